What follows belongs to an exercise in optimizing a design on an open flow for small area; a production flow would make more cautious choices. In this exercise RTL edits were held to simulation tests only and were not proved equivalent to the original. The runs stand in the order in which they began. Some may have run side by side, so a run need not build on the results above it, and the first need not be the original design. The series may have gaps, and a smaller design here may also do less where the tests do not look. Power and IR drop assume default switching activity.

File: flow/config.mk
export PLATFORM = sky130hd
export DESIGN_NAME = ir_engine
export DESIGN_NICKNAME = ir_engine
export VERILOG_FILES = /design/flow/design.v
export SDC_FILE = /design/flow/constraint.sdc
export NUM_CORES = 4
export LEC_CHECK = 0
export CAP_MARGIN = 40
export CORE_MARGIN = 2
export CORE_UTILIZATION = 25
export PLACE_DENSITY = 0.45
export SLEW_MARGIN = 20
File: flow/constraint.sdc
create_clock -name core_clock -period 140.0 [get_ports {clk}]
set_input_delay 28.0000 -clock core_clock [delete_from_list [all_inputs] [get_ports {clk}]]
set_output_delay 28.0000 -clock core_clock [all_outputs]
set_load 0.01 [all_outputs]
File: flow/design.v
module ir_engine (
    input  wire        clk,
    input  wire        rst,           
    input  wire        us_step,       
    input  wire        ir_in,         
    input  wire        bus_valid,
    input  wire        bus_write,
    input  wire [7:0]  bus_addr,      
    input  wire [2:0]  bus_size,      
    input  wire [31:0] bus_wdata,
    output reg  [31:0] bus_rdata,
    output wire        ir_out,
    output wire        tx_active,
    output wire        irq
);
    reg [31:0] now_q;
    reg [5:0]  tick_q;
    reg        in_prev_q;
    reg        cap_en_q, capturing_q, ready_q, last_level_q;
    reg [4:0]  count_q;
    reg [22:0] ms_q;                  
    reg [9:0]  us_q;                  
    reg [31:0] last_edge_q, session_start_q;
    reg [2:0]  bank_size_q;
    reg [1:0]  collect_result_q;
    reg [4:0]  bcnt_q [0:3];
    reg [22:0] btot_q [0:3];
    reg [7:0]  mem_q  [0:79];         
    reg [15:0] txbuf_q [0:15];
    reg [31:0] carrier_q;
    reg [4:0]  tx_count_q;
    reg [15:0] tx_index_q;
    reg        tx_busy_q, tx_buf_q, ir_out_q;
    reg [1:0]  tx_slot_q;
    reg [4:0]  tx_idx_q;
    reg [18:0] tx_half_q;
    reg [18:0] ph_q;                  
    reg [15:0] el_q;                  
    reg        long_q, lost_q, tx_done_q, cmd_err_q, acc_err_q;
    reg        ien_rdy_q;
    reg [4:0]  ien_q;                 
    reg [15:0] cap_index_q;
    reg [7:0]  bank_sel_q;
    reg [15:0] bank_index_q;
    function [18:0] half_div;
        input [18:0] c;
        reg   [19:0] rem;
        reg   [37:0] sh;
        integer b;
        begin
            rem = 20'd500000;
            for (b = 18; b >= 0; b = b - 1) begin
                sh = {19'd0, c} << b;
                if (sh <= {18'd0, rem}) begin
                    rem = rem - sh[19:0];
                    half_div[b] = 1'b1;
                end else begin
                    half_div[b] = 1'b0;
                end
            end
        end
    endfunction
    wire        bus_go   = bus_valid & ~us_step;
    wire        acc_ok   = (bus_size == 3'd4) && (bus_addr[1:0] == 2'b00) && !bus_addr[7];
    wire [4:0]  ra       = bus_addr[6:2];
    reg  [2:0]  rd_slot;
    reg  [3:0]  rd_idx;
    always @* begin
        if (us_step) begin
            rd_slot = {1'b0, tx_slot_q};
            rd_idx  = tx_idx_q[3:0];
        end else begin                        
            rd_slot = ra[4] ? {1'b0, bank_sel_q[1:0]} : bank_size_q;
            rd_idx  = ra[4] ? bank_index_q[3:0] : cap_index_q[3:0];
        end
    end
    wire [7:0]  mem_rd  = mem_q[{rd_slot, rd_idx}];
    wire [3:0]  txr_idx = us_step ? tx_idx_q[3:0] : tx_index_q[3:0];
    wire [15:0] tx_rd   = txbuf_q[txr_idx];
    wire [31:0] t_step  = now_q + 32'd1;
    wire [31:0] dur     = t_step - last_edge_q;
    wire        dur_hi  = |dur[31:9];
    wire        db_ok   = dur_hi || dur[8:0] >= 9'd4;
    wire        in_rng  = !dur_hi && dur[8:0] >= 9'd6 && dur[8:0] <= 9'd250;
    wire        too_long = dur_hi || dur[8:0] > 9'd250;
    wire        sil     = dur_hi || dur[8:0] > 9'd300;
    wire        fire    = (tick_q == 6'd49);
    wire        accept  = (ir_in != in_prev_q) && cap_en_q && db_ok;
    wire        el_wrap = (ms_q == 23'd4294967) && (us_q == 10'd295);
    wire        us_top  = (us_q == 10'd999);
    wire [22:0] ms_inc  = el_wrap ? 23'd0 : (us_top ? ms_q + 23'd1 : ms_q);
    wire [9:0]  us_inc  = (el_wrap || us_top) ? 10'd0 : us_q + 10'd1;
    wire [4:0]  tx_n    = tx_buf_q ? tx_count_q : bcnt_q[tx_slot_q];
    wire [15:0] seg_d   = tx_buf_q ? tx_rd : {8'd0, mem_rd};
    wire [15:0] el_inc  = el_q + {15'd0, ~&el_q};
    wire [18:0] ph_inc  = ph_q + 19'd1;
    wire        in_mark = ~tx_idx_q[0];
    wire        tx_ev   = tx_busy_q && (in_mark ? (ph_inc == tx_half_q) : (el_inc == seg_d));
    wire        tx_tog  = in_mark && (el_inc < seg_d);
    reg  [15:0] tx_nz;
    integer     j;
    integer     jz;
    always @* for (jz = 0; jz < 16; jz = jz + 1) tx_nz[jz] = |txbuf_q[jz];
    wire        es_buf  = us_step ? tx_buf_q : bus_wdata[1];
    wire [4:0]  es_from = us_step ? tx_idx_q + 5'd1 : 5'd0;
    wire [4:0]  es_n    = us_step ? tx_n : (bus_wdata[1] ? tx_count_q : bcnt_q[bus_wdata[9:8]]);
    reg         es_found;
    reg  [4:0]  es_idx;
    always @* begin
        es_found = 1'b0;
        es_idx   = es_n;
        for (j = 15; j >= 0; j = j - 1) begin
            if (j >= es_from && j < es_n && (!es_buf || tx_nz[j])) begin
                es_found = 1'b1;
                es_idx   = j;
            end
        end
    end
    wire [7:0]  op  = bus_wdata[7:0];
    wire [7:0]  arg = bus_wdata[15:8];
    wire        cmd_bad = (|bus_wdata[31:16]) || (op > 8'h06) || (arg != 8'd0 && op != 8'h05);
    wire        car_ok  = (carrier_q != 32'd0) && (carrier_q <= 32'd500000);
    wire [18:0] half_now = half_div(carrier_q[18:0]);
    reg [31:0] rv;
    reg        cap_we, tx_we, bank_we;
    reg        tx_enter, tx_start;
    reg [31:0] now_d, last_edge_d, session_start_d, carrier_d;
    reg [5:0]  tick_d;
    reg        in_prev_d, cap_en_d, capturing_d, ready_d, last_level_d;
    reg [4:0]  count_d;
    reg [22:0] ms_d;
    reg [9:0]  us_d;
    reg [2:0]  bank_size_d;
    reg [1:0]  collect_result_d;
    reg [4:0]  tx_count_d;
    reg [15:0] tx_index_d, cap_index_d, bank_index_d;
    reg        tx_busy_d, tx_buf_d, ir_out_d;
    reg [1:0]  tx_slot_d;
    reg [4:0]  tx_idx_d;
    reg [18:0] tx_half_d, ph_d;
    reg [15:0] el_d;
    reg        long_d, lost_d, tx_done_d, cmd_err_d, acc_err_d, ien_rdy_d;
    reg [4:0]  ien_d;
    reg [7:0]  bank_sel_d;
    task session_reset;
        begin
            capturing_d = 1'b0;
            ready_d     = 1'b0;
            count_d     = 5'd0;
            ms_d        = 23'd0;
        end
    endtask
    task finalise;
        begin
            ms_d        = ms_inc;
            capturing_d = 1'b0;
            ready_d     = 1'b1;
        end
    endtask
    always @* begin
        now_d = now_q; tick_d = tick_q; in_prev_d = in_prev_q;
        cap_en_d = cap_en_q; capturing_d = capturing_q; ready_d = ready_q;
        last_level_d = last_level_q; count_d = count_q; ms_d = ms_q; us_d = us_q;
        last_edge_d = last_edge_q; session_start_d = session_start_q;
        bank_size_d = bank_size_q; collect_result_d = collect_result_q;
        carrier_d = carrier_q; tx_count_d = tx_count_q; tx_index_d = tx_index_q;
        tx_busy_d = tx_busy_q; tx_buf_d = tx_buf_q; ir_out_d = ir_out_q;
        tx_slot_d = tx_slot_q; tx_idx_d = tx_idx_q; tx_half_d = tx_half_q;
        ph_d = ph_q; el_d = el_q;
        long_d = long_q; lost_d = lost_q; tx_done_d = tx_done_q;
        cmd_err_d = cmd_err_q; acc_err_d = acc_err_q; ien_rdy_d = ien_rdy_q; ien_d = ien_q;
        cap_index_d = cap_index_q; bank_sel_d = bank_sel_q; bank_index_d = bank_index_q;
        cap_we = 1'b0; tx_we = 1'b0; bank_we = 1'b0;
        tx_enter = 1'b0; tx_start = 1'b0;
        rv = 32'd0;
        if (us_step) begin
            now_d  = t_step;
            tick_d = fire ? 6'd0 : tick_q + 6'd1;
            if (capturing_q) begin
                ms_d = ms_inc;
                us_d = us_inc;
            end
            in_prev_d = ir_in;
            if (accept) begin
                last_edge_d  = t_step;
                last_level_d = ir_in;
                if (!capturing_q) begin
                    if (!ir_in) begin
                        if (ready_q) lost_d = 1'b1;
                        count_d = 5'd0;
                        ms_d = 23'd0;
                        us_d = 10'd0;
                        ready_d = 1'b0;
                        capturing_d = 1'b1;
                        session_start_d = t_step;
                    end
                end else if (in_rng) begin
                    if (!count_q[4]) begin
                        cap_we  = 1'b1;
                        count_d = count_q + 5'd1;
                    end else begin
                        finalise();
                    end
                end else if (too_long) begin
                    long_d = 1'b1;
                end
            end
            if (fire && capturing_q && !accept && sil && count_q > 5'd3)
                finalise();
            el_d = el_inc;
            ph_d = ph_inc;
            if (tx_ev) begin
                if (tx_tog) begin
                    ir_out_d = ~ir_out_q;
                    ph_d = 19'd0;
                end else begin
                    tx_enter = 1'b1;
                end
            end
        end else if (bus_go) begin
            if (!acc_ok) begin
                acc_err_d = 1'b1;
            end else if (!bus_write) begin
                case (ra)
                    5'h00: rv = {11'd0, acc_err_q, cmd_err_q, tx_done_q, lost_q, long_q,
                                 6'd0, collect_result_q, in_prev_q, last_level_q,
                                 bank_size_q[2], tx_busy_q, cap_en_q,
                                 ready_q, ready_q, capturing_q};
                    5'h01: rv = {11'd0, ien_q, 14'd0, ien_rdy_q, 1'b0};
                    5'h02: acc_err_d = 1'b1;
                    5'h03: rv = now_q;
                    5'h04: rv = {27'd0, count_q};
                    5'h05: rv = {9'd0, capturing_q ? 23'd0 : ms_q};
                    5'h06: rv = {16'd0, cap_index_q};
                    5'h07: if (cap_index_q[15:5] == 11'd0 && cap_index_q[4:0] < count_q)
                               rv = {24'd0, mem_rd};
                    5'h08: rv = last_edge_q;
                    5'h09: rv = last_edge_q;
                    5'h0A: rv = session_start_q;
                    5'h0B: rv = {29'd0, bank_size_q};
                    5'h0C: rv = {24'd0, bank_sel_q};
                    5'h0D: if (bank_sel_q < {5'd0, bank_size_q})
                               rv = {27'd0, bcnt_q[bank_sel_q[1:0]]};
                    5'h0E: if (bank_sel_q < {5'd0, bank_size_q})
                               rv = {9'd0, btot_q[bank_sel_q[1:0]]};
                    5'h0F: if (bank_sel_q < {5'd0, bank_size_q})
                               rv = {30'd0, bank_sel_q[1:0]};
                    5'h10: rv = {16'd0, bank_index_q};
                    5'h11: if (bank_sel_q < {5'd0, bank_size_q} &&
                               bank_index_q < {11'd0, bcnt_q[bank_sel_q[1:0]]})
                               rv = {24'd0, mem_rd};
                    5'h12: rv = carrier_q;
                    5'h13: rv = {27'd0, tx_count_q};
                    5'h14: rv = {16'd0, tx_index_q};
                    5'h15: if (tx_index_q[15:4] == 12'd0) rv = {16'd0, tx_rd};
                    5'h16: rv = {27'd0, tx_idx_q};
                    5'h17: rv = {13'd0, tx_half_q};
                    5'h18: rv = 32'd16;
                    5'h19: rv = 32'd4;
                    5'h1A: rv = 32'd3;
                    5'h1B: rv = 32'd4;
                    5'h1C: rv = 32'd6;
                    5'h1D: rv = 32'd250;
                    5'h1E: rv = 32'd300;
                    default: rv = 32'd50;
                endcase
            end else begin
                case (ra)
                    5'h00: begin
                        if (bus_wdata[16]) long_d    = 1'b0;
                        if (bus_wdata[17]) lost_d    = 1'b0;
                        if (bus_wdata[18]) tx_done_d = 1'b0;
                        if (bus_wdata[19]) cmd_err_d = 1'b0;
                        if (bus_wdata[20]) acc_err_d = 1'b0;
                    end
                    5'h01: begin
                        ien_rdy_d = bus_wdata[1];
                        ien_d     = bus_wdata[20:16];
                    end
                    5'h06: cap_index_d  = bus_wdata[15:0];
                    5'h0C: bank_sel_d   = bus_wdata[7:0];
                    5'h10: bank_index_d = bus_wdata[15:0];
                    5'h12: carrier_d    = bus_wdata;
                    5'h14: tx_index_d   = bus_wdata[15:0];
                    5'h13: begin
                        if (tx_busy_q || bus_wdata > 32'd16) acc_err_d = 1'b1;
                        else tx_count_d = bus_wdata[4:0];
                    end
                    5'h15: begin
                        if (tx_busy_q || tx_index_q[15:4] != 12'd0 || bus_wdata[31:16] != 16'd0)
                            acc_err_d = 1'b1;
                        else begin
                            tx_we = 1'b1;
                            tx_index_d = {11'd0, {1'b0, tx_index_q[3:0]} + 5'd1};
                        end
                    end
                    5'h02: begin
                        if (cmd_bad) begin
                            cmd_err_d = 1'b1;
                        end else begin
                            case (op[2:0])
                                3'd1: begin session_reset(); cap_en_d = 1'b1; end
                                3'd2: cap_en_d = 1'b0;
                                3'd3: session_reset();
                                3'd4: begin
                                    if (!ready_q) begin
                                        collect_result_d = 2'd0;
                                    end else if (count_q <= 5'd3) begin
                                        session_reset();
                                        collect_result_d = 2'd2;
                                    end else if (bank_size_q[2]) begin
                                        collect_result_d = 2'd3;
                                    end else begin
                                        bank_we = 1'b1;
                                        bank_size_d = bank_size_q + 3'd1;
                                        session_reset();
                                        collect_result_d = 2'd1;
                                    end
                                end
                                3'd5, 3'd6: begin
                                    if (tx_busy_q || !car_ok ||
                                        (!op[1] && arg >= {5'd0, bank_size_q})) begin
                                        cmd_err_d = 1'b1;
                                    end else begin
                                        tx_start  = 1'b1;
                                        tx_enter  = 1'b1;
                                        tx_half_d = half_now;
                                        tx_buf_d  = op[1];
                                        tx_slot_d = arg[1:0];
                                        tx_busy_d = 1'b1;
                                    end
                                end
                                default: ;
                            endcase
                        end
                    end
                    default: acc_err_d = 1'b1;
                endcase
            end
        end
        if (tx_enter) begin
            el_d = 16'd0;
            ph_d = 19'd0;
            tx_idx_d = es_idx;
            if (!es_found) begin
                ir_out_d  = 1'b0;
                tx_busy_d = 1'b0;
                tx_done_d = 1'b1;
            end else begin
                ir_out_d  = ~es_idx[0];
            end
        end
    end
    always @(posedge clk) begin
        if (rst) begin
            now_q <= 32'd0; tick_q <= 6'd0; in_prev_q <= 1'b1;
            cap_en_q <= 1'b0; capturing_q <= 1'b0; ready_q <= 1'b0;
            last_level_q <= 1'b1; count_q <= 5'd0; ms_q <= 23'd0;
            last_edge_q <= 32'd0; session_start_q <= 32'd0;
            bank_size_q <= 3'd0; collect_result_q <= 2'd0;
            carrier_q <= 32'd38000; tx_count_q <= 5'd0; tx_index_q <= 16'd0;
            tx_busy_q <= 1'b0; ir_out_q <= 1'b0; tx_idx_q <= 5'd0; tx_half_q <= 19'd0;
            long_q <= 1'b0; lost_q <= 1'b0; tx_done_q <= 1'b0; cmd_err_q <= 1'b0;
            acc_err_q <= 1'b0; ien_rdy_q <= 1'b0; ien_q <= 5'd0;
            cap_index_q <= 16'd0; bank_sel_q <= 8'd0; bank_index_q <= 16'd0;
        end else begin
            now_q <= now_d; tick_q <= tick_d; in_prev_q <= in_prev_d;
            cap_en_q <= cap_en_d; capturing_q <= capturing_d; ready_q <= ready_d;
            last_level_q <= last_level_d; count_q <= count_d; ms_q <= ms_d;
            last_edge_q <= last_edge_d; session_start_q <= session_start_d;
            bank_size_q <= bank_size_d; collect_result_q <= collect_result_d;
            carrier_q <= carrier_d; tx_count_q <= tx_count_d; tx_index_q <= tx_index_d;
            tx_busy_q <= tx_busy_d; ir_out_q <= ir_out_d; tx_idx_q <= tx_idx_d;
            tx_half_q <= tx_half_d;
            long_q <= long_d; lost_q <= lost_d; tx_done_q <= tx_done_d; cmd_err_q <= cmd_err_d;
            acc_err_q <= acc_err_d; ien_rdy_q <= ien_rdy_d; ien_q <= ien_d;
            cap_index_q <= cap_index_d; bank_sel_q <= bank_sel_d; bank_index_q <= bank_index_d;
        end
    end
    always @(posedge clk) begin
        us_q <= us_d;
        tx_buf_q <= tx_buf_d;
        tx_slot_q <= tx_slot_d;
        ph_q <= ph_d;
        el_q <= el_d;
        bus_rdata <= rv;
    end
    always @(posedge clk) begin
        if (!rst) begin
            if (cap_we)
                mem_q[{bank_size_q, count_q[3:0]}] <= dur[7:0];
            if (tx_we)
                txbuf_q[tx_index_q[3:0]] <= bus_wdata[15:0];
            if (bank_we) begin
                bcnt_q[bank_size_q[1:0]] <= count_q;
                btot_q[bank_size_q[1:0]] <= ms_q;
            end
        end
    end
    assign ir_out    = ir_out_q;
    assign tx_active = tx_busy_q;
    assign irq = (ready_q   & ien_rdy_q) | (long_q    & ien_q[0]) |
                 (lost_q    & ien_q[1])  | (tx_done_q & ien_q[2]) |
                 (cmd_err_q & ien_q[3])  | (acc_err_q & ien_q[4]);
endmodule
File: flow/run.sh
#!/bin/bash
# synth_recipe.tcl (not shown) runs the flow's synth.tcl, then flattens the netlist and writes it again
# the make line also repeats each setting of config.mk as NAME=value (left out here)
make -C /OpenROAD-flow-scripts/flow DESIGN_CONFIG=/design/flow/config.mk WORK_HOME=/design/flow/orfs CLKGATE_MAP_FILE= SYNTH_SCRIPT=/design/flow/synth_recipe.tcl finish
==> reports/summary.txt, run 1 <==
syn_area_per_cell -> 11.1 um2
Hold/Removal Path Class -> reg -> reg
Post-synth top cells -> edfxtp_1 (1,021), nand2_1 (589), nor2_1 (549)
final slew viol count -> 0
First-pass DRT Iterations -> 8
CP most frequent cell -> a21oi_1
number of DRC markers in iteration 0 -> 5,293
total routed wirelength -> 265,000 um
area growth from synthesis to layout -> 16.0%
post-CTS resize count -> 0
Die Span X -> 551 um
synth top area cells -> edfxtp_1 (41%), dfxtp_1 (9.1%), mux4_2 (7.8%), ha_1 (6.6%), a21oi_1 (3.2%)
WL/cell -> 24.2 um
final setup margin -> 99.73 ns
worst skew pair latency -> 0.84 ns
post-detail-place hpwl -> 187,000 um
Max IR drop VDD -> 0.0126 mV
I/O Pins -> 84
HP Start -> session_start_q[0]$_SDFFE_PP0P_
Setup-failing EPs final -> 0
CTS tree -> built
crit-path max cell delay -> 0.73 ns
top-area cell type share of the netlist area -> 41.0%
hold endpoint -> session_start_q[0]$_SDFFE_PP0P_
# rows -> 200
initial antenna violation count -> 9
Netlist cell types -> 90
Leakage -> 0.0307 uW
CP arrival -> 41.01 ns
TritonCTS Sinks -> 1,362
Starting Density -> 25.2%
drt via density -> 5.17
Worst Tran Pin Value -> 1.03 ns
Clock Skew -> 0.0838 ns
FF-to-FF path depth -> 153
Worst-path clk slew -> 0.06 ns
Post-synth top flop -> edfxtp_1
Yosys warnings -> 1
pwr dens -> 10.4 mW/mm2
Slowest cell on crit path -> a2111oi_1
RSZ-0062 raised after global routing -> false
Root Driver -> clkbuf_16
Post-CTS Setup Bufs -> 0
routed vias -> 56,500
Layout fillers -> 30,500
pin count of the biggest net entering global routing -> 81
die area -> 0.304 mm2
post-synth top area cell -> edfxtp_1
GRT Overall Usage -> 17.0%
Worst Setup Start Kind -> flip-flop
hold path depth -> 2
Core Area -> 0.297 mm2
fin crit period -> 40.27 ns
total gr overflow -> 0
type of destination of the critical path -> flip-flop
CTS Hold Bufs -> 0
r2r setup slk -> 99.73 ns
CP required -> 140.74 ns
share of cells above drive strength 1 -> 12.7%
Post-synth EDFFs -> 1,021
post-route setup TNS -> 0 ns
Post-Syn Area -> 0.0748 mm2
ys async rst share -> 0%
DP Worst Slack -> 99.61 ns
clk buf depth -> 3
GP Congestion -> 0.899
FF-to-FF End -> tx_half_q[0]$_SDFFE_PP0P_
Hold Fails Final Rpt -> 0
global-route wire length before repair -> 385,000 um
ratio of final minimum period to clock period -> 28.8%
cell with the most instances after synthesis -> edfxtp_1
number of global-route vias before repair -> 55,200
Max Cap Viol -> 0
Post-DRT Antenna Nets -> 0
status -> complete, no violations
path type of the worst setup path -> reg -> reg
fin nets -> 7,310
Max H-tree Level -> 4
f_max -> 24.8 MHz
Synth Register Bits -> 1,362
# DRC -> 0
die height -> 551 um
PortBufs -> 83
Synth Instances -> 6,723
worst-path fanout max -> 21
post-route core utilization -> 29.2%
worst r2r src -> carrier_q[13]$_SDFFE_PP0P_
register area share after synthesis -> 50.1%
max_slew headroom -> 30.8%
number of buffers created by CTS -> 152
registers in the layout, summed over array words and instances, names as in the netlist, 3 cells and up, named ones only:
register	count
cap_index_q	16
tick_q	6
tx_index_q	16
bank_size_q	3
btot_q	92
count_q	5
tx_count_q	5
session_start_q	32
bank_index_q	16
tx_idx_q	5
tx_half_q	19
bcnt_q	20
now_q	32
el_q	16
txbuf_q	256
ph_q	19
mem_q	640
ms_q	23
bank_sel_q	8
bus_rdata	32
ien_q	5
carrier_q	32
last_edge_q	32
us_q	10
cells in the final DEF (no fill, tap or decap), types with 61 or more instances in the layout:
cell / count
edfxtp_1: 1021
nand2_1: 589
nor2_1: 547
a21oi_1: 467
ha_1: 394
dfxtp_1: 339
inv_1: 291
mux4_2: 260
o21ai_0: 232
buf_4: 210
a211oi_1: 175
nor3_1: 169
nand3_1: 158
clkbuf_16: 152
xnor2_1: 123
mux2i_1: 120
xor2_1: 116
nor4_1: 110
a21o_1: 97
nor2b_1: 96
nand4_1: 94
clkdlybuf4s50_1: 73
o21a_1: 71
a22oi_1: 71
and3_1: 61
area by class of cell:
cell class / count / area, um2 / share of cell area (%)
diodes: 7 / 17.5 / 0.0202
clock buffers: 193 / 4060 / 4.68
clock inverters: 89 / 1050 / 1.21
inverters: 301 / 1130 / 1.30
multi-input cells: 4714 / 35200 / 40.6
flip-flops and latches: 1362 / 37500 / 43.2
well taps: 3939 / 4930 / 5.68
repair buffers: 330 / 2900 / 3.34
kinds of logic after synthesis:
kind of cell | after synthesis | synth area share [%]
simple gates | 2123 | 13.7
compound gates | 1548 | 13.6
flops | 1362 | 50.1
buf+inv | 647 | 3.29
fa+ha+maj | 400 | 6.75
mux | 399 | 9.71
xor+xnor | 243 | 2.84
other cells | 1 | 0.00501
how the worst max path moves through the flow:
| stage | startpoint | endpoint | slack, ns | cells past startpoint |
|---|---|---|---|---|
| 2_1_floorplan | carrier_q[2]$_SDFFE_PP0P_ | tx_half_q[0]$_SDFFE_PP0P_ | 105.32 | 158 |
| 3_3_place_gp | carrier_q[13]$_SDFFE_PP0P_ | tx_half_q[0]$_SDFFE_PP0P_ | 98.96 | 143 |
| 3_5_place_dp | carrier_q[13]$_SDFFE_PP0P_ | tx_half_q[0]$_SDFFE_PP0P_ | 99.61 | 149 |
| 4_1_cts | carrier_q[13]$_SDFFE_PP0P_ | tx_half_q[0]$_SDFFE_PP0P_ | 99.39 | 149 |
| 5_1_grt | carrier_q[13]$_SDFFE_PP0P_ | tx_half_q[0]$_SDFFE_PP0P_ | 96.32 | 153 |
| 6_report | carrier_q[13]$_SDFFE_PP0P_ | tx_half_q[0]$_SDFFE_PP0P_ | 99.73 | 153 |
report_power, final:
part	switching, uW	internal, uW	total [uW]	leakage, uW
clock network	173	232	406	0.00248
registers	3.40	440	444	0.0123
logic	35.9	18.2	54.2	0.0159
total	213	691	904	0.0307
metrics by stage:
step	power [uW]	cell area [um2]	instances	hold WS, ns
after floorplan	484	74800	6723	0.432
after global placement	504	80800	10600	0.443
after detailed placement	507	81400	10600	0.451
after CTS	914	86500	10900	0.460
after global routing	933	86800	10900	0.490
final	904	86800	10900	0.460
critical path: cells and delay by family (launching register included):
| family | cells | cell delay [ns] |
|---|---|---|
| AO/OA/AOI/OAI | 80 | 21.30 |
| XOR/XNOR | 2 | 0.45 |
| AND/OR/NAND/NOR | 36 | 8.44 |
| adder cells (fa/ha/maj) | 18 | 5.79 |
| multiplexers | 3 | 0.91 |
| buffers and inverters | 14 | 2.58 |
| flip-flops | 1 | 0.62 |
routing by layer:
layer  track usage [%]  routed length, um  up-vias
met2              28.2             125000     1767
met1              23.0             119000    28600
met4              5.37               8220        4
met5                 0                 23        -
li1                  -                  -    25800
met3              1.98              13000      373
==> run 2: changes to the inputs <==
==> flow/flow/run.sh (new file) <==
#!/bin/bash
# Layout flow: the standard synthesis, then an area-oriented re-mapping of its
# combinational logic (registers, their names and cell types untouched), then
# the standard layout steps from the re-mapped netlist.
set -euo pipefail
W=$(pwd)
R=$W/orfs/results/$FLOW_PLATFORM/ir_engine/base
LIB=$FLOW_HOME/platforms/$FLOW_PLATFORM/lib/sky130_fd_sc_hd__tt_025C_1v80.lib

# 1. standard synthesis
bash standard.sh synth > $W/flow_synth.log 2>&1

# 2. re-map the combinational logic
cp $R/1_2_yosys.v $W/std_synth.v
DU=$(grep -o -- "-dont_use [^ ]*" $W/orfs/logs/$FLOW_PLATFORM/ir_engine/base/1_2_yosys.log | sort -u | tr '\n' ' ')
KEEP=$(grep -o "sky130_fd_sc_hd__[a-z0-9_]*" $W/std_synth.v | sort -u | grep -E "__(e?df|sdf|dl|conb)" | tr '\n' ' ')
cat > $W/resyn.abc <<EOS
strash
&get -n
&deepsyn -T 60
&put
dch -f
map -a
EOS
yosys -l $W/flow_resyn.log -p "
read_liberty -ignore_miss_func $LIB
read_verilog $W/std_synth.v
hierarchy -top $FLOW_TOP
blackbox $KEEP
flatten
opt -purge
abc -liberty $LIB $DU -script $W/resyn.abc
opt_clean -purge
setundef -zero
splitnets
opt_clean -purge
hilomap -singleton -hicell sky130_fd_sc_hd__conb_1 HI -locell sky130_fd_sc_hd__conb_1 LO
insbuf -buf sky130_fd_sc_hd__buf_4 A X
opt_clean -purge
check
tee -o $W/resyn_stat.txt stat -liberty $LIB
write_verilog -noattr -nohex -nodec $W/resyn.v
" > /dev/null
cp $W/resyn.v $R/1_2_yosys.v
touch $R/1_2_yosys.v $R/1_2_yosys.sdc
rm -f $R/1_synth.odb $R/1_synth.sdc

# 3. standard layout from the re-mapped netlist
bash standard.sh > $W/flow_layout.log 2>&1
==> flow/standard.sh (new file) <==
#!/bin/bash
# synth_recipe.tcl (not shown) runs the flow's synth.tcl, then flattens the netlist and writes it again
# the make line also repeats each setting of config.mk as NAME=value (left out here)
make -C /OpenROAD-flow-scripts/flow DESIGN_CONFIG=/design/flow/config.mk WORK_HOME=/design/flow/orfs CLKGATE_MAP_FILE= SYNTH_SCRIPT=/design/flow/synth_recipe.tcl "${@:-finish}"
removed: flow/run.sh
==> run 2 against run 1 <==
- synthesized cell count is 11% lower
- maximum frequency fell by 13%
- combinational power rose by 4%
- cell count decreased by 10%
- critical path depth increased by 154
- cell area shrank 15%
- clock skew increased by 0.0082 ns
- total power barely moved
- clock power grew 1%
- largest cell class unchanged
==> reports/summary.txt, run 2 <==
Max Cap Viol -> 0 (unchanged)
die height -> 499 um (-9.5%)
clk buf depth -> 3 (unchanged)
area growth from synthesis to layout -> 20.0%
syn_area_per_cell -> 10.2 um2 (-8.5%)
Layout fillers -> 25,000 (-18%)
sw power -> 219 uW (+3.0%)
CTS tree -> built
most frequent cells in the layout -> edfxtp_1 (1,021), nor2_1 (870), clkinv_1 (710)
TritonCTS Sinks -> 1,362 (unchanged)
post-route setup TNS -> 0 ns (unchanged)
Worst Tran Pin Value -> 0.912 ns (-0.116 ns)
clock network power share -> 45.5% (+0.6 points)
pwr dens -> 12.3 mW/mm2 (+18%)
Worst path depth -> 307 (+100%)
GRT Overall Usage -> 18.9% (+1.9 points)
Max H-tree Level -> 4 (unchanged)
I/O Pins -> 84 (unchanged)
fin crit period -> 46.29 ns (+6.02 ns)
combinational power share -> 6.2% (+0.2 points)
Post-Syn Area -> 0.0612 mm2 (-18%)
Hold/Removal Path Class -> reg -> reg
Slowest cell on crit path -> nand2_1
most common cell after layout, fill and taps aside -> edfxtp_1
number of global-route vias before repair -> 48,900 (-12%)
worst-path fanout max -> 22 (+4.8%)
Seq pwr share -> 48.3% (-0.8 points)
First-pass DRT Iterations -> 8 (unchanged)
number of DRC markers in iteration 0 -> 5,441 (+2.8%)
Yosys warnings -> 1 (unchanged)
# rows -> 181 (-9.5%)
Leakage -> 0.0235 uW (-23%)
GP Congestion -> 0.913 (+1.5%)
internal power -> 685 uW (-0.91%)
Synth Instances -> 6,012 (-11%)
Placement Cell Area -> 0.0681 mm2 (-16%)
global-route wire length before repair -> 348,000 um (-9.7%)
drt via density -> 5.22 (+1.1%)
Setup-failing EPs final -> 0 (unchanged)
Hold Fails Final Rpt -> 0 (unchanged)
hold slack final -> 0.444 ns (-0.0158 ns)
total gr overflow -> 0 (unchanged)
Root Driver -> clkbuf_16
path type of the worst setup path -> reg -> reg
share of cells above drive strength 1 -> 8.65% (-4.1 points)
switching share of power -> 24.2% (+0.70 points)
Starting Density -> 25.2% (about the same)
Max IR drop VDD -> 0.0116 mV (-8.2%)
r2r setup slk -> 93.71 ns (-6.02 ns)
fin nets -> 6,538 (-11%)
Die Span X -> 499 um (-9.5%)
crit-path max cell delay -> 0.51 ns (-0.22 ns)
type of destination of the critical path -> flip-flop
Worst Setup Start Kind -> flip-flop
post-CTS resize count -> 0 (unchanged)
final slew viol count -> 0 (unchanged)
WL/cell -> 24.6 um (+1.8%)
CP arrival -> 46.98 ns (+5.97 ns)
FF-to-FF path depth -> 307 (+100%)
Bufs and invs on worst path -> 44 (+30)
CP most frequent cell -> nand2_1
Post-Layout Inst Area -> 0.0735 mm2 (-15%)
CP required -> 140.69 ns (-0.05 ns)
number of buffers created by CTS -> 151 (-0.66%)
die area -> 0.249 mm2 (-18%)
number of flip-flops in the largest register -> 640 (unchanged)
# DRC -> 0 (unchanged)
worst skew pair latency -> 0.85 ns (about the same)
CTS Hold Bufs -> 0 (unchanged)
f_max -> 21.6 MHz (-13%)
ratio of final minimum period to clock period -> 33.1% (+4.3 points)
PortBufs -> 83 (unchanged)
post-detail-place hpwl -> 170,000 um (-9.3%)
Post-CTS Setup Bufs -> 0 (unchanged)
initial antenna violation count -> 9 (unchanged)
RSZ-0062 raised after global routing -> false
hold path depth -> 2 (unchanged)
status -> complete, no violations
Clock Skew -> 0.0920 ns (+0.00822 ns)
routed vias -> 51,200 (-9.3%)
delay-heaviest family, CP -> simple AND/OR/NAND/NOR gates
Post-DRT Antenna Nets -> 0 (unchanged)
pin count of the biggest net entering global routing -> 67 (-17%)
max_slew headroom -> 38.4% (+7.6 points)
Worst-path clk slew -> 0.06 ns (about the same)
total routed wirelength -> 242,000 um (-8.6%)
Core Area -> 0.243 mm2 (-18%)
## run 2: power by group through the flow
stage | clock [uW] | sequential [uW] | combinational (uW)
2_1_floorplan | 0 | 445 | 28.2
3_3_place_gp | 0 | 445 | 54.4
3_5_place_dp | 0 | 445 | 55.4
4_1_cts | 419 | 436 | 55.6
5_1_grt | 434 | 436 | 59.9
6_report | 411 | 436 | 56.1
## run 2: per-layer routing
metal | wire length [um] | global-route usage (%) | up-vias | share of wire (%)
met4 | 7310 | 5.75 | 0 | 3.0
met3 | 16600 | 2.74 | 372 | 6.9
li1 | - | - | 23300 | -
met2 | 109000 | 29.8 | 2092 | 45
met5 | 0 | 0 | - | 0
met1 | 109000 | 26.5 | 25500 | 45
## run 2: cell type report
type / instances / area, um2 / area share [%]
diodes: 3 / 7.51 / 0.0102
clock buffers: 194 / 4070 / 5.54
clock inverters: 81 / 1050 / 1.44
inverters: 691 / 2590 / 3.53
multi-input cells: 3960 / 21400 / 29.1
flip-flops and latches: 1362 / 37500 / 51.0
well taps: 3202 / 4010 / 5.45
repair buffers: 323 / 2860 / 3.90
## run 2: worst paths after layout
| path | startpoint | end |
|---|---|---|
| hold reg to reg | session_start_q[7]$_SDFFE_PP0P_ | session_start_q[7]$_SDFFE_PP0P_ |
| hold / removal | session_start_q[7]$_SDFFE_PP0P_ | session_start_q[7]$_SDFFE_PP0P_ |
| setup / recovery | carrier_q[17]$_SDFFE_PP0P_ | tx_half_q[0]$_SDFFE_PP0P_ |
| setup reg to reg | carrier_q[17]$_SDFFE_PP0P_ | tx_half_q[0]$_SDFFE_PP0P_ |
## run 2: per-stage QoR
stage	setup WS [ns]	std cells	util [%]	total power, uW
6_report	93.71	9816	30.2	904
5_1_grt	87.34	9814	30.2	930
4_1_cts	94.40	9784	30.1	910
3_5_place_dp	94.65	9509	28.0	500
3_3_place_gp	95.89	9450	27.7	499
2_1_floorplan	102.99	6013	-	473
## run 2: tightest hold or removal path: stages (launching register included)
cell and delay, ns:
dfxtp_1 0.30, clkinv_1 0.05, a21oi_1 0.05
==> run 3: changes to the inputs <==
==> flow/config.mk (replaced) <==
export PLATFORM = sky130hd
export DESIGN_NAME = ir_engine
export DESIGN_NICKNAME = ir_engine
export VERILOG_FILES = /design/flow/design.v
export SDC_FILE = /design/flow/constraint.sdc
export NUM_CORES = 4
export LEC_CHECK = 0
export CAP_MARGIN = 20
export CORE_MARGIN = 2
export CORE_UTILIZATION = 45
export CTS_BUF_LIST = sky130_fd_sc_hd__clkbuf_8
export PLACE_DENSITY = 0.65
export SLEW_MARGIN = 20
==> run 3 against run 2 <==
- critical path depth increased by 2
- via count increased by 1.5%
- largest cell class unchanged
- clock power decreased by 18%
- count of clock-buffer cells in the layout increased by 37
- utilization increased by 21 points
- combinational power decreased by 4.6%
- global-route usage increased by 12 points
- critical path type unchanged
- cell count decreased by 14%
- worst setup slack improved by 0.48 ns
- wire length decreased by 10%
- highest routed layer is now met5
- flip-flop and latch count unchanged
==> reports/summary.txt, run 3 <==
GRT Overall Usage -> 30.4% (+12 points)
First-pass DRT Iterations -> 6 (-2)
CP arrival -> 46.68 ns (-0.30 ns)
I/O Pins -> 84 (unchanged)
Die Span X -> 373 um (-25%)
pwr dens -> 11.8 mW/mm2 (-4.0%)
Synth Instances -> 6,012 (unchanged)
most frequent cells in the layout -> edfxtp_1 (1,021), nor2_1 (873), clkinv_1 (712)
Starting Density -> 45.3% (+20 points)
f_max -> 21.8 MHz (+1.1%)
worst-path fanout max -> 22 (unchanged)
Post-Syn Area -> 0.0612 mm2 (unchanged)
max_slew headroom -> 13.9% (-25 points)
GP Congestion -> 0.982 (+7.6%)
syn_area_per_cell -> 10.2 um2 (unchanged)
CTS Hold Bufs -> 0 (unchanged)
pin count of the biggest net entering global routing -> 83 (+24%)
ratio of final minimum period to clock period -> 32.7% (-0.35 points)
fin crit period -> 45.81 ns (-0.484 ns)
global-route wire length before repair -> 318,000 um (-8.6%)
crit path from -> carrier_q[17]$_SDFFE_PP0P_
Setup-failing EPs final -> 0 (unchanged)
Hold Fails Final Rpt -> 0 (unchanged)
FF-to-FF End -> tx_half_q[0]$_SDFFE_PP0P_
CP most frequent cell -> nand2_1
total gr overflow -> 0 (unchanged)
routed vias -> 52,000 (+1.5%)
post-detail-place hpwl -> 149,000 um (-12%)
Clock Skew -> 0.0950 ns (+0.00300 ns)
CTS tree -> built
PortBufs -> 83 (unchanged)
die area -> 0.139 mm2 (-44%)
fin nets -> 6,504 (-0.52%)
Overall Power -> 825 uW (-8.7%)
hold slack final -> 0.459 ns (+0.0145 ns)
total routed wirelength -> 218,000 um (-10%)
number of flip-flops in the largest register -> 640 (unchanged)
Max Cap Viol -> 0 (unchanged)
Yosys warnings -> 1 (unchanged)
Post-Layout Inst Area -> 0.0698 mm2 (-5.0%)
path type of the worst setup path -> reg -> reg
most common cell after layout, fill and taps aside -> edfxtp_1
post-CTS resize count -> 0 (unchanged)
status -> complete, no violations
clk buf depth -> 3 (unchanged)
# DRC -> 0 (unchanged)
initial antenna violation count -> 12 (+3)
final slew viol count -> 0 (unchanged)
crit-path max cell delay -> 0.51 ns (about the same)
CP required -> 140.88 ns (+0.19 ns)
worst skew pair latency -> 1.02 ns (+0.17 ns)
Worst Setup Start Kind -> flip-flop
post-route setup TNS -> 0 ns (unchanged)
drt via density -> 6.18 (+18%)
TritonCTS Sinks -> 1,362 (unchanged)
die height -> 373 um (-25%)
number of buffers created by CTS -> 214 (+42%)
Worst Tran Pin Value -> 1.26 ns (+0.347 ns)
Post-CTS Setup Bufs -> 0 (unchanged)
Hold/Removal Path Class -> reg -> reg
worst r2r src -> carrier_q[17]$_SDFFE_PP0P_
Cell Count, Final, Fillers Out -> 8,415 (-14%)
Max H-tree Level -> 4 (unchanged)
Worst-path clk slew -> 0.06 ns (about the same)
Leakage -> 0.0229 uW (-2.4%)
Max IR drop VDD -> 0.00972 mV (-16%)
Placement Cell Area -> 0.0655 mm2 (-3.8%)
type of destination of the critical path -> flip-flop
Core Area -> 0.135 mm2 (-44%)
Slowest cell on crit path -> clkinv_1
Root Driver -> clkbuf_8
area growth from synthesis to layout -> 14.0%
Critical Path End -> tx_half_q[0]$_SDFFE_PP0P_
r2r setup slk -> 94.19 ns (+0.48 ns)
number of global-route vias before repair -> 48,400 (-0.89%)
number of DRC markers in iteration 0 -> 6,625 (+22%)
share of cells above drive strength 1 -> 7.93% (-0.72 points)
RSZ-0062 raised after global routing -> false
placed cell count -> 8,019 (-16%)
Post-DRT Antenna Nets -> 0 (unchanged)
# rows -> 135 (-25%)
WL/cell -> 25.8 um (+4.9%)
FF-to-FF path depth -> 309 (+0.65%)
-- run 3: how the worst min path moves through the flow --
stage	startpoint	end	slack [ns]	cells past startpoint
final	session_start_q[30]$_SDFFE_PP0P_	session_start_q[30]$_SDFFE_PP0P_	0.46	2
after global routing	session_start_q[7]$_SDFFE_PP0P_	session_start_q[7]$_SDFFE_PP0P_	0.48	2
after CTS	session_start_q[7]$_SDFFE_PP0P_	session_start_q[7]$_SDFFE_PP0P_	0.45	2
after detailed placement	session_start_q[7]$_SDFFE_PP0P_	session_start_q[7]$_SDFFE_PP0P_	0.44	2
after global placement	session_start_q[7]$_SDFFE_PP0P_	session_start_q[7]$_SDFFE_PP0P_	0.44	2
after floorplan	session_start_q[7]$_SDFFE_PP0P_	session_start_q[7]$_SDFFE_PP0P_	0.42	2
-- run 3: through the flow --
stage,worst slack [ns],util (%)
after floorplan,102.99,-
after global placement,96.75,48.4
after detailed placement,95.20,48.4
after CTS,95.00,51.6
after global routing,87.52,51.6
final,94.19,51.6
-- run 3: area by class of cell --
cell class	count	area (um2)
Fill cell	12100	65500
Antenna cell	4	10.0
Tap cell	1781	2230
Clock buffer	231	3180
Timing Repair Buffer	226	1910
Clock inverter	160	1070
Inverter	691	2590
Multi-Input combinational cell	3960	21400
Sequential cell	1362	37500
-- run 3: critical path: cells and delay by family, from the launching register on --
family                   cells  cell delay, ns
adder cells (fa/ha/maj)      2            0.74
AO/OA/AOI/OAI              102           15.23
AND/OR/NAND/NOR            155           22.19
XOR/XNOR                     3            0.69
buffers and inverters       47            6.37
flip-flops                   1            0.36
-- run 3: power by group --
group          internal (uW)  switching, uW
Combinational           14.4           39.1
Sequential               435           2.02
Clock                    168            167
Total                    617            208
-- run 3: layer usage --
layer | GRT usage (%) | routed length [um] | up-vias
li1 | - | - | 23200
met1 | 42.9 | 88600 | 25300
met2 | 46.9 | 97300 | 3019
met3 | 5.71 | 23400 | 459
met4 | 11.1 | 8040 | 14
met5 | 0 | 92 | -
==> run 4: changes to the inputs <==
--- a/flow/design.v
+++ b/flow/design.v
@@ -42,24 +42,28 @@
     reg [15:0] cap_index_q;
     reg [7:0]  bank_sel_q;
     reg [15:0] bank_index_q;
-    function [18:0] half_div;
-        input [18:0] c;
-        reg   [19:0] rem;
-        reg   [37:0] sh;
-        integer b;
-        begin
-            rem = 20'd500000;
-            for (b = 18; b >= 0; b = b - 1) begin
-                sh = {19'd0, c} << b;
-                if (sh <= {18'd0, rem}) begin
-                    rem = rem - sh[19:0];
-                    half_div[b] = 1'b1;
-                end else begin
-                    half_div[b] = 1'b0;
-                end
-            end
+    wire [18:0] dv_c = carrier_q[18:0];
+    wire [18:0] half_now;
+    wire [18:0] dv_r [0:19];
+    assign dv_r[19] = 19'd500000;
+    genvar gb;
+    generate for (gb = 18; gb >= 0; gb = gb - 1) begin : dv
+        localparam integer W = 19 - gb;
+        wire [W-1:0] hi = dv_r[gb+1][18:gb];
+        wire [W:0]   df = {1'b0, hi} - {1'b0, dv_c[W-1:0]};
+        wire         cz;
+        if (W < 19) begin : g_hi
+            assign cz = ~|dv_c[18:W];
+        end else begin : g_full
+            assign cz = 1'b1;
+        end
+        assign half_now[gb] = cz & ~df[W];
+        if (gb > 0) begin : g_mid
+            assign dv_r[gb] = {half_now[gb] ? df[W-1:0] : hi, dv_r[gb+1][gb-1:0]};
+        end else begin : g_last
+            assign dv_r[gb] = half_now[gb] ? df[W-1:0] : hi;
         end
-    endfunction
+    end endgenerate
     wire        bus_go   = bus_valid & ~us_step;
     wire        acc_ok   = (bus_size == 3'd4) && (bus_addr[1:0] == 2'b00) && !bus_addr[7];
     wire [4:0]  ra       = bus_addr[6:2];
@@ -120,7 +124,6 @@
     wire [7:0]  arg = bus_wdata[15:8];
     wire        cmd_bad = (|bus_wdata[31:16]) || (op > 8'h06) || (arg != 8'd0 && op != 8'h05);
     wire        car_ok  = (carrier_q != 32'd0) && (carrier_q <= 32'd500000);
-    wire [18:0] half_now = half_div(carrier_q[18:0]);
     reg [31:0] rv;
     reg        cap_we, tx_we, bank_we;
     reg        tx_enter, tx_start;
@@ -147,7 +150,6 @@
             capturing_d = 1'b0;
             ready_d     = 1'b0;
             count_d     = 5'd0;
-            ms_d        = 23'd0;
         end
     endtask
     task finalise;
@@ -230,7 +232,7 @@
                     5'h02: acc_err_d = 1'b1;
                     5'h03: rv = now_q;
                     5'h04: rv = {27'd0, count_q};
-                    5'h05: rv = {9'd0, capturing_q ? 23'd0 : ms_q};
+                    5'h05: rv = {9'd0, ready_q ? ms_q : 23'd0};
                     5'h06: rv = {16'd0, cap_index_q};
                     5'h07: if (cap_index_q[15:5] == 11'd0 && cap_index_q[4:0] < count_q)
                                rv = {24'd0, mem_rd};
@@ -355,7 +357,7 @@
         if (rst) begin
             now_q <= 32'd0; tick_q <= 6'd0; in_prev_q <= 1'b1;
             cap_en_q <= 1'b0; capturing_q <= 1'b0; ready_q <= 1'b0;
-            last_level_q <= 1'b1; count_q <= 5'd0; ms_q <= 23'd0;
+            last_level_q <= 1'b1; count_q <= 5'd0;
             last_edge_q <= 32'd0; session_start_q <= 32'd0;
             bank_size_q <= 3'd0; collect_result_q <= 2'd0;
             carrier_q <= 32'd38000; tx_count_q <= 5'd0; tx_index_q <= 16'd0;
@@ -366,7 +368,7 @@
         end else begin
             now_q <= now_d; tick_q <= tick_d; in_prev_q <= in_prev_d;
             cap_en_q <= cap_en_d; capturing_q <= capturing_d; ready_q <= ready_d;
-            last_level_q <= last_level_d; count_q <= count_d; ms_q <= ms_d;
+            last_level_q <= last_level_d; count_q <= count_d;
             last_edge_q <= last_edge_d; session_start_q <= session_start_d;
             bank_size_q <= bank_size_d; collect_result_q <= collect_result_d;
             carrier_q <= carrier_d; tx_count_q <= tx_count_d; tx_index_q <= tx_index_d;
@@ -379,6 +381,7 @@
     end
     always @(posedge clk) begin
         us_q <= us_d;
+        ms_q <= ms_d;
         tx_buf_q <= tx_buf_d;
         tx_slot_q <= tx_slot_d;
         ph_q <= ph_d;
--- a/flow/flow/run.sh
+++ b/flow/flow/run.sh
@@ -46,4 +46,6 @@
 rm -f $R/1_synth.odb $R/1_synth.sdc
 
 # 3. standard layout from the re-mapped netlist
-bash standard.sh > $W/flow_layout.log 2>&1
+# clock tree without dummy balancing loads
+CTS="-sink_clustering_enable -repair_clock_nets -dont_use_dummy_load -buf_list sky130_fd_sc_hd__clkbuf_8"
+bash standard.sh "CTS_ARGS=$CTS" finish > $W/flow_layout.log 2>&1
--- a/flow/config.mk
+++ b/flow/config.mk
@@ -8,6 +8,5 @@
 export CAP_MARGIN = 20
 export CORE_MARGIN = 2
 export CORE_UTILIZATION = 45
-export CTS_BUF_LIST = sky130_fd_sc_hd__clkbuf_8
 export PLACE_DENSITY = 0.65
 export SLEW_MARGIN = 20
==> run 4 against run 3 <==
- via count down 3.5%
- still clean
- cell count down 4.5%
- register-to-register slack worse by 0.10 ns
- critical path type unchanged
- global-route usage about the same
- wire length down 2.0%
- largest power group unchanged
==> reports/summary.txt, run 4 <==
status -> complete, no violations
most frequent cells in the layout -> edfxtp_1 (1,044), nor2_1 (843), nand2_1 (688)
GP Congestion -> 1.02 (+4.3%)
global-route wire length before repair -> 310,000 um (-2.5%)
Post-CTS Setup Bufs -> 0 (unchanged)
syn_area_per_cell -> 10.4 um2 (+1.7%)
post-detail-place hpwl -> 147,000 um (-1.4%)
Seq pwr share -> 57.5% (+4.6 points)
drt via density -> 6.25 (+1.0%)
max_slew headroom -> 14.2% (+0.31 points)
Starting Density -> 45.4% (+0.094 points)
HP Start -> session_start_q[22]$_SDFFE_PP0P_
Post-DRT Antenna Nets -> 0 (unchanged)
TritonCTS Sinks -> 1,362 (unchanged)
combinational power share -> 6.6% (about the same)
GRT Overall Usage -> 30.5% (about the same)
fin crit period -> 45.91 ns (+0.104 ns)
post-route setup TNS -> 0 ns (unchanged)
# rows -> 134 (-0.74%)
number of global-route vias before repair -> 46,900 (-3.2%)
I/O Pins -> 84 (unchanged)
clk buf depth -> 3 (unchanged)
total routed wirelength -> 213,000 um (-2.0%)
final setup margin -> 94.09 ns (-0.104 ns)
path type of the worst setup path -> reg -> reg
post-CTS resize count -> 0 (unchanged)
Leakage -> 0.0215 uW (-6.3%)
clock network power share -> 35.9% (-4.7 points)
Hold/Removal Path Class -> reg -> reg
Worst-path clk slew -> 0.06 ns (about the same)
pwr dens -> 11.4 mW/mm2 (-3.3%)
# DRC -> 0 (unchanged)
PortBufs -> 83 (unchanged)
number of flip-flops in the largest register -> 640 (unchanged)
number of DRC markers in iteration 0 -> 6,326 (-4.5%)
switching share of power -> 23.8% (-1.5 points)
number of buffers created by CTS -> 216 (+0.93%)
pin count of the biggest net entering global routing -> 83 (unchanged)
WL/cell -> 26.5 um (+2.6%)
Yosys warnings -> 1 (unchanged)
Worst Tran Pin Value -> 1.28 ns (+0.0192 ns)
die area -> 0.137 mm2 (-1.1%)
Worst Setup Start Kind -> flip-flop
CTS Hold Bufs -> 0 (unchanged)
final slew viol count -> 0 (unchanged)
Post-Syn Area -> 0.0605 mm2 (-1.2%)
crit-path max cell delay -> 0.50 ns (about the same)
f_max -> 21.8 MHz (-0.23%)
Layout fillers -> 12,100 (-0.083%)
initial antenna violation count -> 6 (-6)
Synth Instances -> 5,844 (-2.8%)
worst skew pair latency -> 1.00 ns (-0.02 ns)
ratio of final minimum period to clock period -> 32.8% (+0.074 points)
Overall Power -> 773 uW (-6.3%)
Setup-failing EPs final -> 0 (unchanged)
total gr overflow -> 0 (unchanged)
fin nets -> 6,318 (-2.9%)
Bufs and invs on worst path -> 46 (-2.1%)
Root Driver -> clkbuf_8
Core Area -> 0.133 mm2 (-1.4%)
Die Span X -> 371 um (-0.57%)
worst r2r src -> carrier_q[17]$_SDFFE_PP0P_
post-route core utilization -> 50.7% (-0.90 points)
hold slack final -> 0.460 ns (+0.000628 ns)
Max IR drop VDD -> 0.00999 mV (+2.8%)
DP Worst Slack -> 95.04 ns (-0.161 ns)
CP required -> 140.78 ns (-0.10 ns)
delay-heaviest family, CP -> simple AND/OR/NAND/NOR gates
RSZ-0062 raised after global routing -> false
die height -> 371 um (-0.57%)
type of destination of the critical path -> flip-flop
Max Cap Viol -> 0 (unchanged)
sw power -> 184 uW (-12%)
Clock Skew -> 0.153 ns (+0.0584 ns)
routed vias -> 50,200 (-3.5%)
CP most frequent cell -> nor2_1
internal power -> 589 uW (-4.5%)
share of cells above drive strength 1 -> 6.73% (-1.2 points)
most common cell after layout, fill and taps aside -> edfxtp_1
worst-path fanout max -> 18 (-18%)
Slowest cell on crit path -> nand3_1
Max H-tree Level -> 4 (unchanged)
CTS tree -> built
crit path from -> carrier_q[17]$_SDFFE_PP0P_
First-pass DRT Iterations -> 6 (unchanged)
CP arrival -> 46.69 ns (about the same)
Hold Fails Final Rpt -> 0 (unchanged)
area growth from synthesis to layout -> 11.8%
==> run 4: changes by cell type in the layout (fill, tap and decap cells not counted), moves of 18 or more <==
cell / previous run / this run
a21oi_1: 338 / 282
a31oi_1: 49 / 30
clkinv_1: 712 / 651
clkinv_2: 19 / 0
dfxtp_1: 341 / 318
edfxtp_1: 1021 / 1044
inv_1: 90 / 0
nand3_1: 205 / 187
nor2_1: 873 / 843
o2111ai_1: 18 / 37
o21ai_0: 358 / 337
o22ai_1: 281 / 394
==> run 4: final cells by class <==
type	count	area, um2	area share [%]
flip-flops and latches	1362	37700	55.7
multi-input cells	3823	20500	30.4
clock buffers	216	2970	4.39
inverters	659	2470	3.65
well taps	1768	2210	3.27
repair buffers	207	1750	2.59
diodes	2	5.00	0.00739
==> run 4: power by group through the flow <==
stage / logic (uW) / registers, uW / clock network (uW)
after floorplan: 27.1 / 452 / 0
after global placement: 49.6 / 452 / 0
after detailed placement: 50.2 / 452 / 0
after CTS: 50.4 / 444 / 280
after global routing: 54.8 / 444 / 296
final: 51.4 / 444 / 277
==> run 4: worst register-to-register path, delay by kind of cell (launching register included) <==
| kind | cells | cell delay, ns |
|---|---|---|
| AND/OR/NAND/NOR | 152 | 20.58 |
| AO/OA/AOI/OAI | 106 | 15.52 |
| buffers and inverters | 46 | 6.47 |
| adder cells (fa/ha/maj) | 8 | 2.54 |
| flip-flops | 1 | 0.33 |
| XOR/XNOR | 1 | 0.25 |
==> run 4: final timing paths <==
| kind | to | slack, ns | depth (start not counted) |
|---|---|---|---|
| worst min-delay path | session_start_q[22]$_SDFFE_PP0P_ | 0.46 | 2 |
| worst max-delay path | tx_half_q[0]$_SDFFE_PP0P_ | 94.09 | 313 |
| worst max register to register | tx_half_q[0]$_SDFFE_PP0P_ | 94.09 | 313 |
| worst min register to register | session_start_q[22]$_SDFFE_PP0P_ | 0.46 | 2 |
==> run 4: per-layer routing <==
layer | wire length (um) | part of all wire, % | up-vias | track usage (%)
li1 | - | - | 22400 | -
met2 | 93800 | 44 | 2951 | 46.0
met4 | 9800 | 4.6 | 6 | 13.5
met1 | 86500 | 41 | 24300 | 42.1
met3 | 23000 | 11 | 506 | 6.68
met5 | 38 | 0.018 | - | 0
==> run 4: per-stage QoR <==
step	area (um2)	cells
after floorplan	60500	5844
after global placement	64700	7819
after detailed placement	64700	7819
after CTS	67700	8035
after global routing	67700	8036
final	67700	8037
==> run 5: changes to the inputs <==
--- a/flow/flow/run.sh
+++ b/flow/flow/run.sh
@@ -18,9 +18,8 @@
 strash
 &get -n
 &deepsyn -T 60
+&nf -a -R 1000
 &put
-dch -f
-map -a
 EOS
 yosys -l $W/flow_resyn.log -p "
 read_liberty -ignore_miss_func $LIB
@@ -47,5 +46,5 @@
 
 # 3. standard layout from the re-mapped netlist
 # clock tree without dummy balancing loads
-CTS="-sink_clustering_enable -repair_clock_nets -dont_use_dummy_load -buf_list sky130_fd_sc_hd__clkbuf_8"
-bash standard.sh "CTS_ARGS=$CTS" finish > $W/flow_layout.log 2>&1
+CTS="-sink_clustering_enable -repair_clock_nets -dont_use_dummy_load -buf_list sky130_fd_sc_hd__clkbuf_8 -sink_clustering_size 18 -sink_clustering_max_diameter 50"
+bash standard.sh "CTS_ARGS=$CTS" "BUFFER_PORTS_ARGS=-buffer_cell sky130_fd_sc_hd__buf_1" finish > $W/flow_layout.log 2>&1
==> run 5 against run 4 <==
- global-route usage decreased by 0.42 points
- count of clock-buffer cells in the layout decreased by 99
- cell count decreased by 12%
- total power decreased by 12%
- still clean
- cell area decreased by 4.1%
- flip-flop and latch count unchanged
- worst setup slack got worse by 5.5 ns
- combinational power decreased by 15%
- wire length decreased by 2.3%
- sequential share of layout area increased by 2.4 points
- sequential power about the same
- highest routed layer unchanged
==> reports/summary.txt, run 5 <==
Post-Syn Area -> 0.0594 mm2 (-1.9%)
CP required -> 140.77 ns (about the same)
Core Area -> 0.131 mm2 (-1.7%)
pin count of the biggest net entering global routing -> 84 (+1.2%)
PortBufs -> 83 (unchanged)
First-pass DRT Iterations -> 7 (+1)
most frequent cells in the layout -> edfxtp_1 (1,044), nor2_1 (533), nand2_1 (456)
final slew viol count -> 0 (unchanged)
fin crit period -> 51.42 ns (+5.51 ns)
Max H-tree Level -> 3 (-1)
path type of the worst setup path -> reg -> reg
most common cell after layout, fill and taps aside -> edfxtp_1
# DRC -> 0 (unchanged)
Root Driver -> clkbuf_8
CP most frequent cell -> maj3_1
Setup-failing EPs final -> 0 (unchanged)
internal power -> 523 uW (-11%)
crit path from -> carrier_q[18]$_SDFFE_PP0P_
Bufs and invs on worst path -> 10 (-78%)
Leakage -> 0.0206 uW (-4.0%)
Hold/Removal Path Class -> reg -> reg
clk buf depth -> 3 (unchanged)
Yosys warnings -> 1 (unchanged)
CP arrival -> 52.19 ns (+5.50 ns)
GP Congestion -> 0.969 (-5.4%)
RSZ-0062 raised after global routing -> false
Worst-path clk slew -> 0.07 ns (about the same)
drt via density -> 6.59 (+5.5%)
Die Span X -> 367 um (-0.96%)
syn_area_per_cell -> 11.9 um2 (+15%)
I/O Pins -> 84 (unchanged)
die height -> 367 um (-0.96%)
worst skew pair latency -> 0.89 ns (-0.11 ns)
worst r2r src -> carrier_q[18]$_SDFFE_PP0P_
Worst Tran Pin Value -> 1.19 ns (-0.0904 ns)
Multi-input gate area -> 0.0216 mm2 (+5.1%)
Layout fillers -> 11,800 (-2.5%)
share of cells above drive strength 1 -> 6.01% (-0.73 points)
Max Cap Viol -> 0 (unchanged)
Synth Instances -> 4,982 (-15%)
crit-path max cell delay -> 0.67 ns (+0.17 ns)
status -> complete, no violations
number of flip-flops in the largest register -> 640 (unchanged)
clock network power share -> 29.0% (-6.9 points)
Clock Skew -> 0.172 ns (+0.0184 ns)
CTS Hold Bufs -> 0 (unchanged)
hold slack final -> 0.451 ns (-0.00843 ns)
# rows -> 133 (-0.75%)
final setup margin -> 88.58 ns (-5.51 ns)
HP Start -> session_start_q[27]$_SDFFE_PP0P_
type of destination of the critical path -> flip-flop
Worst Setup Start Kind -> flip-flop
die area -> 0.135 mm2 (-1.9%)
area growth from synthesis to layout -> 9.29%
GRT Overall Usage -> 30.0% (-0.42 points)
switching share of power -> 23.5% (-0.29 points)
ratio of final minimum period to clock period -> 36.7% (+3.9 points)
WL/cell -> 29.4 um (+11%)
DP Worst Slack -> 88.85 ns (-6.19 ns)
delay-heaviest family, CP -> adder cells
register area -> 0.0377 mm2 (unchanged)
number of DRC markers in iteration 0 -> 6,776 (+7.1%)
routed vias -> 46,700 (-6.9%)
sw power -> 161 uW (-13%)
Post-Layout Inst Area -> 0.0649 mm2 (-4.1%)
post-CTS resize count -> 0 (unchanged)
Slowest cell on crit path -> nor4_1
post-detail-place hpwl -> 141,000 um (-4.1%)
fin nets -> 5,379 (-15%)
total routed wirelength -> 208,000 um (-2.3%)
global-route wire length before repair -> 301,000 um (-2.8%)
initial antenna violation count -> 15 (+9)
total gr overflow -> 0 (unchanged)
Seq pwr share -> 64.5% (+7.0 points)
pwr dens -> 10.5 mW/mm2 (-7.7%)
Max IR drop VDD -> 0.00710 mV (-29%)
Placement Cell Area -> 0.0632 mm2 (-2.3%)
max_slew headroom -> 20.1% (+5.9 points)
Starting Density -> 45.3% (-0.091 points)
Post-CTS Setup Bufs -> 0 (unchanged)
number of global-route vias before repair -> 43,600 (-7.1%)
CTS tree -> built
TritonCTS Sinks -> 1,362 (unchanged)
combinational power share -> 6.4% (-0.2 points)
worst-path fanout max -> 21 (+3)
Hold Fails Final Rpt -> 0 (unchanged)
post-route setup TNS -> 0 ns (unchanged)
Post-DRT Antenna Nets -> 0 (unchanged)
number of buffers created by CTS -> 117 (-46%)
f_max -> 19.4 MHz (-11%)
-- run 5: power groups by stage --
stage | logic (uW) | clock network, uW | registers (uW)
floorplan | 22.4 | 0 | 449
global placement | 42.1 | 0 | 450
detailed placement | 42.5 | 0 | 450
CTS | 42.6 | 200 | 441
global route | 46.1 | 214 | 442
finish | 43.9 | 199 | 441
-- run 5: layout make-up --
class                           instances  area share [%]
Sequential cell                      1362            58.1
Multi-Input combinational cell       3541            33.3
Tap cell                             1755            3.38
Clock buffer                          117            2.48
Timing Repair Buffer                  229            2.23
Inverter                               79           0.457
Antenna cell                            7          0.0270
-- run 5: per-stage QoR --
| stage | util (%) | instances | total power [uW] |
|---|---|---|---|
| CTS | 49.4 | 7083 | 684 |
| global placement | 48.2 | 6965 | 492 |
| global route | 49.5 | 7087 | 702 |
| detailed placement | 48.2 | 6966 | 493 |
| finish | 49.5 | 7090 | 684 |
| floorplan | - | 4982 | 471 |
-- run 5: final timing paths --
kind | endpoint | slack [ns] | cells after the start
max | tx_half_q[0]$_SDFFE_PP0P_ | 88.58 | 222
min | session_start_q[27]$_SDFFE_PP0P_ | 0.45 | 2
max reg2reg | tx_half_q[0]$_SDFFE_PP0P_ | 88.58 | 222
min reg2reg | session_start_q[27]$_SDFFE_PP0P_ | 0.45 | 2
-- run 5: per-layer routing --
layer  GRT usage (%)  wire length, um
met5           0.427              150
met4            14.5            10700
met3            6.03            23400
met2            45.1            91100
met1            41.7            82800
-- run 5: worst min-delay path, cell delays in order, from the launching register on --
cell and delay (ns):
dfxtp_1 0.32, nand2_1 0.04, o21ai_0 0.05
==> run 6: changes to the inputs <==
--- a/flow/flow/run.sh
+++ b/flow/flow/run.sh
@@ -46,5 +46,5 @@
 
 # 3. standard layout from the re-mapped netlist
 # clock tree without dummy balancing loads
-CTS="-sink_clustering_enable -repair_clock_nets -dont_use_dummy_load -buf_list sky130_fd_sc_hd__clkbuf_8 -sink_clustering_size 18 -sink_clustering_max_diameter 50"
+CTS="-sink_clustering_enable -repair_clock_nets -dont_use_dummy_load -buf_list sky130_fd_sc_hd__clkbuf_8 -sink_clustering_size 16 -sink_clustering_max_diameter 50"
 bash standard.sh "CTS_ARGS=$CTS" "BUFFER_PORTS_ARGS=-buffer_cell sky130_fd_sc_hd__buf_1" finish > $W/flow_layout.log 2>&1
==> run 6 against run 5 <==
- still clean
- total power grew 1.8%
- register-to-register slack lost 0.05 ns
- cell area grew 0.28%
- worst setup slack lost 0.053 ns
- sequential power is essentially flat
- largest cell class unchanged
- highest routed layer unchanged
==> reports/summary.txt, run 6 <==
status -> complete, no violations
# DRC -> 0 (unchanged)
Clock Skew -> 0.112 ns (-0.0601 ns)
# rows -> 133 (unchanged)
pin count of the biggest net entering global routing -> 84 (unchanged)
CP arrival -> 52.27 ns (+0.08 ns)
GP Congestion -> 0.969 (unchanged)
Max Cap Viol -> 0 (unchanged)
post-route setup TNS -> 0 ns (unchanged)
crit-path max cell delay -> 0.71 ns (+0.04 ns)
First-pass DRT Iterations -> 8 (+1)
RSZ-0062 raised after global routing -> false
Slowest cell on crit path -> nor4_1
most frequent cells in the layout -> edfxtp_1 (1,044), nor2_1 (533), nand2_1 (456)
fin nets -> 5,392 (+0.24%)
ratio of final minimum period to clock period -> 36.8% (+0.038 points)
initial antenna violation count -> 14 (-1)
Worst Setup Start Kind -> flip-flop
Yosys warnings -> 1 (unchanged)
worst-path fanout max -> 21 (unchanged)
syn_area_per_cell -> 11.9 um2 (unchanged)
WL/cell -> 29.4 um (about the same)
Post-CTS Setup Bufs -> 0 (unchanged)
area growth from synthesis to layout -> 9.59%
Hold/Removal Path Class -> reg -> reg
Post-Layout Inst Area -> 0.0651 mm2 (+0.28%)
worst skew pair latency -> 0.91 ns (+0.02 ns)
number of flip-flops in the largest register -> 640 (unchanged)
f_max -> 19.4 MHz (-0.10%)
Worst-path clk slew -> 0.07 ns (about the same)
share of cells above drive strength 1 -> 6.23% (+0.23 points)
most common cell after layout, fill and taps aside -> edfxtp_1
hold path depth -> 2 (unchanged)
final slew viol count -> 0 (unchanged)
Cell Count, Final, Fillers Out -> 7,104 (+0.20%)
Die Span X -> 367 um (unchanged)
post-detail-place hpwl -> 141,000 um (unchanged)
Post-DRT Antenna Nets -> 0 (unchanged)
GRT Overall Usage -> 30.2% (+0.16 points)
FF-to-FF path depth -> 222 (unchanged)
CTS Hold Bufs -> 0 (unchanged)
Setup-failing EPs final -> 0 (unchanged)
placed cell count -> 6,966 (unchanged)
Leakage -> 0.0207 uW (+0.45%)
Hold Fails Final Rpt -> 0 (unchanged)
fin crit period -> 51.47 ns (+0.0535 ns)
drt via density -> 6.60 (+0.22%)
total gr overflow -> 0 (unchanged)
PortBufs -> 83 (unchanged)
CP required -> 140.80 ns (+0.03 ns)
number of global-route vias before repair -> 43,600 (+0.16%)
Synth Instances -> 4,982 (unchanged)
number of buffers created by CTS -> 130 (+11%)
post-CTS resize count -> 0 (unchanged)
Layout fillers -> 11,800 (+0.017%)
clk buf depth -> 3 (unchanged)
CTS tree -> built
number of DRC markers in iteration 0 -> 6,909 (+2.0%)
CP most frequent cell -> maj3_1
Root Driver -> clkbuf_8
Post-Syn Area -> 0.0594 mm2 (unchanged)
Placement Cell Area -> 0.0632 mm2 (unchanged)
Max IR drop VDD -> 0.00848 mV (+19%)
die height -> 367 um (unchanged)
Core Area -> 0.131 mm2 (unchanged)
type of destination of the critical path -> flip-flop
path type of the worst setup path -> reg -> reg
die area -> 0.135 mm2 (unchanged)
Max H-tree Level -> 4 (+1)
max_slew headroom -> 15.8% (-4.3 points)
global-route wire length before repair -> 302,000 um (+0.21%)
pwr dens -> 10.7 mW/mm2 (+1.5%)
total routed wirelength -> 209,000 um (+0.21%)
I/O Pins -> 84 (unchanged)
Worst Tran Pin Value -> 1.25 ns (+0.0641 ns)
TritonCTS Sinks -> 1,362 (unchanged)
routed vias -> 46,900 (+0.42%)
Starting Density -> 45.3% (unchanged)
-- run 6: changes by cell type in the layout (fill, tap and decap cells not counted) --
cell      change
clkbuf_8     +13
diode_2       +1
-- run 6: worst paths after layout --
| kind | start | to | slack [ns] |
|---|---|---|---|
| min | session_start_q[27]$_SDFFE_PP0P_ | session_start_q[27]$_SDFFE_PP0P_ | 0.45 |
| min reg2reg | session_start_q[27]$_SDFFE_PP0P_ | session_start_q[27]$_SDFFE_PP0P_ | 0.45 |
| max reg2reg | carrier_q[18]$_SDFFE_PP0P_ | tx_half_q[0]$_SDFFE_PP0P_ | 88.53 |
| max | carrier_q[18]$_SDFFE_PP0P_ | tx_half_q[0]$_SDFFE_PP0P_ | 88.53 |
-- run 6: cell type report --
type / count / area [um2] / share of cell area (%)
inverter: 79 / 297 / 0.456
timing repair buffer: 229 / 1440 / 2.22
antenna: 8 / 20.0 / 0.0308
multi-input combinational: 3541 / 21600 / 33.2
clock buffer: 130 / 1790 / 2.75
tap: 1755 / 2200 / 3.38
sequential: 1362 / 37700 / 58.0
-- run 6: critical path, delay by kind of cell (launching register included) --
kind            cells  cell delay, ns
xor+xnor            1            0.12
buf+inv            10            1.28
compound gates     77           14.63
mux                 1            0.40
flops               1            0.36
simple gates       75           13.21
fa+ha+maj          58           21.30
-- run 6: routing by layer --
layer  part of all wire [%]  wire [um]  track usage [%]  vias to the layer above
met4                    5.1      10600             14.3                       12
met2                     44      91900             45.4                     2883
met3                     11      23300             6.57                      524
li1                       -          -                -                    20400
met1                     40      82800             41.7                    23100
met5                  0.041         85                0                        -
-- run 6: power breakdown --
| group | internal, uW | switching (uW) |
|---|---|---|
| Combinational | 12.1 | 31.7 |
| Clock | 82.8 | 128 |
| Sequential | 437 | 4.01 |
| Total | 532 | 164 |
-- run 6: metrics by stage --
stage | utilization, % | power, uW | setup WS (ns) | hold slack, ns
finish | 49.6 | 696 | 88.53 | 0.448
floorplan | - | 471 | 91.85 | 0.417
global placement | 48.2 | 492 | 90.08 | 0.433
global route | 49.6 | 714 | 84.35 | 0.484
CTS | 49.6 | 696 | 88.65 | 0.456
detailed placement | 48.2 | 493 | 88.85 | 0.443
==> run 7: changes to the inputs <==
==> flow/config.mk (replaced) <==
export PLATFORM = sky130hd
export DESIGN_NAME = ir_engine
export DESIGN_NICKNAME = ir_engine
export VERILOG_FILES = /design/flow/design.v
export SDC_FILE = /design/flow/constraint.sdc
export NUM_CORES = 4
export LEC_CHECK = 0
export CAP_MARGIN = 10
export CORE_MARGIN = 2
export CORE_UTILIZATION = 55
export PLACE_DENSITY = 0.7
export SLEW_MARGIN = 10
==> run 7 against run 6 <==
- via count hardly changed
- flip-flop and latch count unchanged
- wire length shrank 4.9%
- non-clock buffer count up 6
- worst hold slack better by 0.0044 ns
- largest cell class unchanged
==> reports/summary.txt, run 7 <==
initial antenna violation count -> 13 (-1)
ratio of final minimum period to clock period -> 37.2% (+0.39 points)
worst skew pair latency -> 0.87 ns (-0.04 ns)
Multi-input gate area -> 0.0216 mm2 (-0.10%)
max_slew headroom -> 15.5% (-0.36 points)
Hold Fails Final Rpt -> 0 (unchanged)
PortBufs -> 83 (unchanged)
Worst Tran Pin Value -> 1.26 ns (+0.00424 ns)
number of flip-flops in the largest register -> 640 (unchanged)
CTS Hold Bufs -> 0 (unchanged)
routed vias -> 46,900 (-0.017%)
Max IR drop VDD -> 0.00786 mV (-7.2%)
Starting Density -> 55.5% (+10 points)
HP Start -> last_level_q$_SDFFE_PP1P_
First-pass DRT Iterations -> 8 (unchanged)
Slowest cell on crit path -> nor3_2
WL/cell -> 29.4 um (about the same)
Core Area -> 0.107 mm2 (-18%)
post-CTS resize count -> 0 (unchanged)
r2r setup slk -> 87.98 ns (-0.55 ns)
Post-CTS Setup Bufs -> 0 (unchanged)
total gr overflow -> 0 (unchanged)
post-route setup TNS -> 0 ns (unchanged)
# DRC -> 0 (unchanged)
drt via density -> 6.94 (+5.1%)
area growth from synthesis to layout -> 8.93%
FF-to-FF path depth -> 223 (+0.45%)
f_max -> 19.2 MHz (-1.1%)
Worst Setup Start Kind -> flip-flop
clk buf depth -> 3 (unchanged)
syn_area_per_cell -> 11.9 um2 (unchanged)
final slew viol count -> 0 (unchanged)
RSZ-0062 raised after global routing -> false
most common cell after layout, fill and taps aside -> edfxtp_1
post-detail-place hpwl -> 135,000 um (-4.7%)
TritonCTS Sinks -> 1,362 (unchanged)
CTS tree -> built
status -> complete, no violations
post-route core utilization -> 60.4% (+11 points)
pwr dens -> 10.8 mW/mm2 (+0.80%)
fin crit period -> 52.02 ns (+0.546 ns)
share of cells above drive strength 1 -> 6.39% (+0.16 points)
GP Congestion -> 1.03 (+6.8%)
total routed wirelength -> 198,000 um (-4.9%)
CP most frequent cell -> maj3_1
crit-path max cell delay -> 0.77 ns (+0.06 ns)
Worst-path clk slew -> 0.06 ns (about the same)
I/O Pins -> 84 (unchanged)
number of buffers created by CTS -> 134 (+3.1%)
global-route wire length before repair -> 291,000 um (-3.6%)
hold endpoint -> last_level_q$_SDFFE_PP1P_
register area -> 0.0377 mm2 (unchanged)
Hold/Removal Path Class -> reg -> reg
die area -> 0.111 mm2 (-18%)
Setup-failing EPs final -> 0 (unchanged)
Synth Instances -> 4,982 (unchanged)
path type of the worst setup path -> reg -> reg
number of global-route vias before repair -> 43,700 (+0.069%)
Clock Skew -> 0.115 ns (+0.00284 ns)
Root Driver -> clkbuf_8
CP required -> 140.74 ns (-0.06 ns)
FF-to-FF End -> tx_half_q[0]$_SDFFE_PP0P_
number of DRC markers in iteration 0 -> 7,477 (+8.2%)
worst-path fanout max -> 22 (+4.8%)
pin count of the biggest net entering global routing -> 84 (unchanged)
Layout fillers -> 8,614 (-27%)
worst r2r src -> carrier_q[17]$_SDFFE_PP0P_
CP arrival -> 52.76 ns (+0.49 ns)
Post-DRT Antenna Nets -> 0 (unchanged)
Max H-tree Level -> 4 (unchanged)
Max Cap Viol -> 0 (unchanged)
Yosys warnings -> 1 (unchanged)
# rows -> 120 (-9.8%)
type of destination of the critical path -> flip-flop
Post-Syn Area -> 0.0594 mm2 (unchanged)
Die Span X -> 333 um (-9.4%)
hold path depth -> 2 (unchanged)
die height -> 333 um (-9.4%)
most frequent cells in the layout -> edfxtp_1 (1,044), nor2_1 (533), nand2_1 (456)
Leakage -> 0.0208 uW (+0.22%)
GRT Overall Usage -> 35.3% (+5.1 points)
fin nets -> 5,402 (+0.19%)
[run 7: cell type report]
type / count / share of cell area (%)
Antenna cell: 6 / 0.0232
Clock buffer: 134 / 2.85
Inverter: 79 / 0.459
Multi-Input combinational cell: 3541 / 33.4
Sequential cell: 1362 / 58.3
Tap cell: 1403 / 2.71
Timing Repair Buffer: 235 / 2.26
[run 7: metrics by stage]
step / power [uW] / hold WS, ns / area, um2 / instances / worst slack (ns)
2_1_floorplan: 471 / 0.417 / 59400 / 4982 / 91.85
3_3_place_gp: 491 / 0.430 / 62800 / 6620 / 89.78
3_5_place_dp: 492 / 0.439 / 62800 / 6620 / 88.35
4_1_cts: 696 / 0.447 / 64600 / 6754 / 88.26
5_1_grt: 714 / 0.480 / 64700 / 6757 / 82.92
6_report: 697 / 0.453 / 64700 / 6760 / 87.98
[run 7: worst max-delay path: cells and delay by family, from the launching register on]
| family | cells | cell delay (ns) |
|---|---|---|
| adders and majority gates | 58 | 21.48 |
| AOI/OAI and AO/OA | 75 | 13.88 |
| and+or+nand+nor | 75 | 13.65 |
| buffers and inverters | 13 | 2.03 |
| muxes | 1 | 0.40 |
| DFF | 1 | 0.37 |
| xor gates and xnor gates | 1 | 0.11 |
[run 7: how the worst max path moves through the flow]
stage | cells after the start | slack, ns | start | to
floorplan | 211 | 91.85 | carrier_q[0]$_SDFFE_PP0P_ | tx_half_q[0]$_SDFFE_PP0P_
global route | 224 | 82.92 | carrier_q[17]$_SDFFE_PP0P_ | tx_half_q[0]$_SDFFE_PP0P_
detailed placement | 223 | 88.35 | carrier_q[17]$_SDFFE_PP0P_ | tx_half_q[0]$_SDFFE_PP0P_
CTS | 223 | 88.26 | carrier_q[17]$_SDFFE_PP0P_ | tx_half_q[0]$_SDFFE_PP0P_
finish | 223 | 87.98 | carrier_q[17]$_SDFFE_PP0P_ | tx_half_q[0]$_SDFFE_PP0P_
global placement | 223 | 89.78 | carrier_q[17]$_SDFFE_PP0P_ | tx_half_q[0]$_SDFFE_PP0P_
[run 7: per-layer routing]
| metal | global-route usage, % | wire length, um | up-vias |
|---|---|---|---|
| met1 | 50.5 | 78000 | 22800 |
| met2 | 50.7 | 83900 | 3155 |
| li1 | - | - | 20400 |
| met5 | 0 | 126 | - |
| met4 | 14.8 | 9450 | 20 |
| met3 | 9.72 | 27000 | 516 |
[run 7: power breakdown]
part | internal, uW | total (uW) | switching, uW
Combinational | 12.2 | 43.1 | 30.9
Sequential | 437 | 441 | 4.31
Clock | 85.2 | 213 | 127
==> run 8: changes to the inputs <==
--- a/flow/flow/run.sh
+++ b/flow/flow/run.sh
@@ -46,5 +46,5 @@
 
 # 3. standard layout from the re-mapped netlist
 # clock tree without dummy balancing loads
-CTS="-sink_clustering_enable -repair_clock_nets -dont_use_dummy_load -buf_list sky130_fd_sc_hd__clkbuf_8 -sink_clustering_size 16 -sink_clustering_max_diameter 50"
+CTS="-sink_clustering_enable -repair_clock_nets -dont_use_dummy_load -buf_list sky130_fd_sc_hd__clkbuf_16 -sink_clustering_size 30 -sink_clustering_max_diameter 50"
 bash standard.sh "CTS_ARGS=$CTS" "BUFFER_PORTS_ARGS=-buffer_cell sky130_fd_sc_hd__buf_1" finish > $W/flow_layout.log 2>&1
==> flow/config.mk (replaced) <==
export PLATFORM = sky130hd
export DESIGN_NAME = ir_engine
export DESIGN_NICKNAME = ir_engine
export VERILOG_FILES = /design/flow/design.v
export SDC_FILE = /design/flow/constraint.sdc
export NUM_CORES = 4
export LEC_CHECK = 0
export CAP_MARGIN = 20
export CORE_MARGIN = 2
export CORE_UTILIZATION = 45
export PLACE_DENSITY = 0.65
export SLEW_MARGIN = 20
==> run 8 against run 7 <==
- die area rose by 22%
- cell count increased by 4.9%
- synthesized area unchanged
- global-route usage is 5.2 points lower
==> reports/summary.txt, run 8 <==
switching share of power -> 22.3% (-1.0 points)
Hold/Removal Path Class -> reg -> reg
Worst Tran Pin Value -> 1.30 ns (+0.0399 ns)
pwr dens -> 11.5 mW/mm2 (+6.8%)
Yosys warnings -> 1 (unchanged)
GRT Overall Usage -> 30.1% (-5.2 points)
number of buffers created by CTS -> 114 (-15%)
internal power -> 591 uW (+11%)
number of global-route vias before repair -> 43,700 (+0.13%)
path type of the worst setup path -> reg -> reg
register area -> 0.0377 mm2 (unchanged)
routed vias -> 46,700 (-0.32%)
First-pass DRT Iterations -> 9 (+1)
Root Driver -> clkbuf_16
PortBufs -> 83 (unchanged)
Leakage -> 0.0212 uW (+2.0%)
Post-DRT Antenna Nets -> 0 (unchanged)
syn_area_per_cell -> 11.9 um2 (unchanged)
number of DRC markers in iteration 0 -> 6,697 (-10%)
Max H-tree Level -> 3 (-1)
WL/cell -> 29.4 um (about the same)
worst-path fanout max -> 21 (-4.5%)
initial antenna violation count -> 15 (+2)
Starting Density -> 45.3% (-10 points)
Post-Syn Area -> 0.0594 mm2 (unchanged)
Seq pwr share -> 58.0% (-5.3 points)
CP arrival -> 52.02 ns (-0.74 ns)
Die Span X -> 367 um (+10%)
fin nets -> 5,376 (-0.48%)
CTS tree -> built
post-CTS resize count -> 0 (unchanged)
worst skew pair latency -> 0.77 ns (-0.10 ns)
Post-Layout Inst Area -> 0.0661 mm2 (+2.3%)
number of flip-flops in the largest register -> 640 (unchanged)
sw power -> 170 uW (+4.5%)
post-detail-place hpwl -> 141,000 um (+4.9%)
CTS Hold Bufs -> 0 (unchanged)
f_max -> 19.5 MHz (+1.3%)
# rows -> 133 (+11%)
GP Congestion -> 0.969 (-6.3%)
post-route setup TNS -> 0 ns (unchanged)
total gr overflow -> 0 (unchanged)
fin crit period -> 51.37 ns (-0.648 ns)
Worst-path clk slew -> 0.05 ns (about the same)
die height -> 367 um (+10%)
Slowest cell on crit path -> nor4_1
Cell Count, Final, Fillers Out -> 7,088 (+4.9%)
Post-CTS Setup Bufs -> 0 (unchanged)
final slew viol count -> 0 (unchanged)
ratio of final minimum period to clock period -> 36.7% (-0.46 points)
Placement Cell Area -> 0.0632 mm2 (+0.68%)
Synth Instances -> 4,982 (unchanged)
CP most frequent cell -> maj3_1
Setup-failing EPs final -> 0 (unchanged)
Hold Fails Final Rpt -> 0 (unchanged)
clk buf depth -> 3 (unchanged)
placed cell count -> 6,966 (+5.2%)
TritonCTS Sinks -> 1,362 (unchanged)
Worst Setup Start Kind -> flip-flop
RSZ-0062 raised after global routing -> false
global-route wire length before repair -> 302,000 um (+3.7%)
drt via density -> 6.60 (-4.9%)
clock network power share -> 36.3% (+5.8 points)
most common cell after layout, fill and taps aside -> edfxtp_1
die area -> 0.135 mm2 (+22%)
Max Cap Viol -> 0 (unchanged)
combinational power share -> 5.8% (-0.4 points)
max_slew headroom -> 12.9% (-2.6 points)
pin count of the biggest net entering global routing -> 84 (unchanged)
Max IR drop VDD -> 0.00965 mV (+23%)
Core Area -> 0.131 mm2 (+22%)
most frequent cells in the layout -> edfxtp_1 (1,044), nor2_1 (533), nand2_1 (456)
I/O Pins -> 84 (unchanged)
area growth from synthesis to layout -> 11.4%
crit-path max cell delay -> 0.67 ns (-0.10 ns)
Clock Skew -> 0.114 ns (-0.000816 ns)
total routed wirelength -> 208,000 um (+4.8%)
Layout fillers -> 11,600 (+35%)
Multi-input gate area -> 0.0216 mm2 (+0.10%)
# DRC -> 0 (unchanged)
CP required -> 140.65 ns (-0.09 ns)
status -> complete, no violations
type of destination of the critical path -> flip-flop
share of cells above drive strength 1 -> 5.95% (-0.44 points)
## run 8: metrics by stage
step / worst slack (ns) / power [uW] / hold WS [ns] / utilization (%)
3_3_place_gp: 90.08 / 492 / 0.433 / 48.2
6_report: 88.63 / 761 / 0.448 / 50.4
4_1_cts: 88.63 / 761 / 0.454 / 50.4
2_1_floorplan: 91.85 / 471 / 0.417 / -
3_5_place_dp: 88.85 / 493 / 0.443 / 48.2
5_1_grt: 84.33 / 780 / 0.481 / 50.4
## run 8: power by group through the flow
stage / registers (uW) / clock network, uW / logic [uW]
6_report: 441 / 276 / 43.9
5_1_grt: 442 / 292 / 46.1
4_1_cts: 441 / 277 / 42.6
3_5_place_dp: 450 / 0 / 42.5
3_3_place_gp: 450 / 0 / 42.1
2_1_floorplan: 449 / 0 / 22.4
## run 8: critical path: cells and delay by family (launching register included)
kind | cells | cell delay (ns)
xor+xnor | 1 | 0.12
flops | 1 | 0.36
fa+ha+maj | 58 | 21.31
mux | 1 | 0.40
buf+inv | 10 | 1.29
simple gates | 75 | 13.22
compound gates | 77 | 14.57
## run 8: layout make-up
type                            instances  area share, %
Sequential cell                      1362           57.0
Multi-Input combinational cell       3541           32.7
Clock buffer                          114           4.31
Tap cell                             1755           3.32
Timing Repair Buffer                  229           2.18
Inverter                               79          0.448
Antenna cell                            8         0.0303
## run 8: path summary, 6_finish.rpt
path                                    start                               end  slack (ns)  depth (start not counted)
max                carrier_q[18]$_SDFFE_PP0P_         tx_half_q[0]$_SDFFE_PP0P_       88.63                        222
min reg2reg  session_start_q[27]$_SDFFE_PP0P_  session_start_q[27]$_SDFFE_PP0P_        0.45                          2
max reg2reg        carrier_q[18]$_SDFFE_PP0P_         tx_half_q[0]$_SDFFE_PP0P_       88.63                        222
min          session_start_q[27]$_SDFFE_PP0P_  session_start_q[27]$_SDFFE_PP0P_        0.45                          2
## run 8: routing by layer
layer	part of all wire (%)	vias up	routed length [um]	track usage, %
li1	-	20400	-	-
met1	39	23000	81200	41.4
met2	44	2815	90900	45.1
met3	12	539	24600	6.50
met4	5.4	18	11200	14.9
met5	0.088	-	184	0.427

port drivers added, routing unchanged:
In the flow no input, the clock included, has a driving cell. The finished layouts below were timed again as built, in two steps.
Step 1 sets driving cells, clkbuf_16 on the clock port and buf_2 on the other inputs (assumed; they add their load-dependent delay and slew).
Step 2 moves the port delays by t, midway between the first and last clock arrival at a register: inputs arrive t later, outputs are due t later. That takes back most of the time a late clock gives input paths.
a / b / c = ideal ports / drivers / drivers and shift; a / b = the first two.
run	t, ns	slack for setup (ns)	hold slack, ns	worst setup path after step 2	worst register clock-pin slew, ns
run 1	0.886	99.731 / 99.731 / 99.731	0.460 / 0.460 / 0.460	register to register	0.06 / 0.06
run 2	0.884	93.710 / 93.710 / 93.710	0.444 / 0.444 / 0.444	register to register	0.07 / 0.07
run 3	1.046	94.193 / 94.193 / 94.193	0.459 / 0.459 / 0.459	register to register	0.07 / 0.07
run 4	0.997	94.089 / 94.089 / 94.089	0.460 / 0.460 / 0.460	register to register	0.07 / 0.07
run 5	0.893	88.582 / 88.582 / 88.582	0.451 / 0.451 / 0.451	register to register	0.12 / 0.12
run 6	0.940	88.528 / 88.528 / 88.528	0.448 / 0.448 / 0.448	register to register	0.11 / 0.11
run 7	0.887	87.982 / 87.982 / 87.982	0.453 / 0.453 / 0.453	register to register	0.10 / 0.10
run 8	0.784	88.630 / 88.630 / 88.630	0.448 / 0.448 / 0.448	register to register	0.09 / 0.09
After both steps setup and hold are still met in every run listed.
